Source: an optimization exercise on an open RTL-to-GDS flow (aim: small area, a short achievable clock period and few clock cycles per item). Production flows keep margins and buffers that such runs may drop. The RTL was checked by simulation tests, not by an equivalence proof against the original design. The runs stand in the order in which they began. Some may have run side by side, so a run need not build on the results above it, and the first need not be the original design. Not every run is shown, and edits may drop behaviour that the tests do not exercise.

==> design.v <==
module hsv_rgb2hsv (
    input  wire [7:0] r,
    input  wire [7:0] g,
    input  wire [7:0] b,
    output wire [7:0] h,
    output wire [7:0] s,
    output wire [7:0] v
);
    wire       sel_r = (r >= g) && (r >= b);
    wire       sel_g = !sel_r && (g >= b);
    wire [7:0] vmax  = sel_r ? r : (sel_g ? g : b);
    wire [7:0] vmin  = (r <= g && r <= b) ? r : ((g <= b) ? g : b);
    wire [7:0] d     = vmax - vmin;
    wire [15:0] s_num = 16'd255 * d;
    wire [15:0] s_q   = (vmax == 8'd0) ? 16'd0 : s_num / vmax;
    wire [15:0] s_rem = (vmax == 8'd0) ? 16'd0 : s_num % vmax;
    wire [16:0] s_rem2 = {s_rem, 1'b0};
    wire        s_up  = (s_rem2 > {9'd0, vmax}) || ((s_rem2 == {9'd0, vmax}) && s_q[0]);
    wire [15:0] s_rnd = s_q + {15'd0, s_up};
    reg signed [9:0] x;
    reg        [1:0] k;
    always @(*) begin
        if (sel_r) begin
            x = $signed({2'b00, g}) - $signed({2'b00, b});
            k = 2'd0;
        end else if (sel_g) begin
            x = $signed({2'b00, b}) - $signed({2'b00, r});
            k = 2'd1;
        end else begin
            x = $signed({2'b00, r}) - $signed({2'b00, g});
            k = 2'd2;
        end
    end
    wire signed [20:0] nh0 = $signed(x) * 21'sd128 + $signed({11'd0, k, 8'd0}) * $signed({13'd0, d});
    wire signed [20:0] nh  = (nh0 < 0) ? nh0 + 21'sd768 * $signed({13'd0, d}) : nh0;
    wire        [19:0] h_num = nh[19:0];
    wire        [9:0]  h_den = 10'd3 * d;
    wire        [19:0] h_q   = (d == 8'd0) ? 20'd0 : h_num / h_den;
    wire        [19:0] h_rem = (d == 8'd0) ? 20'd0 : h_num % h_den;
    wire        [20:0] h_rem2 = {h_rem, 1'b0};
    wire               h_up  = (h_rem2 > {11'd0, h_den}) || ((h_rem2 == {11'd0, h_den}) && h_q[0]);
    wire        [19:0] h_rnd = h_q + {19'd0, h_up};
    assign h = h_rnd[7:0];
    assign s = s_rnd[7:0];
    assign v = vmax;
endmodule
module hsv_hsv2rgb (
    input  wire [7:0] h,
    input  wire [7:0] s,
    input  wire [7:0] v,
    output reg  [7:0] r,
    output reg  [7:0] g,
    output reg  [7:0] b
);
    wire [9:0] h3 = 10'd3 * h;
    wire [2:0] i  = h3[9:7];
    wire [6:0] f  = h3[6:0];
    function automatic [7:0] scale;
        input [7:0] vv;
        input [7:0] ss;
        input [7:0] w;
        reg [15:0] kk;
        reg [23:0] num;
        reg [23:0] q;
        reg [23:0] rem;
        reg        up;
        begin
            kk   = 16'd32640 - ss * w;
            num  = vv * kk;
            q    = num / 24'd32640;
            rem  = num % 24'd32640;
            up   = (rem > 24'd16320) || ((rem == 24'd16320) && q[0]);
            scale = q[7:0] + {7'd0, up};
        end
    endfunction
    wire [7:0] p = scale(v, s, 8'd128);
    wire [7:0] q = scale(v, s, {1'b0, f});
    wire [7:0] t = scale(v, s, 8'd128 - {1'b0, f});
    always @(*) begin
        if (s == 8'd0) begin
            r = v; g = v; b = v;
        end else begin
            case (i)
                3'd0:    begin r = v; g = t; b = p; end
                3'd1:    begin r = q; g = v; b = p; end
                3'd2:    begin r = p; g = v; b = t; end
                3'd3:    begin r = p; g = q; b = v; end
                3'd4:    begin r = t; g = p; b = v; end
                default: begin r = v; g = p; b = q; end
            endcase
        end
    end
endmodule
module hsv_satscale (
    input  wire [7:0]  s,
    input  wire [31:0] w,
    output wire [7:0]  s2
);
    wire [7:0]  e  = w[30:23];
    wire [23:0] m  = (e == 8'd0) ? {1'b0, w[22:0]} : {1'b1, w[22:0]};
    wire [31:0] pr = s * m;                       
    wire [7:0]  eu = (e == 8'd0) ? 8'd1 : e;
    wire [7:0]  sh_full = 8'd150 - eu;            
    wire [5:0]  sh      = (sh_full > 8'd40) ? 6'd40 : sh_full[5:0];
    wire [71:0] shifted = {pr, 40'd0} >> sh;
    wire [31:0] iq      = shifted[71:40];
    wire        half    = shifted[39];
    wire        sticky  = |shifted[38:0];
    wire [32:0] rnd     = {1'b0, iq} + {32'd0, half && (sticky || iq[0])};
    assign s2 = (eu >= 8'd150) ? ((pr == 32'd0) ? 8'd0 : 8'd255)
              : (rnd > 33'd255) ? 8'd255 : rnd[7:0];
endmodule
module hsv_unit (
    input  wire        clk,
    input  wire        rst,
    input  wire        in_valid,
    output wire        in_ready,
    input  wire [1:0]  in_op,
    input  wire        in_order,
    input  wire [31:0] in_sat,
    input  wire [7:0]  in_p0,
    input  wire [7:0]  in_p1,
    input  wire [7:0]  in_p2,
    output reg         out_valid,
    input  wire        out_ready,
    output reg  [7:0]  out_p0,
    output reg  [7:0]  out_p1,
    output reg  [7:0]  out_p2
);
    localparam OP_RGB2HSV = 2'd0;
    localparam OP_HSV2RGB = 2'd1;
    localparam OP_SATBOOST = 2'd2;
    wire [7:0] r_in = in_order ? in_p2 : in_p0;
    wire [7:0] g_in = in_p1;
    wire [7:0] b_in = in_order ? in_p0 : in_p2;
    wire [7:0] h_a, s_a, v_a;
    hsv_rgb2hsv u_fwd (.r(r_in), .g(g_in), .b(b_in), .h(h_a), .s(s_a), .v(v_a));
    wire [7:0] s_boost;
    hsv_satscale u_sat (.s(s_a), .w(in_sat), .s2(s_boost));
    wire [7:0] h_b = (in_op == OP_HSV2RGB) ? in_p0 : h_a;
    wire [7:0] s_b = (in_op == OP_HSV2RGB) ? in_p1 : s_boost;
    wire [7:0] v_b = (in_op == OP_HSV2RGB) ? in_p2 : v_a;
    wire [7:0] r_out, g_out, b_out;
    hsv_hsv2rgb u_inv (.h(h_b), .s(s_b), .v(v_b), .r(r_out), .g(g_out), .b(b_out));
    wire bypass = (in_op == OP_SATBOOST) && (in_sat == 32'h3F800000);
    reg [7:0] res0, res1, res2;
    always @(*) begin
        if (in_op == OP_RGB2HSV) begin
            res0 = h_a; res1 = s_a; res2 = v_a;
        end else if (bypass) begin
            res0 = in_p0; res1 = in_p1; res2 = in_p2;
        end else begin
            res0 = in_order ? b_out : r_out;
            res1 = g_out;
            res2 = in_order ? r_out : b_out;
        end
    end
    assign in_ready = !out_valid || out_ready;
    wire take = in_valid && in_ready;
    always @(posedge clk) begin
        if (rst)
            out_valid <= 1'b0;
        else if (take)
            out_valid <= 1'b1;
        else if (out_ready)
            out_valid <= 1'b0;
        if (take) begin
            out_p0 <= res0;
            out_p1 <= res1;
            out_p2 <= res2;
        end
    end
endmodule
==> run.sh <==
#!/bin/bash
# synth_recipe.tcl (not shown) runs the flow's synth.tcl, then flattens the netlist and writes it again
# the make line also repeats each setting of config.mk as NAME=value (left out here)
make -C /OpenROAD-flow-scripts/flow DESIGN_CONFIG=/design/flow/config.mk WORK_HOME=/design/flow/orfs CLKGATE_MAP_FILE= SYNTH_SCRIPT=/design/flow/synth_recipe.tcl finish
==> config.mk <==
export PLATFORM = sky130hd
export DESIGN_NAME = hsv_unit
export DESIGN_NICKNAME = hsv_unit
export VERILOG_FILES = /design/flow/design.v
export SDC_FILE = /design/flow/constraint.sdc
export NUM_CORES = 4
export LEC_CHECK = 0
export CAP_MARGIN = 20
export CORE_MARGIN = 2
export CORE_UTILIZATION = 40
export SLEW_MARGIN = 20
==> constraint.sdc <==
create_clock -name core_clock -period 110.0 [get_ports {clk}]
set_input_delay 22.0000 -clock core_clock [delete_from_list [all_inputs] [get_ports {clk}]]
set_output_delay 22.0000 -clock core_clock [all_outputs]
set_load 0.01 [all_outputs]
==> results of run 1 <==
## state kept, by name (all words and copies together) (netlist names)
name / flops
out_p0: 8
out_p1: 8
out_p2: 8
out_valid: 1
## metrics by stage
step | cells | util [%] | cell area (um2) | worst slack (ns)
final | 9136 | 42.58 | 56820 | 7.355
after global routing | 9133 | 42.57 | 56810 | 0.06261
after CTS | 9124 | 42.48 | 56690 | 5.449
after detailed placement | 9120 | 42.42 | 56610 | 5.464
after global placement | 9120 | 42.42 | 56610 | 7.580
after floorplan | 7418 | - | 53730 | 14.05
## cell families (layout without fill, tap and decap cells)
kind of cell / after synthesis / count (layout) / share of synthesized area, %
buf+inv: 1023 / 967 / 7.260
simple gates: 2773 / 2774 / 25.10
flops: 25 / 25 / 1.379
xor+xnor: 413 / 413 / 6.771
fa+ha+maj: 1089 / 1089 / 31.37
other cells: 0 / 5 / 0
compound gates: 1907 / 1907 / 24.37
mux: 188 / 188 / 3.747
## synth_stat cells, types with 94 or more instances
cell | number | area (um2)
and2_1 | 220 | 1376
nor2_1 | 768 | 2883
ha_1 | 640 | 8008
a21oi_1 | 431 | 2157
nor2b_1 | 94 | 588.1
inv_1 | 780 | 2928
nand3_1 | 166 | 830.8
mux2i_1 | 104 | 1041
o21ai_0 | 300 | 1501
nand2_1 | 697 | 2616
xor2_1 | 128 | 1121
o21a_1 | 166 | 1246
a21o_1 | 135 | 1013
nand2b_1 | 103 | 644.4
nor3_1 | 259 | 1296
o31ai_1 | 106 | 795.8
clkbuf_1 | 196 | 735.7
xnor2_1 | 283 | 2479
fa_1 | 435 | 8708
## routing by layer
| metal | global-route usage, % | share of wire (%) | wire length [um] | up-vias |
|---|---|---|---|---|
| met3 | 3.028 | 6.6 | 11430 | 271 |
| li1 | - | - | - | 26180 |
| met2 | 39.48 | 44 | 76320 | 1640 |
| met5 | 0 | 0.11 | 185 | - |
| met1 | 34.76 | 46 | 79950 | 26090 |
| met4 | 5.715 | 2.6 | 4459 | 28 |
## tightest hold or removal path, delay by kind of cell, from the launching register on
family           cells  cell delay, ns
AND/OR/NAND/NOR      1            0.09
flip-flops           1            0.31
AO/OA/AOI/OAI        1            0.07
## repair_timing
item,CTS,global route
setup buffers,0,6
setup endpoints to repair,0,24
gates resized for setup,0,14
## final timing paths
kind                    end  depth (start not counted)
setup / recovery  out_p0[4]                        343
hold / removal    out_valid                          2
setup reg to reg  out_p1[0]                          3
hold reg to reg   out_valid                          2
## placed cells by master (no fill, tap or decap), drive strengths merged, types with 38 or more instances in the layout
cell type / n
nor2b: 96
o21ai: 325
nor2: 771
a21oi: 435
nand4: 67
ha: 640
nand2b: 103
mux2i: 104
xnor2: 284
fa: 435
and2: 224
a31oi: 69
a211oi: 86
nor4: 62
or3: 67
nand3: 168
clkdlybuf4s50: 87
or2: 75
o31ai: 110
mux2: 82
and3: 60
buf: 90
a21o: 135
o211ai: 62
o21a: 166
a22oi: 38
xor2: 128
inv: 780
nand2: 697
nor3: 267
o21bai: 79
## final cells by class
cell class                      instances  area, um2  share of cell area [%]
Multi-Input combinational cell       6371      49270                   86.71
Inverter                              785       2950                   5.192
Tap cell                             1768       2212                   3.893
Timing Repair Buffer                  178       1554                   2.735
Sequential cell                        25      740.7                   1.304
Clock buffer                            3      75.07                  0.1321
Antenna cell                            5      12.51                 0.02202
Clock inverter                          1      7.507                 0.01321
==> results by group, run 1 <==
STA
  – RSZ-0062 raised after global routing: false
  – Final Critical Period: 102.64 ns
  – Max Fclk: ~0.0097 GHz
  – Tcrit/Tclk final: 93.31%
  – Slew HR: a little under a quarter
  – Fin. max-slew vios: 0
  – Minimum hold slack: about 0.5 ns
  – Fin Setup TNS: 0 ns
  – Clk_skew: 0.002664 ns
  – Worst Max-Slew Pin Slew: 1.153 ns
  – Final-report setup violation count: 0
  – Final Hold Viols: 0

Clock network
  – CTS Hold Buffers Added: 0
  – CTS sink cnt: 25
  – Clock slew at reported path FFs: ~0.080 ns
  – Clk latency of the worst-skew pair: 0.28 ns
  – Bufs on Longest Clock Path: 2
  – CTS tree: done
  – Num CTS Buffers: 3
  – H-tree Lvls: 1
  – CTS root buf: clkbuf_16

Setup path
  – Reg2reg start: out_valid
  – CP peak stage delay: ~0.7 ns
  – Crit. Startpoint: in_p2[5]
  – Slowest CP cell: clkdlybuf4s50_1
  – Crit path top cell by count: ha_1
  – Reg2reg setup slack: 108.74 ns
  – CP Capture Type: flop
  – Critical path startpoint category: input pin
  – CP arrival: 102.66 ns
  – Crit path max-delay family: compound AO/OA/AOI/OAI gates
  – WP buf/inv: 19
  – CP required: 110.01 ns
  – Critical path type: input pin to flop
  – Largest fanout on the critical path: 34

Global routing
  – Grt total ovfl: 0
  – Global-route wire length before repair: 278500 um
  – Tot GR Track Use: 24.54%
  – Vias in the first global route: about 52000
  – Pin count of the biggest net entering global routing: between 40 and 50
  – Initial antenna violation count: 26

Logic synthesis
  – Post-synth ARST share: 0%
  – Predominant post-synthesis flop cell: edfxtp_1
  – Sequential cell area fraction in the yosys report: 1.379%
  – Syn Std Cell Area: 53730 um2
  – Yosys cell types: 130
  – Yosys warnings: 3
  – Gate Count Post-Synth: 7418
  – Syn Area/Cell: 7.244 um2
  – Synthesized flop and latch total: 25
  – Post-synth EDFFs: 24
  – Syn_nets: 8556

Detailed routing
  – Wirelength, routed: about 170000 um
  – Iteration-0 DRC Markers: 4304
  – First-pass DRT Iterations: 9
  – DRC viols: 0
  – Post-DR wirelength/cell: 18.86 um
  – Post-route ant nets: 0
  – Vias per cell: roughly 5.9
  – Via count: roughly 54000

Finish
  – P&R area growth vs syn: 5.747%
  – Fillers: 13990
  – # nets final: between 8000 and 9000
  – Share of layout cells above drive strength 1: around 5.2%

Floorplan
  – Std-Cell Rows: roughly 130
  – Die height: about 370 um
  – Ports: 89
  – Starting Density: about two fifths
  – Die width: 370.5 um
  – Core area: approximately 130000 um2
  – Area of the die: 137300 um2

Placed design
  – Port-buffer cells: 88
  – RD Place Congestion: 0.9806
  – DP HPWL: 141200 um

Job
  – Max_cap viols: 0

Worst hold path
  – Class of the worst hold path: flop to flop
  – Worst min-delay path startpoint: out_valid

Run status
  – Status: timing/DRC/antenna clean
Testbench counts, summed over its fixed seeds: cycles 32,008, pixels 32,000.
Power of run 1 is left out: the tool's default activity adds up to more than one toggle a clock period on the data nets, which glitch-free logic cannot reach.
==> run 2: changes to the inputs <==
==> design.v (replaced) <==
module fwd (
    input  wire [7:0] r, g, b,
    output wire [7:0] h, s, v
);
    wire c_rg = r >= g;
    wire c_rb = r >= b;
    wire c_gb = g >= b;
    wire sel_r = c_rg & c_rb;
    wire sel_g = !sel_r & c_gb;
    wire [7:0] vmax = sel_r ? r : (sel_g ? g : b);
    wire [7:0] vmin = (!c_rg & !c_rb) ? r : (c_gb ? b : g);
    reg  [7:0] mid;
    reg        pos;
    reg  [9:0] base;
    always @(*) begin
        if (sel_r) begin
            mid = c_gb ? g : b; pos = c_gb; base = c_gb ? 10'd0 : 10'd768;
        end else if (sel_g) begin
            mid = c_rb ? r : b; pos = !c_rb; base = 10'd256;
        end else begin
            mid = c_rg ? r : g; pos = c_rg; base = 10'd512;
        end
    end
    wire [7:0] d = vmax - vmin;
    wire [7:0] e = mid - vmin;
    wire dz = (d == 8'd0);
    reg [8:0] sr;
    reg [7:0] sq;
    reg [8:0] st;
    wire [7:0] lb = 8'd0 - d;
    integer i;
    always @(*) begin
        sr = {1'b0, d - 8'd1};
        for (i = 7; i >= 0; i = i - 1) begin
            st = {sr[7:0], lb[i]};
            if (st >= {1'b0, vmax}) begin
                sr = st - {1'b0, vmax}; sq[i] = 1'b1;
            end else begin
                sr = st; sq[i] = 1'b0;
            end
        end
    end
    wire [9:0] s_r2 = {sr, 1'b0};
    wire s_up = (s_r2 > {2'b0, vmax}) || ((s_r2 == {2'b0, vmax}) && sq[0]);
    wire [7:0] s_v = sq + {7'd0, s_up};
    reg [8:0] hr;
    reg [7:0] hq;
    reg [8:0] ht;
    integer j;
    always @(*) begin
        hr = {1'b0, e};
        for (j = 7; j >= 0; j = j - 1) begin
            ht = (j == 7) ? hr : {hr[7:0], 1'b0};
            if (ht >= {1'b0, d}) begin
                hr = ht - {1'b0, d}; hq[j] = 1'b1;
            end else begin
                hr = ht; hq[j] = 1'b0;
            end
        end
    end
    wire       rnz = (hr[7:0] != 8'd0);
    wire [9:0] nn  = pos ? base + {2'b0, hq} : base - {2'b0, hq} - {9'd0, rnz};
    wire [9:0] q3  = nn / 10'd3;
    wire [1:0] m3  = nn % 10'd3;
    wire [8:0] rr2 = {hr[7:0], 1'b0};
    wire gt = pos ? (rr2 > {1'b0, d}) : (rnz && (rr2 < {1'b0, d}));
    wire eq = rnz && (rr2 == {1'b0, d});
    wire h_up = (m3 == 2'd2) || ((m3 == 2'd1) && (gt || (eq && q3[0])));
    wire [7:0] h_v = q3[7:0] + {7'd0, h_up};
    assign h = dz ? 8'd0 : h_v;
    assign s = dz ? 8'd0 : s_v;
    assign v = vmax;
endmodule
module satsc (
    input  wire [7:0]  s,
    input  wire [31:0] w,
    output wire [7:0]  s2
);
    wire [7:0]  ex = w[30:23];
    wire        lo = ex < 8'd118;
    wire        hi = ex > 8'd134;
    wire [4:0]  k  = ex[4:0] - 5'd22;            
    wire [31:0] pr = s * {1'b1, w[22:0]};
    wire [47:0] sh = {16'd0, pr} << k;
    wire [7:0]  iv = sh[39:32];
    wire        ov = |sh[47:40];
    wire        rb = sh[31];
    wire        st = |sh[30:0];
    wire        up = rb & (st | iv[0]);
    wire        sat = ov | ((iv == 8'hff) & up);
    assign s2 = lo ? 8'd0 : (hi ? {8{|s}} : (sat ? 8'hff : iv + {7'd0, up}));
endmodule
module inv (
    input  wire [7:0] h, s, v,
    output reg  [7:0] r, g, b
);
    wire [9:0] h3 = {h, 1'b0} + {2'b0, h};
    wire [2:0] i  = h3[9:7];
    wire [6:0] f  = h3[6:0];
    wire [15:0] P = v * s;
    wire [7:0]  pa = P / 16'd255;
    wire [7:0]  pb = P % 16'd255;
    wire [7:0]  p  = v - pa - {7'd0, pb >= 8'd128};
    wire [7:0]  w  = i[0] ? {1'b0, f} : 8'd128 - {1'b0, f};
    wire [23:0] M  = P * w;
    wire [7:0]  xa = M / 24'd32640;
    wire [14:0] xb = M % 24'd32640;
    wire [7:0]  x0 = v - xa;
    wire        dn = (xb > 15'd16320) || ((xb == 15'd16320) && x0[0]);
    wire [7:0]  x  = x0 - {7'd0, dn};
    always @(*) begin
        if (s == 8'd0) begin
            r = v; g = v; b = v;
        end else begin
            case (i)
                3'd0:    begin r = v; g = x; b = p; end
                3'd1:    begin r = x; g = v; b = p; end
                3'd2:    begin r = p; g = v; b = x; end
                3'd3:    begin r = p; g = x; b = v; end
                3'd4:    begin r = x; g = p; b = v; end
                default: begin r = v; g = p; b = x; end
            endcase
        end
    end
endmodule
module core (
    input  wire [1:0]  op,
    input  wire        order,
    input  wire [31:0] sat,
    input  wire [7:0]  p0, p1, p2,
    output wire [7:0]  o0, o1, o2
);
    wire [7:0] r = order ? p2 : p0;
    wire [7:0] b = order ? p0 : p2;
    wire [7:0] fh, fs, fv;
    fwd u_f (.r(r), .g(p1), .b(b), .h(fh), .s(fs), .v(fv));
    wire [7:0] s2;
    satsc u_s (.s(fs), .w(sat), .s2(s2));
    wire op1 = op == 2'd1;
    wire [7:0] ih = op1 ? p0 : fh;
    wire [7:0] is = op1 ? p1 : s2;
    wire [7:0] iv = op1 ? p2 : fv;
    wire [7:0] ir, ig, ib;
    inv u_i (.h(ih), .s(is), .v(iv), .r(ir), .g(ig), .b(ib));
    wire byp = (op == 2'd2) && (sat == 32'h3F800000);
    wire [7:0] rr = byp ? r : ir;
    wire [7:0] bb = byp ? b : ib;
    wire [7:0] gg = byp ? p1 : ig;
    assign o0 = (op == 2'd0) ? fh : (order ? bb : rr);
    assign o1 = (op == 2'd0) ? fs : gg;
    assign o2 = (op == 2'd0) ? fv : (order ? rr : bb);
endmodule
module hsv_unit (
    input  wire        clk,
    input  wire        rst,
    input  wire        in_valid,
    output wire        in_ready,
    input  wire [1:0]  in_op,
    input  wire        in_order,
    input  wire [31:0] in_sat,
    input  wire [7:0]  in_p0,
    input  wire [7:0]  in_p1,
    input  wire [7:0]  in_p2,
    output reg         out_valid,
    input  wire        out_ready,
    output reg  [7:0]  out_p0,
    output reg  [7:0]  out_p1,
    output reg  [7:0]  out_p2
);
    reg  stall;
    reg  v0, v1, sv;
    wire adv  = !stall;
    assign in_ready = adv;
    wire acc  = in_valid & adv;
    wire enq  = adv & v1;
    wire deq  = out_valid & out_ready;
    wire [1:0] n_now  = {1'b0, out_valid} + {1'b0, sv};
    wire [1:0] n_next = n_now + {1'b0, enq} - {1'b0, deq};
    reg [1:0]  a_op;
    reg        a_ord;
    reg [31:0] a_sat;
    reg [7:0]  a_p0, a_p1, a_p2;
    always @(posedge clk) begin
        if (adv) begin
            a_op <= in_op; a_ord <= in_order; a_sat <= in_sat;
            a_p0 <= in_p0; a_p1 <= in_p1; a_p2 <= in_p2;
        end
    end
    wire [7:0] r = a_ord ? a_p2 : a_p0;
    wire [7:0] b = a_ord ? a_p0 : a_p2;
    wire [7:0] fh, fs, fv, s2;
    fwd   u_f (.r(r), .g(a_p1), .b(b), .h(fh), .s(fs), .v(fv));
    satsc u_s (.s(fs), .w(a_sat), .s2(s2));
    wire op0 = (a_op == 2'd0);
    wire op1 = (a_op == 2'd1);
    wire byp = (a_op == 2'd2) && (a_sat == 32'h3F800000);
    wire [7:0] t0 = op1 ? a_p0 : (byp ? a_p0 : fh);
    wire [7:0] t1 = op1 ? a_p1 : (byp ? a_p1 : (op0 ? fs : s2));
    wire [7:0] t2 = op1 ? a_p2 : (byp ? a_p2 : fv);
    reg  [7:0] b_t0, b_t1, b_t2;
    reg        b_inv, b_ord;
    always @(posedge clk) begin
        if (adv) begin
            b_t0 <= t0; b_t1 <= t1; b_t2 <= t2;
            b_inv <= !op0 && !byp; b_ord <= a_ord;
        end
    end
    wire [7:0] ir, ig, ib;
    inv u_i (.h(b_t0), .s(b_t1), .v(b_t2), .r(ir), .g(ig), .b(ib));
    wire [7:0] y0 = b_inv ? (b_ord ? ib : ir) : b_t0;
    wire [7:0] y1 = b_inv ? ig : b_t1;
    wire [7:0] y2 = b_inv ? (b_ord ? ir : ib) : b_t2;
    reg [7:0] k0, k1, k2;
    always @(posedge clk) begin
        if (rst) begin
            v0 <= 1'b0; v1 <= 1'b0; sv <= 1'b0; out_valid <= 1'b0; stall <= 1'b0;
        end else begin
            if (adv) begin
                v0 <= acc; v1 <= v0;
            end
            out_valid <= (n_next != 2'd0);
            sv        <= (n_next == 2'd2);
            stall     <= (n_next == 2'd2);
        end
        if (!out_valid || deq) begin
            if (sv) begin
                out_p0 <= k0; out_p1 <= k1; out_p2 <= k2;
            end else begin
                out_p0 <= y0; out_p1 <= y1; out_p2 <= y2;
            end
        end
        if (enq) begin
            k0 <= y0; k1 <= y1; k2 <= y2;
        end
    end
endmodule
==> run 2 against run 1 <==
Effect of this change: still clean on timing, DRC and antenna; routed wire length decreased by 40%; critical endpoint is now b_t1[6]; worst hold slack improved by 0.0080 ns; die area decreased by 33%.
==> results by group, run 2 <==
Detailed routing
  – Post-route ant nets: 0 (unchanged)
  – DRC viols: 0 (unchanged)
  – Vias per cell: 5.767 (was 5.933)
  – Via count: 32160 (was 54210)
  – Post-DR wirelength/cell: 18.56 um (was 18.86 um)
  – Iteration-0 DRC Markers: 2501 (was 4304)
  – First-pass DRT Iterations: 6 (was 9)
  – Wirelength, routed: 103500 um (was 172300 um)

STA
  – Max Fclk: 0.02543 GHz (was 0.009742 GHz)
  – Final-report setup violation count: 0 (unchanged)
  – Slew HR: 32.23% (was 22.65%)
  – Tcrit/Tclk final: 35.75% (was 93.31%)
  – RSZ-0062 raised after global routing: false (unchanged)
  – Clk_skew: 0.01840 ns (was 0.002664 ns)
  – Worst Max-Slew Pin Slew: 1.017 ns (was 1.153 ns)
  – Final Hold Viols: 0 (unchanged)
  – Final Critical Period: 39.33 ns (was 102.64 ns)
  – Fin. max-slew vios: 0 (unchanged)
  – Fin Setup TNS: 0 ns (unchanged)

Finish
  – Reg area: 4074 um2 (was 740.7 um2)
  – # diodes: 0 (was 5)
  – Most frequent cells in the layout: nand2_1, inv_1, ha_1, nor2_1, a21oi_1 (was inv_1, nor2_1, nand2_1, ha_1, fa_1)
  – Fillers: 8854 (was 13990)
  – Most common cell after layout, fill and taps aside: nand2_1 (was inv_1)
  – Largest Register: a_sat
  – P&R area growth vs syn: 7.719% (was 5.747%)
  – # nets final: 5071 (was 8502)
  – Share of layout cells above drive strength 1: 6.709% (was 5.229%)
  – Max reg flops: 32
  – Multi-input logic area: 29520 um2 (was 49270 um2)

Floorplan
  – Die height: 303.1 um (was 370.5 um)
  – Starting Density: 40.43% (was 40.26%)
  – Std-Cell Rows: 109 (was 134)
  – Core area: 88510 um2 (was 133500 um2)
  – Area of the die: 91880 um2 (was 137300 um2)
  – Die width: 303.1 um (was 370.5 um)
  – Ports: 89 (unchanged)

Clock network
  – Num CTS Buffers: 17 (was 3)
  – Clk latency of the worst-skew pair: 0.49 ns (was 0.28 ns)
  – H-tree Lvls: 4 (was 1)
  – Post_cts resized: 0 (unchanged)
  – Clock slew at reported path FFs: 0.07 ns (was 0.08 ns)
  – CTS Hold Buffers Added: 0 (unchanged)
  – CTS sink cnt: 137 (was 25)
  – Bufs on Longest Clock Path: 2 (unchanged)
  – CTS root buf: clkbuf_16 (unchanged)
  – Post-CTS Setup Bufs: 0 (unchanged)
  – CTS tree: done (unchanged)

Setup path
  – Crit path top cell by count: a21oi_1 (was ha_1)
  – CP Capture Type: flop (unchanged)
  – Slowest CP cell: ha_1 (was clkdlybuf4s50_1)
  – Largest fanout on the critical path: 26 (was 34)
  – Crit path max-delay family: compound AO/OA/AOI/OAI gates (unchanged)
  – CP peak stage delay: 0.69 ns (was 0.68 ns)
  – WP buf/inv: 13 (was 19)
  – CP required: 110.20 ns (was 110.01 ns)
  – Critical path type: flop to flop (was input pin to flop)
  – CP arrival: 39.53 ns (was 102.66 ns)
  – Critical path startpoint category: flop (was input pin)

Logic synthesis
  – Sequential cell area fraction in the yosys report: 11.38% (was 1.379%)
  – Syn Area/Cell: 8.119 um2 (was 7.244 um2)
  – Post-synth EDFFs: 133 (was 24)
  – Top post-synthesis cells by area: fa_1, ha_1, edfxtp_1 (was fa_1, ha_1, inv_1)
  – Post-synth top area share: 14.94% (was 16.21%)
  – Syn Std Cell Area: 35790 um2 (was 53730 um2)
  – Cell taking the most area after synthesis: fa_1 (unchanged)
  – Leading cell type by number of instances after synthesis: nand2_1 (was inv_1)
  – Post-synth ARST share: 0% (unchanged)
  – Syn_nets: 5080 (was 8556)
  – Post-synth top cells: nand2_1, inv_1, ha_1 (was inv_1, nor2_1, nand2_1)
  – Synthesized flop and latch total: 137 (was 25)
  – Predominant post-synthesis flop cell: edfxtp_1 (unchanged)
  – Yosys cell types: 127 (was 130)
  – Gate Count Post-Synth: 4408 (was 7418)
  – Yosys warnings: 3 (unchanged)

Global routing
  – Pin count of the biggest net entering global routing: 64 (was 45)
  – Global-route wire length before repair: 167400 um (was 278500 um)
  – Grt total ovfl: 0 (unchanged)
  – Initial antenna violation count: 0 (was 26)
  – Tot GR Track Use: 22.53% (was 24.54%)
  – Vias in the first global route: 31430 (was 51750)

Run status
  – Status: timing/DRC/antenna clean (unchanged)

Job
  – Max_cap viols: 0 (unchanged)

Placed design
  – Port-buffer cells: 88 (unchanged)
  – RD Place Congestion: 0.9444 (was 0.9806)
  – DP HPWL: 82800 um (was 141200 um)

Worst hold path
  – Class of the worst hold path: flop to flop (unchanged)
[run 2: cell count changes in the layout (fill, tap and decap cells not counted), sizes merged, moves of 95 or more]
cell / delta
and2: -108
nor3: -175
fa: -168
nor2: -466
a21oi: -129
nand2: -263
o21a: -127
nand3: -95
edfxtp: +109
ha: -298
inv: -359
[run 2: layer usage]
metal | global-route usage (%) | share of wire (%) | up-vias
li1 | - | - | 15660
met1 | 30.18 | 46 | 15560
met2 | 38.64 | 48 | 817
met3 | 2.427 | 4.5 | 118
met4 | 5.794 | 2.1 | 0
met5 | 0 | 0 | -
[run 2: final cells by class]
| class | instances | share of cell area [%] |
|---|---|---|
| flip-flops and latches | 137 | 10.57 |
| inverters | 417 | 4.073 |
| well taps | 1165 | 3.781 |
| multi-input cells | 3682 | 76.58 |
| repair buffers | 144 | 3.427 |
| clock buffers | 17 | 1.104 |
| clock inverters | 15 | 0.4706 |
[run 2: worst register-to-register path, delay by kind of cell (launching register included)]
kind | cells | cell delay [ns]
flip-flops | 1 | 0.65
AO/OA/AOI/OAI | 84 | 18.30
multiplexers | 9 | 3.13
XOR/XNOR | 2 | 0.37
adder cells (fa/ha/maj) | 25 | 8.37
AND/OR/NAND/NOR | 37 | 6.00
buffers and inverters | 13 | 2.24
[run 2: final timing paths]
kind / to / slack, ns / start / depth (start not counted)
min reg2reg: v0 / 0.52 / v0 / 2
min: v0 / 0.52 / v0 / 2
max: b_t1[6] / 70.67 / a_ord / 170
max reg2reg: b_t1[6] / 70.67 / a_ord / 170
[run 2: kinds of logic (layout without fill, tap and decap cells)]
kind of cell	after synthesis	after routing	synth area share, %
XOR/XNOR	295	295	7.377
flip-flops	137	137	11.38
multiplexers	240	240	7.122
AO/OA/AOI/OAI	1135	1135	21.16
AND/OR/NAND/NOR	1384	1384	19.21
adder cells (fa/ha/maj)	628	628	27.45
buffers and inverters	589	593	6.293
[run 2: stage by stage]
stage	cells	cell area [um2]	utilization, %	hold WS (ns)	setup WS [ns]
floorplan	4408	35790	-	0.4371	74.95
global placement	5544	37900	42.82	0.4958	71.36
detailed placement	5544	37910	42.84	0.4898	70.81
CTS	5576	38520	43.52	0.5178	70.72
global route	5577	38550	43.55	0.5586	67.11
finish	5577	38550	43.55	0.5203	70.67
Testbench counts for the RTL of run 2, summed over its fixed seeds: cycles 32,024, pixels 32,000.
Power of run 2 is left out for the same reason.
==> run 3: changes to the inputs <==
==> design.v (replaced) <==
module rca #(parameter W = 8) (
    input  wire [W-1:0] a,
    input  wire [W-1:0] b,
    input  wire         ci,
    output wire [W-1:0] s,
    output wire         co
);
    wire [W:0] c;
    assign c[0] = ci;
    genvar k;
    generate for (k = 0; k < W; k = k + 1) begin : g
        assign s[k]   = a[k] ^ b[k] ^ c[k];
        assign c[k+1] = (a[k] & b[k]) | (a[k] & c[k]) | (b[k] & c[k]);
    end endgenerate
    assign co = c[W];
endmodule
module dstep #(parameter W = 9) (
    input  wire [W-1:0] r,
    input  wire [W-1:0] d,
    output wire [W-1:0] o,
    output wire         q
);
    wire [W-1:0] s;
    rca #(W) u (.a(r), .b(~d), .ci(1'b1), .s(s), .co(q));
    assign o = q ? s : r;
endmodule
module amul #(parameter A = 8, parameter B = 8) (
    input  wire [A-1:0]   a,
    input  wire [B-1:0]   b,
    output wire [A+B-1:0] y
);
    wire [A+B-1:0] acc [0:A];
    assign acc[0] = {(A+B){1'b0}};
    genvar i, j;
    generate for (i = 0; i < A; i = i + 1) begin : row
        wire [B:0] c;
        assign c[0] = 1'b0;
        for (j = 0; j < B; j = j + 1) begin : col
            wire x  = acc[i][i+j];
            wire pp = a[i] & b[j];
            assign acc[i+1][i+j] = x ^ pp ^ c[j];
            assign c[j+1] = (x & pp) | (x & c[j]) | (pp & c[j]);
        end
        if (i > 0) begin : lo
            assign acc[i+1][i-1:0] = acc[i][i-1:0];
        end
        if (i < A - 1) begin : hi
            assign acc[i+1][A+B-1:i+B] = {{(A-1-i){1'b0}}, c[B]};
        end else begin : top
            assign acc[i+1][A+B-1] = c[B];
        end
    end endgenerate
    assign y = acc[A];
endmodule
module amac #(parameter A = 8, parameter B = 8) (
    input  wire [A-1:0]   a,
    input  wire [B-1:0]   b,
    input  wire [B-1:0]   c,
    output wire [A+B-1:0] y
);
    wire [A+B-1:0] acc [0:A];
    assign acc[0] = {{A{1'b0}}, c};
    genvar i, j;
    generate for (i = 0; i < A; i = i + 1) begin : row
        wire [B:0] cy;
        assign cy[0] = 1'b0;
        for (j = 0; j < B; j = j + 1) begin : col
            wire x  = acc[i][i+j];
            wire pp = a[i] & b[j];
            assign acc[i+1][i+j] = x ^ pp ^ cy[j];
            assign cy[j+1] = (x & pp) | (x & cy[j]) | (pp & cy[j]);
        end
        if (i > 0) begin : lo
            assign acc[i+1][i-1:0] = acc[i][i-1:0];
        end
        if (i < A - 1) begin : hi
            assign acc[i+1][A+B-1:i+B] = {{(A-1-i){1'b0}}, cy[B]};
        end else begin : top
            assign acc[i+1][A+B-1] = cy[B];
        end
    end endgenerate
    assign y = acc[A];
endmodule
module div255 (
    input  wire [15:0] u,
    output wire [7:0]  q,
    output wire [7:0]  m
);
    wire [7:0] t; wire c8;
    rca #(8) u_lo (.a(u[7:0]), .b(u[15:8]), .ci(1'b1), .s(t), .co(c8));
    assign q = u[15:8] + {7'd0, c8};
    wire cm;
    rca #(8) u_m (.a(u[7:0]), .b(q), .ci(1'b0), .s(m), .co(cm));
endmodule
module satsc (
    input  wire [7:0]  s,
    input  wire [31:0] w,
    output wire [7:0]  s2
);
    wire [7:0]  ex  = w[30:23];
    wire        lo  = ex < 8'd118;
    wire        hi  = ex > 8'd134;
    wire [4:0]  sh  = 5'd6 - ex[4:0];             
    wire [31:0] pr;
    amac #(8, 24) u_m (.a(s), .b({1'b1, w[22:0]}), .c(24'd0), .y(pr));
    wire [16:0] t   = pr[31:15];
    wire [16:0] y   = t >> sh;
    wire        rb  = y[0];
    wire [7:0]  iv  = y[8:1];
    wire        ov  = |y[16:9];
    wire [15:0] msk = (16'd1 << sh) - 16'd1;
    wire        st  = (|pr[14:0]) | (|(t[15:0] & msk));
    wire        up  = rb & (st | iv[0]);
    wire        sat = ov | ((iv == 8'hff) & up);
    wire [7:0]  inc = iv + {7'd0, up};
    assign s2 = lo ? 8'd0 : (hi ? {8{|s}} : (sat ? 8'hff : inc));
endmodule
module fwd1 (
    input  wire [7:0] r, g, b,
    output wire [7:0] vmax,
    output reg  [7:0] d,
    output wire [7:0] sr,       
    output wire [3:0] sq,       
    output wire [7:0] hr,       
    output wire [3:0] hq,       
    output reg        pos,
    output reg  [1:0] kb        
);
    wire [7:0] d_rg, d_rb, d_gb;
    wire c_rg, c_rb, c_gb;
    rca #(8) u_rg (.a(r), .b(~g), .ci(1'b1), .s(d_rg), .co(c_rg));    
    rca #(8) u_rb (.a(r), .b(~b), .ci(1'b1), .s(d_rb), .co(c_rb));    
    rca #(8) u_gb (.a(g), .b(~b), .ci(1'b1), .s(d_gb), .co(c_gb));    
    wire sel_r = c_rg & c_rb;
    wire sel_g = !sel_r & c_gb;
    assign vmax = sel_r ? r : (sel_g ? g : b);
    reg [7:0] e;
    always @(*) begin
        if (sel_r) begin
            pos = c_gb; kb = c_gb ? 2'd0 : 2'd3;
            d = c_gb ? d_rb : d_rg;
            e = c_gb ? d_gb : -d_gb;
        end else if (sel_g) begin
            pos = !c_rb; kb = 2'd1;
            d = c_rb ? d_gb : -d_rg;
            e = c_rb ? d_rb : -d_rb;
        end else begin
            pos = c_rg; kb = 2'd2;
            d = c_rg ? -d_gb : -d_rb;
            e = c_rg ? d_rg : -d_rg;
        end
    end
    wire [7:0] lb = 8'd0 - d;
    wire [8:0] s_r [0:4];
    assign s_r[0] = {1'b0, d - 8'd1};
    genvar i;
    generate for (i = 0; i < 4; i = i + 1) begin : sd
        dstep #(9) u (.r({s_r[i][7:0], lb[7-i]}), .d({1'b0, vmax}), .o(s_r[i+1]), .q(sq[3-i]));
    end endgenerate
    assign sr = s_r[4][7:0];
    wire [8:0] h_r [0:4];
    assign h_r[0] = {1'b0, e};
    dstep #(9) u_h7 (.r(h_r[0]), .d({1'b0, d}), .o(h_r[1]), .q(hq[3]));
    generate for (i = 1; i < 4; i = i + 1) begin : hd
        dstep #(9) u (.r({h_r[i][7:0], 1'b0}), .d({1'b0, d}), .o(h_r[i+1]), .q(hq[3-i]));
    end endgenerate
    assign hr = h_r[4][7:0];
endmodule
module fwd2 (
    input  wire [7:0] vmax,
    input  wire [7:0] d,
    input  wire [7:0] sr,
    input  wire [3:0] sqh,
    input  wire [7:0] hr,
    input  wire [3:0] hqh,
    input  wire       pos,
    input  wire [1:0] kb,
    output wire [7:0] h,
    output wire [7:0] s
);
    wire dz = (d == 8'd0);
    wire [3:0] lb = 4'd0 - d[3:0];
    wire [8:0] s_r [0:4];
    wire [3:0] sql;
    assign s_r[0] = {1'b0, sr};
    genvar i;
    generate for (i = 0; i < 4; i = i + 1) begin : sd
        dstep #(9) u (.r({s_r[i][7:0], lb[3-i]}), .d({1'b0, vmax}), .o(s_r[i+1]), .q(sql[3-i]));
    end endgenerate
    wire [7:0] sq = {sqh, sql};
    wire [8:0] s_c; wire s_ge;
    rca #(9) u_sc (.a({s_r[4][7:0], 1'b0}), .b(~{1'b0, vmax}), .ci(1'b1), .s(s_c), .co(s_ge));
    wire s_eq = (s_c == 9'd0);
    wire s_up = s_ge & (!s_eq | sq[0]);
    wire [7:0] s_v = sq + {7'd0, s_up};
    wire [8:0] h_r [0:4];
    wire [3:0] hql;
    assign h_r[0] = {1'b0, hr};
    generate for (i = 0; i < 4; i = i + 1) begin : hd
        dstep #(9) u (.r({h_r[i][7:0], 1'b0}), .d({1'b0, d}), .o(h_r[i+1]), .q(hql[3-i]));
    end endgenerate
    wire [7:0] hq = {hqh, hql};
    wire       rnz = (h_r[4][7:0] != 8'd0);
    wire [9:0] base = {kb, 8'd0};
    wire [9:0] nn  = pos ? base + {2'b0, hq} : base - {2'b0, hq} - {9'd0, rnz};
    wire [9:0] q3  = nn / 10'd3;
    wire [1:0] m3  = nn % 10'd3;
    wire [8:0] h_c; wire h_ge;
    rca #(9) u_hc (.a({h_r[4][7:0], 1'b0}), .b(~{1'b0, d}), .ci(1'b1), .s(h_c), .co(h_ge));
    wire h_eq = (h_c == 9'd0);
    wire gt = pos ? (h_ge & !h_eq) : (rnz & !h_ge);
    wire h_up = (m3 == 2'd2) || ((m3 == 2'd1) && (gt || (h_eq && q3[0])));
    wire [7:0] h_v = q3[7:0] + {7'd0, h_up};
    assign h = dz ? 8'd0 : h_v;
    assign s = dz ? 8'd0 : s_v;
endmodule
module inv2 (
    input  wire [2:0] i,
    input  wire [6:0] f,
    input  wire [7:0] s, v,
    output reg  [7:0] r, g, b
);
    wire [15:0] P;
    amac #(8, 8) u_p (.a(s), .b(v), .c(8'd0), .y(P));
    wire [7:0] pa, pb;
    div255 u_pd (.u(P), .q(pa), .m(pb));
    wire [7:0] p; wire pc;
    rca #(8) u_ps (.a(v), .b(~pa), .ci(!pb[7]), .s(p), .co(pc));
    wire [6:0]  w  = i[0] ? f : ~f;
    wire [22:0] M;
    amac #(7, 16) u_x (.a(w), .b(P), .c(i[0] ? 16'd0 : P), .y(M));
    wire [7:0] xa, xb;
    div255 u_xd (.u(M[22:7]), .q(xa), .m(xb));
    wire b127 = (xb == 8'd127);
    wire gt = xb[7] | (b127 & (M[6:0] > 7'd64));
    wire eq = b127 & (M[6:0] == 7'd64);
    wire dn = gt | (eq & (v[0] ^ xa[0]));
    wire [7:0] x; wire xc;
    rca #(8) u_xs (.a(v), .b(~xa), .ci(!dn), .s(x), .co(xc));
    always @(*) begin
        if (s == 8'd0) begin
            r = v; g = v; b = v;
        end else begin
            case (i)
                3'd0:    begin r = v; g = x; b = p; end
                3'd1:    begin r = x; g = v; b = p; end
                3'd2:    begin r = p; g = v; b = x; end
                3'd3:    begin r = p; g = x; b = v; end
                3'd4:    begin r = x; g = p; b = v; end
                default: begin r = v; g = p; b = x; end
            endcase
        end
    end
endmodule
module hsv_unit (
    input  wire        clk,
    input  wire        rst,
    input  wire        in_valid,
    output wire        in_ready,
    input  wire [1:0]  in_op,
    input  wire        in_order,
    input  wire [31:0] in_sat,
    input  wire [7:0]  in_p0,
    input  wire [7:0]  in_p1,
    input  wire [7:0]  in_p2,
    output reg         out_valid,
    input  wire        out_ready,
    output reg  [7:0]  out_p0,
    output reg  [7:0]  out_p1,
    output reg  [7:0]  out_p2
);
    reg  stall, rdy;
    reg  v0, v1, v2, v3, sv;
    wire adv  = !stall;
    assign in_ready = rdy;         
    wire acc  = in_valid & adv;
    wire enq  = adv & v3;
    wire deq  = out_valid & out_ready;
    wire [1:0] n_now  = {1'b0, out_valid} + {1'b0, sv};
    wire [1:0] n_next = n_now + {1'b0, enq} - {1'b0, deq};
    reg [1:0]  a_op;
    reg        a_ord;
    reg [31:0] a_sat;
    reg [7:0]  a_p0, a_p1, a_p2;
    always @(posedge clk) begin
        if (adv) begin
            a_op <= in_op; a_ord <= in_order; a_sat <= in_sat;
            a_p0 <= in_p0; a_p1 <= in_p1; a_p2 <= in_p2;
        end
    end
    wire [7:0] r = a_ord ? a_p2 : a_p0;
    wire [7:0] b = a_ord ? a_p0 : a_p2;
    wire [7:0] f_v, f_d, f_sr, f_hr;
    wire [3:0] f_sq, f_hq;
    wire       f_pos;
    wire [1:0] f_kb;
    fwd1 u_f1 (.r(r), .g(a_p1), .b(b), .vmax(f_v), .d(f_d), .sr(f_sr), .sq(f_sq),
               .hr(f_hr), .hq(f_hq), .pos(f_pos), .kb(f_kb));
    wire byp  = (a_op == 2'd2) && (a_sat == 32'h3F800000);
    wire pass = (a_op == 2'd1) || byp;             
    reg  [7:0] A_v, A_d, A_sr, A_hr;
    reg  [3:0] A_sq, A_hq;
    reg        A_pos;
    reg  [1:0] A_kb;
    reg [31:0] A_sat;
    reg        A_sat_on, A_inv, A_pass, A_ord;
    always @(posedge clk) begin
        if (adv) begin
            A_v  <= pass ? a_p2 : f_v;
            A_d  <= pass ? a_p1 : f_d;
            A_sr <= pass ? a_p0 : f_sr;
            A_hr <= f_hr; A_sq <= f_sq; A_hq <= f_hq; A_pos <= f_pos; A_kb <= f_kb;
            A_sat <= a_sat;
            A_sat_on <= (a_op == 2'd2) && !byp;
            A_inv    <= (a_op != 2'd0) && !byp;
            A_pass   <= pass;
            A_ord    <= a_ord;
        end
    end
    wire [7:0] g_h, g_s;
    fwd2 u_f2 (.vmax(A_v), .d(A_d), .sr(A_sr), .sqh(A_sq), .hr(A_hr), .hqh(A_hq),
               .pos(A_pos), .kb(A_kb), .h(g_h), .s(g_s));
    reg  [7:0] B_h, B_s, B_v;
    reg [31:0] B_sat;
    reg        B_sat_on, B_inv, B_ord;
    always @(posedge clk) begin
        if (adv) begin
            B_h <= A_pass ? A_sr : g_h;
            B_s <= A_pass ? A_d  : g_s;
            B_v <= A_v;
            B_sat <= A_sat; B_sat_on <= A_sat_on; B_inv <= A_inv; B_ord <= A_ord;
        end
    end
    wire [7:0] s2;
    satsc u_s (.s(B_s), .w(B_sat), .s2(s2));
    wire [9:0] h3; wire h3c;
    rca #(9) u_h3 (.a({B_h, 1'b0}), .b({1'b0, B_h}), .ci(1'b0), .s(h3[8:0]), .co(h3c));
    assign h3[9] = h3c;
    reg  [9:0] C_h;
    reg  [7:0] C_s, C_v;
    reg        C_inv, C_ord;
    always @(posedge clk) begin
        if (adv) begin
            C_h <= B_inv ? h3 : {2'b00, B_h};
            C_s <= B_sat_on ? s2 : B_s;
            C_v <= B_v;
            C_inv <= B_inv; C_ord <= B_ord;
        end
    end
    wire [7:0] ir, ig, ib;
    inv2 u_i (.i(C_h[9:7]), .f(C_h[6:0]), .s(C_s), .v(C_v), .r(ir), .g(ig), .b(ib));
    wire [7:0] y0 = C_inv ? (C_ord ? ib : ir) : C_h[7:0];
    wire [7:0] y1 = C_inv ? ig : C_s;
    wire [7:0] y2 = C_inv ? (C_ord ? ir : ib) : C_v;
    reg [7:0] k0, k1, k2;
    always @(posedge clk) begin
        if (rst) begin
            v0 <= 1'b0; v1 <= 1'b0; v2 <= 1'b0; v3 <= 1'b0;
            sv <= 1'b0; out_valid <= 1'b0; stall <= 1'b0; rdy <= 1'b1;
        end else begin
            if (adv) begin
                v0 <= acc; v1 <= v0; v2 <= v1; v3 <= v2;
            end
            out_valid <= (n_next != 2'd0);
            sv        <= (n_next == 2'd2);
            stall     <= (n_next == 2'd2);
            rdy       <= (n_next != 2'd2);
        end
        if (!out_valid || deq) begin
            if (sv) begin
                out_p0 <= k0; out_p1 <= k1; out_p2 <= k2;
            end else begin
                out_p0 <= y0; out_p1 <= y1; out_p2 <= y2;
            end
        end
        if (enq) begin
            k0 <= y0; k1 <= y1; k2 <= y2;
        end
    end
endmodule
==> run 3 against run 2 <==
Effect of this change: global-route usage decreased by 4.3 points; highest routed layer unchanged; critical path depth down 97; critical endpoint is now out_p2[7]; final cell count down 26%; register-to-register slack better by 15 ns.
==> results by group, run 3 <==
Worst hold path
  – Worst Hold Path Cells: 0 (was 2)
  – Class of the worst hold path: flop to flop (unchanged)

Global routing
  – Routing usage on met3: 1.477% (was 2.427%)
  – Tot GR Track Use: 18.20% (was 22.53%)
  – Vias in the first global route: 22500 (was 31430)
  – Initial antenna violation count: 1 (was 0)
  – Global-route wire length before repair: 121400 um (was 167400 um)
  – Pin count of the biggest net entering global routing: 102 (was 64)
  – Routing usage on met1: 24.68% (was 30.18%)
  – Layer with the highest usage: met2 (unchanged)
  – Grt total ovfl: 0 (unchanged)
  – Met2 usage: 31.29% (was 38.64%)

Detailed routing
  – Vias per cell: 5.354 (was 5.767)
  – Post-route ant nets: 0 (unchanged)
  – Via count: 22080 (was 32160)
  – First-pass DRT Iterations: 6 (unchanged)
  – Wirelength, routed: 73870 um (was 103500 um)
  – Iteration-0 DRC Markers: 1481 (was 2501)
  – DRC viols: 0 (unchanged)
  – Post-DR wirelength/cell: 17.92 um (was 18.56 um)

Floorplan
  – Starting Density: 40.24% (was 40.43%)
  – Ports: 89 (unchanged)
  – Core area: 80290 um2 (was 88510 um2)
  – Die width: 288.2 um (was 303.1 um)
  – Std-Cell Rows: 104 (was 109)
  – Die height: 288.2 um (was 303.1 um)
  – Area of the die: 83070 um2 (was 91880 um2)

Clock network
  – Bufs on Longest Clock Path: 3 (was 2)
  – H-tree Lvls: 1 (was 4)
  – CTS Hold Buffers Added: 0 (unchanged)
  – CTS sink cnt: 278 (was 137)
  – Num CTS Buffers: 30 (was 17)
  – Clock slew at reported path FFs: 0.06 ns (was 0.07 ns)
  – CTS root buf: clkbuf_16 (unchanged)
  – Post_cts resized: 0 (unchanged)
  – CTS tree: done (unchanged)
  – Clk latency of the worst-skew pair: 0.60 ns (was 0.49 ns)
  – Post-CTS Setup Bufs: 0 (unchanged)

STA
  – Setup ws final: 85.71 ns (was 70.67 ns)
  – Fin. max-slew vios: 0 (unchanged)
  – Tcrit/Tclk final: 22.09% (was 35.75%)
  – Worst Max-Slew Pin Slew: 1.042 ns (was 1.017 ns)
  – Clk_skew: 0.01549 ns (was 0.01840 ns)
  – Final-report setup violation count: 0 (unchanged)
  – Fin Setup TNS: 0 ns (unchanged)
  – Max Fclk: 0.04116 GHz (was 0.02543 GHz)
  – Slew HR: 30.53% (was 32.23%)
  – Final Critical Period: 24.29 ns (was 39.33 ns)
  – Final Hold Viols: 0 (unchanged)
  – RSZ-0062 raised after global routing: false (unchanged)

Placed design
  – DP HPWL: 58000 um (was 82800 um)
  – Setup WS pre-CTS: 85.66 ns (was 70.81 ns)
  – DP Area: 34190 um2 (was 37910 um2)
  – Port-buffer cells: 88 (unchanged)
  – RD Place Congestion: 0.9066 (was 0.9444)

Finish
  – Most common cell after layout, fill and taps aside: fa_1 (was nand2_1)
  – Largest Register: a_sat (unchanged)
  – # diodes: 0 (unchanged)
  – Max reg flops: 32 (unchanged)
  – Share of layout cells above drive strength 1: 8.423% (was 6.709%)
  – Most frequent cells in the layout: fa_1, edfxtp_1, inv_1, nand2_1, and2_1 (was nand2_1, inv_1, ha_1, nor2_1, a21oi_1)
  – Post-route cell area: 35260 um2 (was 38550 um2)
  – P&R area growth vs syn: 9.135% (was 7.719%)
  – Leading registers by flop count: a_sat x32, A_sat x31, B_sat x31
  – # nets final: 3665 (was 5071)

Logic synthesis
  – Combinational family with the most area after synthesis: adder cells (unchanged)
  – Syn_nets: 3655 (was 5080)
  – Cell taking the most area after synthesis: fa_1 (unchanged)
  – Predominant post-synthesis flop cell: edfxtp_1 (unchanged)
  – Post-synthesis compound-gate area fraction: 10.16% (was 21.16%)
  – Syn Std Cell Area: 32310 um2 (was 35790 um2)
  – Post-synth EDFFs: 271 (was 133)
  – Post-synth top cells: fa_1, edfxtp_1, inv_1 (was nand2_1, inv_1, ha_1)
  – Multiplexer area fraction after synthesis: 7.152% (was 7.122%)
  – Yosys cell types: 123 (was 127)
  – Xor-xnor portion of the synthesized cell area: 3.187% (was 7.377%)
  – Post-synthesis simple-gate area fraction: 15.06% (was 19.21%)
  – Gate Count Post-Synth: 3029 (was 4408)
  – Top post-synthesis cells by area: fa_1, edfxtp_1, and2_1 (was fa_1, ha_1, edfxtp_1)
  – Post-synth ARST share: 0% (unchanged)
  – Leading cell type by number of instances after synthesis: fa_1 (was nand2_1)
  – Post-synth top area share: 29.49% (was 14.94%)
  – Sequential cell area fraction in the yosys report: 25.62% (was 11.38%)
  – Post-synthesis adder-cell area fraction: 33.61% (was 27.45%)
  – Syn Area/Cell: 10.67 um2 (was 8.119 um2)
  – Yosys warnings: 7 (was 3)
  – Synthesized flop and latch total: 278 (was 137)

Setup path
  – Slowest CP cell: fa_1 (was ha_1)
  – Largest fanout on the critical path: 13 (was 26)
  – Crit path top cell by count: fa_1 (was a21oi_1)
  – Critical path type: flop to flop (unchanged)
  – CP arrival: 24.63 ns (was 39.53 ns)
  – CP required: 110.34 ns (was 110.20 ns)
  – CP Capture Type: flop (unchanged)
  – FF-to-FF path depth: 73 (was 170)
  – CP peak stage delay: 0.80 ns (was 0.69 ns)
  – Critical path startpoint category: flop (unchanged)

Job
  – Max_cap viols: 0 (unchanged)

Run status
  – Status: timing/DRC/antenna clean (unchanged)
-- run 3: cell types whose count changed after synthesis, moves of 130 or more --
cell,before,now
edfxtp_1,133,271
ha_1,342,87
a21oi_1,299,89
xnor2_1,211,75
and2_1,113,247
inv_1,401,271
nand2_1,433,250
fa_1,267,476
-- run 3: cells by family after synthesis --
group / after synthesis
AO/OA/AOI/OAI: 466
XOR/XNOR: 115
adder cells (fa/ha/maj): 587
buffers and inverters: 428
flip-flops: 278
multiplexers: 208
AND/OR/NAND/NOR: 947
-- run 3: worst paths after layout --
| path | from | endpoint | slack (ns) |
|---|---|---|---|
| max | C_v[1] | out_p2[7] | 85.71 |
| min | B_v[2] | C_v[2] | 0.42 |
| max reg2reg | C_v[1] | out_p2[7] | 85.71 |
| min reg2reg | B_v[2] | C_v[2] | 0.42 |
-- run 3: final cells by class --
| type | count | area (um2) |
|---|---|---|
| multi-input combinational | 2323 | 22360 |
| clock inverter | 24 | 304.0 |
| tap | 1060 | 1326 |
| timing repair buffer | 123 | 1144 |
| fill | 7593 | 45020 |
| clock buffer | 32 | 758.2 |
| sequential | 278 | 8278 |
| inverter | 283 | 1092 |
-- run 3: metal layers --
metal	routed length (um)	vias up	part of all wire (%)
met4	2272	0	3.1
met1	32520	11100	44
met5	0	-	0
met3	2796	115	3.8
met2	36280	482	49
li1	-	10380	-
-- run 3: critical path: cells and delay by family (launching register included) --
family / cells / cell delay, ns
AO/OA/AOI/OAI: 7 / 1.10
XOR/XNOR: 3 / 0.49
adder cells (fa/ha/maj): 48 / 20.05
buffers and inverters: 7 / 0.62
flip-flops: 1 / 0.70
multiplexers: 2 / 0.43
AND/OR/NAND/NOR: 6 / 0.64
-- run 3: through the flow --
step	hold WS, ns	util, %	instances
floorplan	0.4003	-	3029
global placement	0.4007	42.59	4067
detailed placement	0.4045	42.59	4067
CTS	0.4185	43.91	4123
global route	0.4235	43.92	4123
finish	0.4177	43.92	4123
Testbench counts for the RTL of run 3, summed over its fixed seeds: cycles 32,040, pixels 32,000.
Power of run 3 is left out for the same reason.
==> run 4: changes to the inputs <==
--- a/design.v
+++ b/design.v
@@ -204,6 +204,7 @@
     wire [9:0] base = {kb, 8'd0};
     wire [9:0] nn  = pos ? base + {2'b0, hq} : base - {2'b0, hq} - {9'd0, rnz};
-    wire [9:0] q3  = nn / 10'd3;
-    wire [1:0] m3  = nn % 10'd3;
+    wire [9:0] q3;
+    wire [1:0] m3;
+    div3 u_d3 (.n(nn), .q(q3), .m(m3));
     wire [8:0] h_c; wire h_ge;
     rca #(9) u_hc (.a({h_r[4][7:0], 1'b0}), .b(~{1'b0, d}), .ci(1'b1), .s(h_c), .co(h_ge));
@@ -219,5 +220,7 @@
     input  wire [6:0] f,
     input  wire [7:0] s, v,
-    output reg  [7:0] r, g, b
+    input  wire       ord,      
+    input  wire       raw,      
+    output wire [7:0] o0, o1, o2
 );
     wire [15:0] P;
@@ -238,18 +241,42 @@
     wire [7:0] x; wire xc;
     rca #(8) u_xs (.a(v), .b(~xa), .ci(!dn), .s(x), .co(xc));
+    reg [1:0] c0, c1, c2;        
+    reg [1:0] cr, cb;
     always @(*) begin
+        case (i)
+            3'd0:    begin cr = 2'd0; c1 = 2'd1; cb = 2'd2; end
+            3'd1:    begin cr = 2'd1; c1 = 2'd0; cb = 2'd2; end
+            3'd2:    begin cr = 2'd2; c1 = 2'd0; cb = 2'd1; end
+            3'd3:    begin cr = 2'd2; c1 = 2'd1; cb = 2'd0; end
+            3'd4:    begin cr = 2'd1; c1 = 2'd2; cb = 2'd0; end
+            default: begin cr = 2'd0; c1 = 2'd2; cb = 2'd1; end
+        endcase
+        c0 = ord ? cb : cr;
+        c2 = ord ? cr : cb;
         if (s == 8'd0) begin
-            r = v; g = v; b = v;
-        end else begin
-            case (i)
-                3'd0:    begin r = v; g = x; b = p; end
-                3'd1:    begin r = x; g = v; b = p; end
-                3'd2:    begin r = p; g = v; b = x; end
-                3'd3:    begin r = p; g = x; b = v; end
-                3'd4:    begin r = x; g = p; b = v; end
-                default: begin r = v; g = p; b = x; end
-            endcase
+            c0 = 2'd0; c1 = 2'd0; c2 = 2'd0;
+        end
+        if (raw) begin
+            c0 = 2'd3; c1 = 2'd3; c2 = 2'd0;
         end
     end
+    assign o0 = (c0 == 2'd0) ? v : (c0 == 2'd1) ? x : (c0 == 2'd2) ? p : {i[0], f};
+    assign o1 = (c1 == 2'd0) ? v : (c1 == 2'd1) ? x : (c1 == 2'd2) ? p : s;
+    assign o2 = (c2 == 2'd0) ? v : (c2 == 2'd1) ? x : p;
+endmodule
+module div3 (
+    input  wire [9:0] n,
+    output wire [9:0] q,
+    output wire [1:0] m
+);
+    wire [1:0] r [0:10];
+    assign r[10] = 2'd0;
+    genvar k;
+    generate for (k = 9; k >= 0; k = k - 1) begin : st
+        wire [2:0] t = {r[k+1], n[k]};
+        assign q[k] = (t >= 3'd3);
+        assign r[k] = q[k] ? t[1:0] - 2'd3 : t[1:0];
+    end endgenerate
+    assign m = r[0];
 endmodule
 module hsv_unit (
@@ -348,9 +375,7 @@
         end
     end
-    wire [7:0] ir, ig, ib;
-    inv2 u_i (.i(C_h[9:7]), .f(C_h[6:0]), .s(C_s), .v(C_v), .r(ir), .g(ig), .b(ib));
-    wire [7:0] y0 = C_inv ? (C_ord ? ib : ir) : C_h[7:0];
-    wire [7:0] y1 = C_inv ? ig : C_s;
-    wire [7:0] y2 = C_inv ? (C_ord ? ir : ib) : C_v;
+    wire [7:0] y0, y1, y2;
+    inv2 u_i (.i(C_h[9:7]), .f(C_h[6:0]), .s(C_s), .v(C_v), .ord(C_ord), .raw(!C_inv),
+              .o0(y0), .o1(y1), .o2(y2));
     reg [7:0] k0, k1, k2;
     always @(posedge clk) begin
--- a/config.mk
+++ b/config.mk
@@ -6,6 +6,7 @@
 export NUM_CORES = 4
 export LEC_CHECK = 0
+export ABC_AREA = 1
 export CAP_MARGIN = 20
 export CORE_MARGIN = 2
-export CORE_UTILIZATION = 40
+export CORE_UTILIZATION = 65
 export SLEW_MARGIN = 20
==> run 4 against run 3 <==
Effect of this change: still clean; maximum frequency shrank 0.14%; routed wire length grew 4.5%; worst hold slack lost 0.0029 ns; clock-buffer cell count grew 16; sequential share of layout area grew 1.2 points; register-to-register slack lost 0.03 ns; first-iteration DRC count grew 27%; core utilization grew 27 points; synthesized cell count grew 16%; die area shrank 40%; synthesized area shrank 3.9%; final cell count grew 1.3%; critical endpoint is now out_p0[7].
==> results by group, run 4 <==
Run status
  – Status: timing/DRC/antenna clean (unchanged)

STA
  – Final Hold Viols: 0 (unchanged)
  – RSZ-0062 raised after global routing: false (unchanged)
  – Max Fclk: 0.04111 GHz (was 0.04116 GHz)
  – Final-report setup violation count: 0 (unchanged)
  – Worst Max-Slew Pin Slew: 1.117 ns (was 1.042 ns)
  – Final Critical Period: 24.33 ns (was 24.29 ns)
  – Slew HR: 25.51% (was 30.53%)
  – Clk_skew: 0.01786 ns (was 0.01549 ns)
  – Setup ws final: 85.67 ns (was 85.71 ns)
  – Tcrit/Tclk final: 22.12% (was 22.09%)
  – Fin. max-slew vios: 0 (unchanged)
  – Fin Setup TNS: 0 ns (unchanged)
  – Minimum hold slack: 0.4148 ns (was 0.4177 ns)

Setup path
  – Largest fanout on the critical path: 14 (was 13)
  – Crit path top cell by count: fa_1 (unchanged)
  – FF-to-FF path depth: 74 (was 73)
  – Crit. Startpoint: C_v[0] (was C_v[1])
  – CP arrival: 24.76 ns (was 24.63 ns)
  – Critical path startpoint category: flop (unchanged)
  – CP required: 110.43 ns (was 110.34 ns)
  – Reg2reg setup slack: 85.67 ns (was 85.71 ns)
  – Slowest CP cell: edfxtp_1 (was fa_1)
  – CP Capture Type: flop (unchanged)
  – Reg2reg start: C_v[0] (was C_v[1])
  – CP peak stage delay: 0.70 ns (was 0.80 ns)
  – Critical path type: flop to flop (unchanged)
  – Reg-to-reg critical path endpoint: out_p0[7] (was out_p2[7])
  – Critical Path Sink: out_p0[7] (was out_p2[7])

Placed design
  – Port-buffer cells: 88 (unchanged)
  – Setup WS pre-CTS: 85.78 ns (was 85.66 ns)
  – DP HPWL: 61540 um (was 58000 um)
  – RD Place Congestion: 0.9259 (was 0.9066)

Global routing
  – Grt total ovfl: 0 (unchanged)
  – Initial antenna violation count: 1 (unchanged)
  – Tot GR Track Use: 32.35% (was 18.20%)
  – Global-route wire length before repair: 125900 um (was 121400 um)
  – Pin count of the biggest net entering global routing: 127 (was 102)
  – Vias in the first global route: 24470 (was 22500)

Logic synthesis
  – Post-synth EDFFs: 271 (unchanged)
  – Syn Area/Cell: 8.837 um2 (was 10.67 um2)
  – Post-synth top area share: 30.69% (was 29.49%)
  – Post-synthesis compound-gate area fraction: 7.760% (was 10.16%)
  – Yosys warnings: 8 (was 7)
  – Post-synthesis adder-cell area fraction: 34.43% (was 33.61%)
  – Syn_nets: 4146 (was 3655)
  – Combinational family with the most area after synthesis: adder cells (unchanged)
  – Post-synth ARST share: 0% (unchanged)
  – Top post-synthesis cells by area: fa_1, edfxtp_1, nand2_1 (was fa_1, edfxtp_1, and2_1)
  – Post-synth top cells: nand2_1, inv_1, fa_1 (was fa_1, edfxtp_1, inv_1)
  – Synthesized flop and latch total: 278 (unchanged)
  – Predominant post-synthesis flop cell: edfxtp_1 (unchanged)
  – Leading cell type by number of instances after synthesis: nand2_1 (was fa_1)
  – Xor-xnor portion of the synthesized cell area: 2.055% (was 3.187%)
  – Syn Std Cell Area: 31050 um2 (was 32310 um2)
  – Cell taking the most area after synthesis: fa_1 (unchanged)
  – Post-synthesis simple-gate area fraction: 18.38% (was 15.06%)
  – Gate Count Post-Synth: 3514 (was 3029)
  – Multiplexer area fraction after synthesis: 0.7091% (was 7.152%)
  – Sequential cell area fraction in the yosys report: 26.66% (was 25.62%)
  – Yosys cell types: 62 (was 123)

Finish
  – Reg area: 8279 um2 (was 8278 um2)
  – # nets final: 4165 (was 3665)
  – Leading registers by flop count: a_sat x32, A_sat x31, B_sat x31 (unchanged)
  – Largest Register: a_sat (unchanged)
  – P&R area growth vs syn: 7.982% (was 9.135%)
  – # diodes: 0 (unchanged)
  – Multi-input logic area: 19670 um2 (was 22360 um2)
  – Share of layout cells above drive strength 1: 5.140% (was 8.423%)
  – Max reg flops: 32 (unchanged)
  – Most common cell after layout, fill and taps aside: nand2_1 (was fa_1)
  – Fillers: 3713 (was 7593)
  – Most frequent cells in the layout: nand2_1, inv_1, fa_1, edfxtp_1, nor2_1 (was fa_1, edfxtp_1, inv_1, nand2_1, and2_1)

Detailed routing
  – Post-route ant nets: 0 (unchanged)
  – Via count: 23750 (was 22080)
  – Vias per cell: 5.688 (was 5.354)
  – Post-DR wirelength/cell: 18.49 um (was 17.92 um)
  – Iteration-0 DRC Markers: 1880 (was 1481)
  – DRC viols: 0 (unchanged)
  – Wirelength, routed: 77210 um (was 73870 um)
  – First-pass DRT Iterations: 8 (was 6)

Floorplan
  – Std-Cell Rows: 80 (was 104)
  – Die height: 222.6 um (was 288.2 um)
  – Ports: 89 (unchanged)
  – Area of the die: 49540 um2 (was 83070 um2)
  – Die width: 222.6 um (was 288.2 um)
  – Starting Density: 65.45% (was 40.24%)
  – Core area: 47450 um2 (was 80290 um2)

Clock network
  – CTS root buf: clkbuf_16 (unchanged)
  – Clk latency of the worst-skew pair: 0.56 ns (was 0.60 ns)
  – CTS tree: done (unchanged)
  – Post_cts resized: 0 (unchanged)
  – CTS Hold Buffers Added: 0 (unchanged)
  – Num CTS Buffers: 36 (was 30)
  – CTS sink cnt: 278 (unchanged)
  – H-tree Lvls: 2 (was 1)
  – Bufs on Longest Clock Path: 3 (unchanged)
  – Post-CTS Setup Bufs: 0 (unchanged)
  – Clock slew at reported path FFs: 0.07 ns (was 0.06 ns)

Worst hold path
  – Worst min-delay path startpoint: B_v[2] (unchanged)
  – Class of the worst hold path: flop to flop (unchanged)

Job
  – Max_cap viols: 0 (unchanged)
-- run 4: cell types whose count changed in the layout (fill, tap and decap cells not counted), moves of 23 or more --
cell      change
and2_1      -244
inv_1       +373
maj3_1       -23
mux2_2       -91
mux2i_1      -82
nand2_1     +616
nand2_2      +28
nand2b_1     -41
nand3_1      +56
nor2_1       +40
nor2b_1      -26
o211ai_1     +27
o21ai_0      +80
xnor2_1      -51
-- run 4: through the flow --
| step | utilization [%] | area, um2 | instances |
|---|---|---|---|
| 3_3_place_gp | 68.20 | 32360 | 4110 |
| 3_5_place_dp | 68.20 | 32360 | 4110 |
| 6_report | 70.68 | 33530 | 4175 |
| 5_1_grt | 70.68 | 33530 | 4175 |
| 2_1_floorplan | - | 31050 | 3514 |
| 4_1_cts | 70.67 | 33530 | 4175 |
-- run 4: cells by family after synthesis --
group / count (synthesis)
AO/OA/AOI/OAI: 409
XOR/XNOR: 72
adder cells (fa/ha/maj): 569
buffers and inverters: 812
flip-flops: 278
multiplexers: 22
AND/OR/NAND/NOR: 1352
-- run 4: worst min-delay path by stage --
stage,to,slack [ns],cells after the start
4_1_cts,C_v[2],0.42,0
6_report,C_v[2],0.41,0
3_3_place_gp,C_v[6],0.40,0
5_1_grt,B_ord,0.42,0
3_5_place_dp,B_sat[20],0.40,0
2_1_floorplan,B_inv,0.40,0
-- run 4: layout make-up --
class	count	area share (%)
well taps	615	2.295
inverters	677	7.601
repair buffers	116	3.254
flip-flops and latches	278	24.69
multi-input cells	2424	58.66
clock inverters	17	0.5560
clock buffers	48	2.948
-- run 4: critical path: cells and delay by family, from the launching register on --
kind	cells	cell delay [ns]
AO/OA/AOI/OAI	6	0.76
AND/OR/NAND/NOR	5	0.60
buffers and inverters	10	0.94
flip-flops	1	0.70
XOR/XNOR	4	0.78
adder cells (fa/ha/maj)	49	20.34
-- run 4: per-layer routing --
layer	vias to the layer above	global-route usage (%)	part of all wire, %	wire length [um]
met5	-	0	0.014	11
met4	2	11.71	3.8	2917
met3	166	5.171	6.7	5156
met2	831	54.71	49	37920
met1	11740	42.64	40	31210
li1	11010	-	-	-
Testbench counts for the RTL of run 4, summed over its fixed seeds: cycles 32,040, pixels 32,000.
Power of run 4 is left out for the same reason.
==> run 5: changes to the inputs <==
--- a/design.v
+++ b/design.v
@@ -105,10 +105,17 @@
     amac #(8, 24) u_m (.a(s), .b({1'b1, w[22:0]}), .c(24'd0), .y(pr));
     wire [16:0] t   = pr[31:15];
-    wire [16:0] y   = t >> sh;
+    wire [8:0]  y   = t >> sh;
     wire        rb  = y[0];
     wire [7:0]  iv  = y[8:1];
-    wire        ov  = |y[16:9];
-    wire [15:0] msk = (16'd1 << sh) - 16'd1;
-    wire        st  = (|pr[14:0]) | (|(t[15:0] & msk));
+    wire [16:0] po, qo;
+    assign po[16] = t[16];
+    assign qo[0]  = |pr[14:0];
+    genvar j;
+    generate for (j = 0; j < 16; j = j + 1) begin : pf
+        assign po[j]   = po[j+1] | t[j];
+        assign qo[j+1] = qo[j] | t[j];
+    end endgenerate
+    wire        ov  = !sh[4] && !sh[3] && po[5'd9 + {2'b00, sh[2:0]}];
+    wire        st  = qo[sh];
     wire        up  = rb & (st | iv[0]);
     wire        sat = ov | ((iv == 8'hff) & up);
@@ -226,19 +233,28 @@
     wire [15:0] P;
     amac #(8, 8) u_p (.a(s), .b(v), .c(8'd0), .y(P));
-    wire [7:0] pa, pb;
-    div255 u_pd (.u(P), .q(pa), .m(pb));
-    wire [7:0] p; wire pc;
-    rca #(8) u_ps (.a(v), .b(~pa), .ci(!pb[7]), .s(p), .co(pc));
+    wire [7:0] pz; wire pzc;
+    rca #(8) u_pz (.a(P[7:0]), .b(P[15:8]), .ci(1'b0), .s(pz), .co(pzc));
+    wire pc8  = pzc | (pz == 8'hff);
+    wire pbhi = !pzc ? (pz[7] & (pz != 8'hff)) : (pz >= 8'd127);
+    wire [7:0] pd; wire pdc;
+    rca #(8) u_ps (.a(v), .b(~P[15:8]), .ci(1'b1), .s(pd), .co(pdc));
+    wire [7:0] p = pd - {6'd0, pc8 & pbhi, pc8 ^ pbhi};
     wire [6:0]  w  = i[0] ? f : ~f;
     wire [22:0] M;
     amac #(7, 16) u_x (.a(w), .b(P), .c(i[0] ? 16'd0 : P), .y(M));
-    wire [7:0] xa, xb;
-    div255 u_xd (.u(M[22:7]), .q(xa), .m(xb));
-    wire b127 = (xb == 8'd127);
-    wire gt = xb[7] | (b127 & (M[6:0] > 7'd64));
-    wire eq = b127 & (M[6:0] == 7'd64);
-    wire dn = gt | (eq & (v[0] ^ xa[0]));
-    wire [7:0] x; wire xc;
-    rca #(8) u_xs (.a(v), .b(~xa), .ci(!dn), .s(x), .co(xc));
+    wire [7:0] uh = M[22:15];
+    wire [7:0] ul = M[14:7];
+    wire [6:0] l7 = M[6:0];
+    wire [7:0] z; wire zc;
+    rca #(8) u_z (.a(ul), .b(uh), .ci(1'b0), .s(z), .co(zc));
+    wire c8   = zc | (z == 8'hff);
+    wire b127 = !zc ? (z == 8'd127) : (z == 8'd126);            
+    wire bhi  = !zc ? (z[7] & (z != 8'hff)) : (z >= 8'd127);     
+    wire gt = bhi | (b127 & (l7 > 7'd64));
+    wire eq = b127 & (l7 == 7'd64);
+    wire [7:0] xd; wire xdc;
+    rca #(8) u_xs (.a(v), .b(~uh), .ci(1'b1), .s(xd), .co(xdc));
+    wire dn = gt | (eq & (xd[0] ^ c8));
+    wire [7:0] x = xd - {6'd0, c8 & dn, c8 ^ dn};
     reg [1:0] c0, c1, c2;        
     reg [1:0] cr, cb;
@@ -304,6 +320,6 @@
     wire enq  = adv & v3;
     wire deq  = out_valid & out_ready;
-    wire [1:0] n_now  = {1'b0, out_valid} + {1'b0, sv};
-    wire [1:0] n_next = n_now + {1'b0, enq} - {1'b0, deq};
+    wire keep = out_valid & !out_ready;            
+    wire full = keep & (sv | enq);                 
     reg [1:0]  a_op;
     reg        a_ord;
@@ -387,8 +403,8 @@
                 v0 <= acc; v1 <= v0; v2 <= v1; v3 <= v2;
             end
-            out_valid <= (n_next != 2'd0);
-            sv        <= (n_next == 2'd2);
-            stall     <= (n_next == 2'd2);
-            rdy       <= (n_next != 2'd2);
+            out_valid <= sv | enq | keep;
+            sv        <= full;
+            stall     <= full;
+            rdy       <= !full;
         end
         if (!out_valid || deq) begin
==> run 5 against run 4 <==
Effect of this change: clock skew grew 0.036 ns; via count shrank 3.3%; global-route usage shrank 2.7 points; non-clock buffer count shrank 6; worst setup slack gained 0.83 ns; sequential share of layout area grew 0.30 points; routed wire length shrank 8.8%; critical path depth shrank 73; maximum frequency grew 3.6%; sequential cell count is the same; die area shrank 0.62%; largest cell class unchanged; highest routed layer is now met4.
==> results by group, run 5 <==
Placed design
  – DP HPWL: 56570 um (was 61540 um)
  – Setup WS pre-CTS: 86.44 ns (was 85.78 ns)
  – RD Place Congestion: 0.9285 (was 0.9259)
  – Port-buffer cells: 88 (unchanged)
  – Inst Count DP: 4058 (was 4110)

Setup path
  – Crit. Startpoint: out_p0[1] (was C_v[0])
  – Critical path type: flop to output port (was flop to flop)
  – CP peak stage delay: 0.55 ns (was 0.70 ns)
  – Worst-path cell chain: clkdlybuf4s50_1
  – Crit path max-delay family: buffers and inverters (was adder cells)
  – Reg2reg setup slack: 88.60 ns (was 85.67 ns)
  – Number of cells on the critical path: 1 (was 74)
  – FF-to-FF path depth: 110 (was 74)
  – Critical path startpoint category: flop (unchanged)
  – Slowest CP cell: clkdlybuf4s50_1 (was edfxtp_1)
  – Reg-to-reg critical path endpoint: B_h[6] (was out_p0[7])
  – WP buf/inv: 1 (was 10)
  – Critical Path Sink: out_p0[1] (was out_p0[7])
  – CP arrival: 1.49 ns (was 24.76 ns)
  – CP Capture Type: output port (was flop)
  – Reg2reg start: A_d[0] (was C_v[0])
  – CP required: 88.00 ns (was 110.43 ns)
  – Largest fanout on the critical path: 1 (was 14)

STA
  – Max Fclk: 0.04256 GHz (was 0.04111 GHz)
  – Fin Setup TNS: 0 ns (unchanged)
  – Setup ws final: 86.51 ns (was 85.67 ns)
  – Final Critical Period: 23.49 ns (was 24.33 ns)
  – Tcrit/Tclk final: 21.36% (was 22.12%)
  – Minimum hold slack: 0.3759 ns (was 0.4148 ns)
  – Final-report setup violation count: 0 (unchanged)
  – Fin. max-slew vios: 0 (unchanged)
  – Worst Max-Slew Pin Slew: 1.057 ns (was 1.117 ns)
  – RSZ-0062 raised after global routing: false (unchanged)
  – Clk_skew: 0.05415 ns (was 0.01786 ns)
  – Final Hold Viols: 0 (unchanged)
  – Slew HR: 29.53% (was 25.51%)

Clock network
  – CTS Hold Buffers Added: 0 (unchanged)
  – Bufs on Longest Clock Path: 3 (unchanged)
  – Post-CTS Setup Bufs: 0 (unchanged)
  – CTS sink cnt: 278 (unchanged)
  – Num CTS Buffers: 30 (was 36)
  – Post_cts resized: 0 (unchanged)
  – H-tree Lvls: 1 (was 2)
  – Clk latency of the worst-skew pair: 0.62 ns (was 0.56 ns)
  – Clock slew at reported path FFs: 0.06 ns (was 0.07 ns)
  – CTS tree: done (unchanged)
  – CTS root buf: clkbuf_16 (unchanged)

Floorplan
  – Core area: 46750 um2 (was 47450 um2)
  – Area of the die: 49230 um2 (was 49540 um2)
  – Ports: 89 (unchanged)
  – Die height: 221.9 um (was 222.6 um)
  – Die width: 221.9 um (was 222.6 um)
  – Starting Density: 66.00% (was 65.45%)
  – Std-Cell Rows: 79 (was 80)

Finish
  – Non-filler cells, final: 4112 (was 4175)
  – Most common cell after layout, fill and taps aside: nand2_1 (unchanged)
  – Leading registers by flop count: a_sat x32, A_sat x31, B_sat x31 (unchanged)
  – Max reg flops: 32 (unchanged)
  – Fillers: 3625 (was 3713)
  – P&R area growth vs syn: 7.327% (was 7.982%)
  – Most frequent cells in the layout: nand2_1, inv_1, fa_1, edfxtp_1, nor2_1 (unchanged)
  – # nets final: 4120 (was 4165)
  – Share of layout cells above drive strength 1: 4.765% (was 5.140%)
  – Largest Register: a_sat (unchanged)
  – # diodes: 0 (unchanged)

Detailed routing
  – Via count: 22960 (was 23750)
  – Iteration-0 DRC Markers: 1461 (was 1880)
  – First-pass DRT Iterations: 6 (was 8)
  – DRC viols: 0 (unchanged)
  – Post-route ant nets: 0 (unchanged)
  – Wirelength, routed: 70380 um (was 77210 um)
  – Vias per cell: 5.583 (was 5.688)
  – Post-DR wirelength/cell: 17.12 um (was 18.49 um)

Run status
  – Status: timing/DRC/antenna clean (unchanged)

Logic synthesis
  – Syn Area/Cell: 8.885 um2 (was 8.837 um2)
  – Combinational family with the most area after synthesis: adder cells (unchanged)
  – Post-synthesis simple-gate area fraction: 18.16% (was 18.38%)
  – Post-synth ARST share: 0% (unchanged)
  – Yosys warnings: 8 (unchanged)
  – Synthesized flop and latch total: 278 (unchanged)
  – Predominant post-synthesis flop cell: edfxtp_1 (unchanged)
  – Post-synthesis compound-gate area fraction: 7.420% (was 7.760%)
  – Gate Count Post-Synth: 3473 (was 3514)
  – Leading cell type by number of instances after synthesis: nand2_1 (unchanged)
  – Post-synthesis adder-cell area fraction: 35.02% (was 34.43%)
  – Post-synth EDFFs: 271 (unchanged)
  – Xor-xnor portion of the synthesized cell area: 1.703% (was 2.055%)
  – Cell taking the most area after synthesis: fa_1 (unchanged)
  – Syn_nets: 4110 (was 4146)
  – Syn Std Cell Area: 30860 um2 (was 31050 um2)
  – Top post-synthesis cells by area: fa_1, edfxtp_1, nand2_1 (unchanged)
  – Yosys cell types: 65 (was 62)
  – Post-synth top cells: nand2_1, inv_1, fa_1 (unchanged)
  – Sequential cell area fraction in the yosys report: 26.83% (was 26.66%)
  – Multiplexer area fraction after synthesis: 0.5839% (was 0.7091%)
  – Post-synth top area share: 31.33% (was 30.69%)

Global routing
  – Vias in the first global route: 23660 (was 24470)
  – Grt total ovfl: 0 (unchanged)
  – Tot GR Track Use: 29.68% (was 32.35%)
  – Initial antenna violation count: 1 (unchanged)
  – Pin count of the biggest net entering global routing: 92 (was 127)
  – Global-route wire length before repair: 117100 um (was 125900 um)

Job
  – Max_cap viols: 0 (unchanged)

Worst hold path
  – Class of the worst hold path: flop to flop (unchanged)
  – Worst Hold Path Cells: 0 (unchanged)
==> run 5: changes by cell type after synthesis, sizes merged, moves of 7 or more <==
cell / before / now
clkinv: 19 / 8
fa: 476 / 483
inv: 658 / 686
nand2: 906 / 891
nand3: 116 / 129
nor2: 231 / 220
o211ai: 47 / 35
xnor2: 24 / 12
==> run 5: cell type report <==
| type | instances | area [um2] | share of cell area, % |
|---|---|---|---|
| well taps | 607 | 759.5 | 2.293 |
| clock inverters | 21 | 240.2 | 0.7253 |
| clock buffers | 33 | 762.0 | 2.301 |
| multi-input cells | 2369 | 19420 | 58.64 |
| flip-flops and latches | 278 | 8278 | 24.99 |
| repair buffers | 110 | 1046 | 3.158 |
| inverters | 694 | 2613 | 7.888 |
==> run 5: worst min-delay path by stage <==
stage | slack, ns | to | from
6_report | 0.38 | C_v[2] | B_v[2]
5_1_grt | 0.39 | C_v[2] | B_v[2]
4_1_cts | 0.36 | C_v[2] | B_v[2]
3_5_place_dp | 0.40 | B_sat[13] | A_sat[13]
3_3_place_gp | 0.40 | B_sat[22] | A_sat[22]
2_1_floorplan | 0.40 | B_inv | A_inv
==> run 5: logic make-up (layout without fill, tap and decap cells) <==
| group | count (synthesis) | in the layout |
|---|---|---|
| buffers and inverters | 826 | 858 |
| AO/OA/AOI/OAI | 394 | 394 |
| XOR/XNOR | 60 | 60 |
| AND/OR/NAND/NOR | 1323 | 1323 |
| multiplexers | 18 | 18 |
| flip-flops | 278 | 278 |
| adder cells (fa/ha/maj) | 574 | 574 |
==> run 5: per-layer routing <==
layer / global-route usage (%) / vias up / routed length [um] / part of all wire, %
met5: 0 / - / 0 / 0
met4: 10.37 / 0 / 2523 / 3.6
met3: 4.068 / 151 / 3581 / 5.1
met2: 52.79 / 677 / 35670 / 51
met1: 37.43 / 11320 / 28610 / 41
li1: - / 10810 / - / -
==> run 5: metrics by stage <==
step	util, %	area [um2]
after floorplan	-	30860
after global placement	68.67	32100
after detailed placement	68.68	32110
after CTS	70.82	33110
after global routing	70.84	33120
final	70.84	33120
Testbench counts for the RTL of run 5, summed over its fixed seeds: cycles 32,040, pixels 32,000.
Power of run 5 is left out for the same reason.
==> run 6: changes to the inputs <==
--- a/design.v
+++ b/design.v
@@ -126,5 +126,5 @@
     input  wire [7:0] r, g, b,
     output wire [7:0] vmax,
-    output reg  [7:0] d,
+    output wire [7:0] d,
     output wire [7:0] sr,       
     output wire [3:0] sq,       
@@ -134,28 +134,24 @@
     output reg  [1:0] kb        
 );
-    wire [7:0] d_rg, d_rb, d_gb;
-    wire c_rg, c_rb, c_gb;
-    rca #(8) u_rg (.a(r), .b(~g), .ci(1'b1), .s(d_rg), .co(c_rg));    
-    rca #(8) u_rb (.a(r), .b(~b), .ci(1'b1), .s(d_rb), .co(c_rb));    
-    rca #(8) u_gb (.a(g), .b(~b), .ci(1'b1), .s(d_gb), .co(c_gb));    
+    wire c_rg = (r >= g);
+    wire c_rb = (r >= b);
+    wire c_gb = (g >= b);
     wire sel_r = c_rg & c_rb;
     wire sel_g = !sel_r & c_gb;
     assign vmax = sel_r ? r : (sel_g ? g : b);
-    reg [7:0] e;
+    wire [7:0] vmin = (!c_rg & !c_rb) ? r : (c_gb ? b : g);
+    reg  [7:0] mid;
     always @(*) begin
         if (sel_r) begin
-            pos = c_gb; kb = c_gb ? 2'd0 : 2'd3;
-            d = c_gb ? d_rb : d_rg;
-            e = c_gb ? d_gb : -d_gb;
+            pos = c_gb; kb = c_gb ? 2'd0 : 2'd3; mid = c_gb ? g : b;
         end else if (sel_g) begin
-            pos = !c_rb; kb = 2'd1;
-            d = c_rb ? d_gb : -d_rg;
-            e = c_rb ? d_rb : -d_rb;
+            pos = !c_rb; kb = 2'd1; mid = c_rb ? r : b;
         end else begin
-            pos = c_rg; kb = 2'd2;
-            d = c_rg ? -d_gb : -d_rb;
-            e = c_rg ? d_rg : -d_rg;
+            pos = c_rg; kb = 2'd2; mid = c_rg ? r : g;
         end
     end
+    wire [7:0] e; wire dco, eco;
+    rca #(8) u_d (.a(vmax), .b(~vmin), .ci(1'b1), .s(d), .co(dco));
+    rca #(8) u_e (.a(mid), .b(~vmin), .ci(1'b1), .s(e), .co(eco));
     wire [7:0] lb = 8'd0 - d;
     wire [8:0] s_r [0:4];
--- a/config.mk
+++ b/config.mk
@@ -9,4 +9,5 @@
 export CAP_MARGIN = 20
 export CORE_MARGIN = 2
-export CORE_UTILIZATION = 65
+export CORE_UTILIZATION = 70
+export CTS_BUF_LIST = sky130_fd_sc_hd__clkbuf_8
 export SLEW_MARGIN = 20
==> run 6 against run 5 <==
Effect of this change: still clean on timing, DRC and antenna; sequential cell count unchanged; clock-buffer cell count increased by 19; core utilization increased by 5.0 points; non-clock buffer count decreased by 2; worst setup slack got worse by 0.0046 ns; sequential share of layout area increased by 0.39 points; first-iteration DRC count increased by 21%; critical path depth unchanged; critical path type unchanged; critical endpoint is now out_p0[4]; largest cell class unchanged.
==> results by group, run 6 <==
Clock network
  – CTS tree: done (unchanged)
  – CTS sink cnt: 278 (unchanged)
  – Post_cts resized: 0 (unchanged)
  – Clk latency of the worst-skew pair: 0.63 ns (was 0.62 ns)
  – Clock slew at reported path FFs: 0.06 ns (about the same)
  – H-tree Lvls: 2 (was 1)
  – CTS root buf: clkbuf_8 (was clkbuf_16)
  – Bufs on Longest Clock Path: 3 (unchanged)
  – Post-CTS Setup Bufs: 0 (unchanged)
  – CTS Hold Buffers Added: 0 (unchanged)
  – Num CTS Buffers: 48 (was 30)

STA
  – Final Hold Viols: 0 (unchanged)
  – Worst Max-Slew Pin Slew: 1.041 ns (was 1.057 ns)
  – Fin. max-slew vios: 0 (unchanged)
  – Fin Setup TNS: 0 ns (unchanged)
  – Max Fclk: 0.04256 GHz (about the same)
  – Clk_skew: 0.02805 ns (was 0.05415 ns)
  – RSZ-0062 raised after global routing: false (unchanged)
  – Tcrit/Tclk final: 21.36% (about the same)
  – Slew HR: 30.57% (was 29.53%)
  – Final-report setup violation count: 0 (unchanged)
  – Final Critical Period: 23.50 ns (was 23.49 ns)

Setup path
  – WP buf/inv: 1 (unchanged)
  – CP peak stage delay: 0.54 ns (was 0.55 ns)
  – Worst-path cell chain: clkdlybuf4s50_1 (unchanged)
  – Largest fanout on the critical path: 1 (unchanged)
  – Crit path max-delay family: buffers and inverters (unchanged)
  – CP Capture Type: output port (unchanged)
  – FF-to-FF path depth: 70 (was 110)
  – Reg2reg setup slack: 87.63 ns (was 88.60 ns)
  – CP required: 88.00 ns (about the same)
  – CP arrival: 1.50 ns (was 1.49 ns)
  – Critical path type: flop to output port (unchanged)
  – Reg2reg start: a_ord (was A_d[0])
  – Critical path startpoint category: flop (unchanged)
  – Reg-to-reg critical path endpoint: A_sr[4] (was B_h[6])
  – Slowest CP cell: clkdlybuf4s50_1 (unchanged)

Logic synthesis
  – Syn_nets: 4049 (was 4110)
  – Post-synth ARST share: 0% (unchanged)
  – Synthesized flop and latch total: 278 (unchanged)
  – Sequential cell area fraction in the yosys report: 27.20% (was 26.83%)
  – Syn Std Cell Area: 30440 um2 (was 30860 um2)
  – Post-synthesis compound-gate area fraction: 7.235% (was 7.420%)
  – Top post-synthesis cells by area: fa_1, edfxtp_1, nand2_1 (unchanged)
  – Xor-xnor portion of the synthesized cell area: 1.496% (was 1.703%)
  – Post-synth EDFFs: 271 (unchanged)
  – Leading cell type by number of instances after synthesis: nand2_1 (unchanged)
  – Cell taking the most area after synthesis: fa_1 (unchanged)
  – Yosys warnings: 8 (unchanged)
  – Combinational family with the most area after synthesis: adder cells (unchanged)
  – Post-synthesis adder-cell area fraction: 35.81% (was 35.02%)
  – Post-synth top cells: nand2_1, inv_1, fa_1 (unchanged)
  – Post-synthesis simple-gate area fraction: 17.73% (was 18.16%)
  – Predominant post-synthesis flop cell: edfxtp_1 (unchanged)
  – Yosys cell types: 67 (was 65)
  – Gate Count Post-Synth: 3403 (was 3473)
  – Syn Area/Cell: 8.944 um2 (was 8.885 um2)
  – Post-synth top area share: 31.57% (was 31.33%)
  – Multiplexer area fraction after synthesis: 0.3618% (was 0.5839%)

Global routing
  – Initial antenna violation count: 0 (was 1)
  – Grt total ovfl: 0 (unchanged)
  – Global-route wire length before repair: 111900 um (was 117100 um)
  – Pin count of the biggest net entering global routing: 91 (was 92)
  – Tot GR Track Use: 31.52% (was 29.68%)
  – Vias in the first global route: 23480 (was 23660)

Finish
  – # nets final: 4079 (was 4120)
  – Most frequent cells in the layout: nand2_1, inv_1, fa_1, edfxtp_1, nor2_1 (unchanged)
  – Most common cell after layout, fill and taps aside: nand2_1 (unchanged)
  – Share of layout cells above drive strength 1: 4.549% (was 4.765%)
  – Non-filler cells, final: 4058 (was 4112)
  – Max reg flops: 32 (unchanged)
  – Leading registers by flop count: a_sat x32, A_sat x31, B_sat x31 (unchanged)
  – Largest Register: a_sat (unchanged)
  – P&R area growth vs syn: 7.165% (was 7.327%)
  – # diodes: 0 (unchanged)

Run status
  – Status: timing/DRC/antenna clean (unchanged)

Floorplan
  – Die height: 212.5 um (was 221.9 um)
  – Starting Density: 70.81% (was 66.00%)
  – Std-Cell Rows: 76 (was 79)
  – Ports: 89 (unchanged)
  – Core area: 42980 um2 (was 46750 um2)
  – Area of the die: 45160 um2 (was 49230 um2)
  – Die width: 212.5 um (was 221.9 um)

Detailed routing
  – DRC viols: 0 (unchanged)
  – Post-DR wirelength/cell: 16.84 um (was 17.12 um)
  – Post-route ant nets: 0 (unchanged)
  – Vias per cell: 5.574 (was 5.583)
  – First-pass DRT Iterations: 8 (was 6)
  – Iteration-0 DRC Markers: 1765 (was 1461)
  – Via count: 22620 (was 22960)
  – Wirelength, routed: 68360 um (was 70380 um)

Placed design
  – DP HPWL: 55320 um (was 56570 um)
  – RD Place Congestion: 0.9232 (was 0.9285)
  – Inst Count DP: 3968 (was 4058)
  – Port-buffer cells: 88 (unchanged)

Job
  – Max_cap viols: 0 (unchanged)

Worst hold path
  – Worst min-delay path startpoint: A_sat[23] (was B_v[2])
  – Class of the worst hold path: flop to flop (unchanged)
  – Worst Hold End: B_sat[23] (was C_v[2])
  – Worst Hold Path Cells: 0 (unchanged)
==> run 6: changes by cell type in the layout (fill, tap and decap cells not counted), sizes merged, moves of 12 or more <==
cell and delta:
o211ai -19, ha +12, clkbuf +19, o21ai +13, nand2 -28, a21oi -20
==> run 6: worst max-delay path by stage <==
| stage | depth (start not counted) | slack (ns) | to | from |
|---|---|---|---|---|
| detailed placement | 3 | 86.38 | out_p1[1] | out_ready |
| floorplan | 2 | 87.10 | out_p0[0] | out_ready |
| finish | 1 | 86.50 | out_p0[4] | out_p0[4] |
| CTS | 1 | 86.46 | out_p2[5] | out_p2[5] |
| global route | 1 | 86.45 | out_p1[3] | out_p1[3] |
| global placement | 3 | 86.49 | out_p1[3] | out_ready |
==> run 6: final cells by class <==
cell class              count  area (um2)
clock buffers              52       715.7
clock inverters            38       232.7
fillers                  3050       10360
inverters                 679        2556
multi-input cells        2318       19070
flip-flops and latches    278        8279
well taps                 585       732.0
repair buffers            108        1031
==> run 6: layer usage <==
layer	GRT usage (%)	up-vias	part of all wire (%)
li1	-	10670	-
met3	4.165	166	4.9
met5	0	-	0
met2	57.03	662	53
met1	38.44	11120	39
met4	12.20	0	3.8
==> run 6: kinds of logic after synthesis <==
logic type,Yosys count
xor+xnor,52
mux,11
flops,278
fa+ha+maj,583
buf+inv,807
simple gates,1290
compound gates,382
==> run 6: stage by stage <==
stage	instance area (um2)	setup WS (ns)	hold slack [ns]	util, %
after global placement	31660	86.49	0.4006	73.67
after detailed placement	31660	86.38	0.4045	73.67
after floorplan	30440	87.10	0.4003	-
after global routing	32620	86.45	0.4239	75.89
final	32620	86.50	0.4148	75.89
after CTS	32610	86.46	0.4148	75.87
Testbench counts for the RTL of run 6, summed over its fixed seeds: cycles 32,040, pixels 32,000.
Power of run 6 is left out for the same reason.

## static timing again, ports no longer ideal
How much do the figures lean on ideal ports? The routed layouts below were timed once more, with nothing changed but the port constraints. Step 1: set_driving_cell puts a clkbuf_16 on clk and a buf_2 on each other input, an assumption about the parent block. Step 2 adds t to the input delays and takes it off the output delays; t is the mean of the earliest and latest rising clock arrival at the registers after step 1. Input paths then give back, and output paths get back, about the clock's delay inside the block. Three values: ideal, step 1, step 2; two values: the first two.
| run | t, ns | slack for setup (ns) | hold slack, ns | latest minus earliest clock arrival (ns) | worst slew at a driven data input, ns |
|---|---|---|---|---|---|
| run 1 | 0.328 | 7.355 / 7.288 / 6.960 | 0.512 / 0.512 / 0.512 | 0.004 / 0.004 | 0.18 |
| run 2 | 0.540 | 70.674 / 70.674 / 70.674 | 0.520 / 0.520 / 0.520 | 0.018 / 0.018 | 0.07 |
| run 3 | 0.647 | 85.706 / 85.706 / 85.706 | 0.418 / 0.418 / 0.418 | 0.019 / 0.018 | 0.07 |
| run 4 | 0.615 | 85.672 / 85.672 / 85.672 | 0.415 / 0.415 / 0.415 | 0.018 / 0.019 | 0.11 |
| run 5 | 0.647 | 86.506 / 86.448 / 86.454 | 0.376 / 0.376 / 0.376 | 0.054 / 0.054 | 0.05 |
| run 6 | 0.671 | 86.502 / 86.451 / 86.364 | 0.415 / 0.415 / 0.415 | 0.029 / 0.029 | 0.04 |
After both steps every run listed still meets setup and hold. The setup slack of run 1, which loses most, moves by -0.067 ns with the drivers and by -0.395 ns with both steps.
